What follows belongs to an exercise in optimizing a design on an open flow for small area; a production flow would make more cautious choices. Only simulation tests tie the RTL to the original design; equivalence was not proved. The runs stand in the order in which they began. Some may have run side by side, so a run need not build on the results above it, and the first need not be the original design. Not every run is shown, and edits may drop behaviour that the tests do not exercise. Power is estimated from default activity; no workload was simulated. No driver is modelled on the clock port, so clocking that relies on it looks cheaper here than on a real chip.

==> run.sh <==
#!/bin/bash
# synth_recipe.tcl (not shown) runs the flow's synth.tcl, then flattens the netlist and writes it again
# the make line also repeats each setting of config.mk as NAME=value (left out here)
make -C /OpenROAD-flow-scripts/flow DESIGN_CONFIG=/design/flow/config.mk WORK_HOME=/design/flow/orfs CLKGATE_MAP_FILE= SYNTH_SCRIPT=/design/flow/synth_recipe.tcl finish
==> config.mk <==
export PLATFORM = sky130hd
export DESIGN_NAME = crc16_walk
export DESIGN_NICKNAME = crc16_walk
export VERILOG_FILES = /design/flow/design.v
export SDC_FILE = /design/flow/constraint.sdc
export NUM_CORES = 4
export LEC_CHECK = 0
export CAP_MARGIN = 20
export CORE_MARGIN = 2
export CORE_UTILIZATION = 40
export SLEW_MARGIN = 20
==> constraint.sdc <==
create_clock -name core_clock -period 16.0 [get_ports {clk}]
set_input_delay 3.2000 -clock core_clock [delete_from_list [all_inputs] [get_ports {clk}]]
set_output_delay 3.2000 -clock core_clock [all_outputs]
set_load 0.01 [all_outputs]
==> design.v <==
module crc16_walk (
    input  wire        clk,
    input  wire        rst,         
    input  wire        cmd_valid,
    input  wire [31:0] cmd,
    output wire        cmd_ready,
    output wire [31:0] rsp
);
    localparam integer BUF_SIZE = 256;
    localparam integer KEY_SIZE = 64;
    localparam integer BA = 8;      
    localparam integer KA = 6;      
    localparam [15:0] CRC_SEED = 16'hAAAA;
    localparam [15:0] CRC_FB   = 16'hAAAA;
    localparam [7:0]  XSEED    = 8'hAA;
    localparam [3:0] ERR_OP  = 4'd1;
    localparam [3:0] ERR_RSV = 4'd2;
    localparam [3:0] ERR_REG = 4'd3;
    localparam [3:0] ERR_VAL = 4'd4;
    localparam [3:0] ERR_ADR = 4'd5;
    localparam [3:0] ERR_POS = 4'd6;
    localparam [4:0] K_NOP   = 5'd0;
    localparam [4:0] K_RST   = 5'd1;
    localparam [4:0] K_WRR   = 5'd2;
    localparam [4:0] K_RDR   = 5'd3;
    localparam [4:0] K_STB   = 5'd4;
    localparam [4:0] K_LDB   = 5'd5;
    localparam [4:0] K_STK   = 5'd6;
    localparam [4:0] K_ROL   = 5'd7;
    localparam [4:0] K_ROLR  = 5'd8;
    localparam [4:0] K_ROR   = 5'd9;
    localparam [4:0] K_RORR  = 5'd10;
    localparam [4:0] K_CRCI  = 5'd11;
    localparam [4:0] K_CRCB  = 5'd12;
    localparam [4:0] K_CRCR  = 5'd13;
    localparam [4:0] K_EINIT = 5'd14;
    localparam [4:0] K_DINIT = 5'd15;
    localparam [4:0] K_ESTEP = 5'd16;
    localparam [4:0] K_DSTEP = 5'd17;
    localparam [4:0] K_EWALK = 5'd18;
    localparam [4:0] K_DWALK = 5'd19;
    localparam [1:0] S_IDLE = 2'd0;
    localparam [1:0] S_CRCB = 2'd1;    
    localparam [1:0] S_CRCR = 2'd2;    
    localparam [1:0] S_WALK = 2'd3;    
    reg [15:0] crc;
    reg [7:0]  x_or;
    reg [16:0] pos;
    reg [16:0] ln8;
    reg [16:0] klen;
    reg        dir;
    reg [7:0]  rot;
    reg [3:0]  err;
    reg [31:0] rsp_r;
    reg [7:0] buf_mem [0:BUF_SIZE-1];
    reg [7:0] key_mem [0:KEY_SIZE-1];
    reg [1:0]  state;
    reg [7:0]  sh_byte;      
    reg [2:0]  bit_idx;      
    reg [BA:0] crc_addr;     
    reg [BA:0] steps_left;   
    reg        walk_enc;     
    assign cmd_ready = (state == S_IDLE);
    assign rsp       = rsp_r;
    function [7:0] rotl8(input [7:0] v, input [2:0] n);
        rotl8 = (v << n) | (v >> (4'd8 - {1'b0, n}));
    endfunction
    function [7:0] rotr8(input [7:0] v, input [2:0] n);
        rotr8 = (v >> n) | (v << (4'd8 - {1'b0, n}));
    endfunction
    function [15:0] crc_bit(input [15:0] r, input d);
        crc_bit = (r[15] ^ d) ? ({r[14:0], 1'b0} ^ CRC_FB) : {r[14:0], 1'b0};
    endfunction
    wire [5:0]  nib_sum = crc[15:12] + crc[11:8] + crc[7:4] + crc[3:0];
    wire [2:0]  iv      = nib_sum[2:0];
    wire        par     = ^crc;
    wire [7:0]  x0      = XSEED ^ crc[15:8] ^ crc[7:0];
    wire [4:0]  op     = cmd[31:27];
    wire [4:0]  f_r    = cmd[26:22];
    wire [16:0] f_v    = cmd[16:0];
    wire [16:0] f_a    = cmd[24:8];
    wire [7:0]  f_d    = cmd[7:0];
    wire        f_s    = cmd[16];
    wire [7:0]  f_rv   = cmd[15:8];
    wire [7:0]  f_n    = cmd[7:0];
    reg  [4:0]  kind;
    reg  [3:0]  fault;       
    reg  [16:0] reg_val;
    always @(*) begin
        case (f_r)
            5'd0:    reg_val = {1'b0, crc};
            5'd1:    reg_val = {9'd0, x_or};
            5'd2:    reg_val = pos;
            5'd3:    reg_val = ln8;
            5'd4:    reg_val = klen;
            5'd5:    reg_val = {16'd0, dir};
            5'd6:    reg_val = {9'd0, rot};
            5'd7:    reg_val = {14'd0, iv};
            5'd8:    reg_val = {16'd0, par};
            5'd9:    reg_val = {9'd0, x0};
            5'd10:   reg_val = {13'd0, err};
            default: reg_val = 17'd0;
        endcase
    end
    always @(*) begin
        kind  = K_NOP;
        fault = 4'd0;
        case (op)
            5'h00, 5'h01, 5'h0A, 5'h0C, 5'h10, 5'h12, 5'h13, 5'h14, 5'h15: begin
                case (op)
                    5'h00: kind = K_NOP;
                    5'h01: kind = K_RST;
                    5'h0A: kind = K_CRCI;
                    5'h0C: kind = K_CRCR;
                    5'h10: kind = K_EINIT;
                    5'h12: kind = K_ESTEP;
                    5'h13: kind = K_DSTEP;
                    5'h14: kind = K_EWALK;
                    default: kind = K_DWALK;
                endcase
                if (cmd[26:0] != 27'd0)
                    fault = ERR_RSV;
                else if ((kind == K_ESTEP || kind == K_DSTEP || kind == K_EWALK ||
                          kind == K_DWALK) && pos >= ln8)
                    fault = ERR_POS;
            end
            5'h02: begin
                kind = K_WRR;
                if (cmd[21:17] != 5'd0)
                    fault = ERR_RSV;
                else if (f_r >= 5'd7)
                    fault = ERR_REG;
                else begin
                    case (f_r)
                        5'd0: if (f_v[16])    fault = ERR_VAL;
                        5'd1: if (f_v[16:8] != 0) fault = ERR_VAL;
                        5'd3: if (f_v[2:0] != 0 || f_v < 17'd8 || f_v > BUF_SIZE) fault = ERR_VAL;
                        5'd4: if (f_v[2:0] != 0 || f_v < 17'd8 || f_v > KEY_SIZE) fault = ERR_VAL;
                        5'd5: if (f_v[16:1] != 0) fault = ERR_VAL;
                        5'd6: if (f_v[16:8] != 0) fault = ERR_VAL;
                        default: ;
                    endcase
                end
            end
            5'h03: begin
                kind = K_RDR;
                if (cmd[21:0] != 22'd0)
                    fault = ERR_RSV;
                else if (f_r > 5'd10)
                    fault = ERR_REG;
            end
            5'h04, 5'h05, 5'h06: begin
                kind = (op == 5'h04) ? K_STB : (op == 5'h05) ? K_LDB : K_STK;
                if (cmd[26:25] != 2'd0 || (op == 5'h05 && f_d != 8'd0))
                    fault = ERR_RSV;
                else if (op == 5'h06 ? (f_a >= KEY_SIZE) : (f_a >= BUF_SIZE))
                    fault = ERR_ADR;
            end
            5'h08, 5'h09: begin
                if (op == 5'h08) kind = f_s ? K_ROLR : K_ROL;
                else             kind = f_s ? K_RORR : K_ROR;
                if (cmd[26:17] != 10'd0 || (f_s && f_rv != 8'd0))
                    fault = ERR_RSV;
            end
            5'h0B: begin
                kind = K_CRCB;
                if (cmd[26:8] != 19'd0)
                    fault = ERR_RSV;
            end
            5'h11: begin
                kind = K_DINIT;
                if (cmd[26:9] != 18'd0)
                    fault = ERR_RSV;
            end
            default: fault = ERR_OP;
        endcase
    end
    wire [BA-1:0] pos_a   = pos[BA-1:0];
    wire [KA-1:0] key_a   = pos_a % klen[KA:0];
    wire [7:0]    b_in    = buf_mem[pos_a];
    wire [7:0]    k_in    = key_mem[key_a];
    wire [7:0] e_t  = b_in ^ x_or ^ k_in;
    wire [7:0] e_bs = k_in ^ x_or;
    wire [7:0] e_c  = rotr8(rotl8(e_t, e_bs[2:0]), e_bs[6:4]);
    wire [7:0] e_x  = x_or ^ e_c;
    wire [7:0] d_x  = x_or ^ b_in;
    wire [7:0] d_bs = k_in ^ d_x;
    wire [7:0] d_t  = rotr8(rotl8(b_in, d_bs[6:4]), d_bs[2:0]);
    wire [7:0] d_b  = d_t ^ k_in ^ d_x;
    function [16:0] next_pos(input enc);
        if (dir == enc)
            next_pos = (pos == 17'd0) ? ln8 - 17'd1 : pos - 17'd1;
        else
            next_pos = (pos == ln8 - 17'd1) ? 17'd0 : pos + 17'd1;
    endfunction
    wire [7:0] crc_byte_in = buf_mem[crc_addr[BA-1:0]];
    always @(posedge clk) begin
        if (rst) begin
            crc      <= CRC_SEED;
            x_or     <= 8'd0;
            pos      <= 17'd0;
            ln8      <= 17'd8;
            klen     <= 17'd8;
            dir      <= 1'b0;
            rot      <= 8'd0;
            err      <= 4'd0;
            rsp_r    <= 32'd0;
            state    <= S_IDLE;
            sh_byte  <= 8'd0;
            bit_idx  <= 3'd0;
            crc_addr <= {(BA+1){1'b0}};
            steps_left <= {(BA+1){1'b0}};
            walk_enc <= 1'b0;
        end else begin
            case (state)
            S_IDLE: if (cmd_valid) begin
                if (err != 4'd0) begin
                    if (fault == 4'd0) begin
                        case (kind)
                            K_RST: begin
                                crc <= CRC_SEED; x_or <= 8'd0; pos <= 17'd0;
                                ln8 <= 17'd8; klen <= 17'd8; dir <= 1'b0;
                                rot <= 8'd0; err <= 4'd0; rsp_r <= 32'd0;
                            end
                            K_RDR: rsp_r <= {15'd0, reg_val};
                            K_LDB: rsp_r <= {24'd0, buf_mem[f_a[BA-1:0]]};
                            default: ;
                        endcase
                    end
                end else if (fault != 4'd0) begin
                    err <= fault;
                end else begin
                    case (kind)
                        K_RST: begin
                            crc <= CRC_SEED; x_or <= 8'd0; pos <= 17'd0;
                            ln8 <= 17'd8; klen <= 17'd8; dir <= 1'b0;
                            rot <= 8'd0; err <= 4'd0; rsp_r <= 32'd0;
                        end
                        K_WRR: case (f_r)
                            5'd0: crc  <= f_v[15:0];
                            5'd1: x_or <= f_v[7:0];
                            5'd2: pos  <= f_v;
                            5'd3: ln8  <= f_v;
                            5'd4: klen <= f_v;
                            5'd5: dir  <= f_v[0];
                            default: rot <= f_v[7:0];
                        endcase
                        K_RDR:  rsp_r <= {15'd0, reg_val};
                        K_STB:  buf_mem[f_a[BA-1:0]] <= f_d;
                        K_LDB:  rsp_r <= {24'd0, buf_mem[f_a[BA-1:0]]};
                        K_STK:  key_mem[f_a[KA-1:0]] <= f_d;
                        K_ROL:  rot <= rotl8(f_rv, f_n[2:0]);
                        K_ROLR: rot <= rotl8(rot, f_n[2:0]);
                        K_ROR:  rot <= rotr8(f_rv, f_n[2:0]);
                        K_RORR: rot <= rotr8(rot, f_n[2:0]);
                        K_CRCI: crc <= CRC_SEED;
                        K_CRCB: begin
                            sh_byte <= f_d;
                            bit_idx <= 3'd7;
                            state   <= S_CRCB;
                        end
                        K_CRCR: begin
                            crc      <= CRC_SEED;
                            crc_addr <= {(BA+1){1'b0}};
                            bit_idx  <= 3'd7;
                            state    <= S_CRCR;
                        end
                        K_EINIT: begin
                            pos  <= {14'd0, iv};
                            dir  <= par;
                            x_or <= x0;
                        end
                        K_DINIT: begin
                            dir  <= cmd[8];
                            x_or <= cmd[7:0];
                            if (cmd[8])
                                pos <= ({14'd0, iv} + 17'd1 == ln8) ? 17'd0 : {14'd0, iv} + 17'd1;
                            else
                                pos <= (iv == 3'd0) ? ln8 - 17'd1 : {14'd0, iv} - 17'd1;
                        end
                        K_ESTEP: begin
                            buf_mem[pos_a] <= e_c;
                            x_or <= e_x;
                            pos  <= next_pos(1'b1);
                        end
                        K_DSTEP: begin
                            buf_mem[pos_a] <= d_b;
                            x_or <= d_x;
                            pos  <= next_pos(1'b0);
                        end
                        K_EWALK, K_DWALK: begin
                            walk_enc   <= (kind == K_EWALK);
                            steps_left <= ln8[BA:0];
                            state      <= S_WALK;
                        end
                        default: ;    
                    endcase
                end
            end
            S_CRCB: begin
                crc     <= crc_bit(crc, sh_byte[bit_idx]);
                bit_idx <= bit_idx - 3'd1;
                if (bit_idx == 3'd0)
                    state <= S_IDLE;
            end
            S_CRCR: begin
                crc     <= crc_bit(crc, crc_byte_in[bit_idx]);
                bit_idx <= bit_idx - 3'd1;
                if (bit_idx == 3'd0) begin
                    crc_addr <= crc_addr + 1'b1;
                    if ({{(17-BA-1){1'b0}}, crc_addr} == ln8 - 17'd1)
                        state <= S_IDLE;
                end
            end
            S_WALK: begin
                if (walk_enc) begin
                    buf_mem[pos_a] <= e_c;
                    x_or <= e_x;
                end else begin
                    buf_mem[pos_a] <= d_b;
                    x_or <= d_x;
                end
                pos        <= next_pos(walk_enc);
                steps_left <= steps_left - 1'b1;
                if (steps_left == {{BA{1'b0}}, 1'b1})
                    state <= S_IDLE;
            end
            default: state <= S_IDLE;
            endcase
        end
    end
endmodule
==> results of run 1 <==
[synthesized netlist by cell type, types with 23 or more instances]
library cell	number
mux2_2	58
a31oi_1	53
inv_1	98
buf_1	180
or3_1	26
ha_1	79
xor2_1	54
o22ai_1	970
nand4_1	53
o21ai_0	209
dfxtp_1	153
nand2_1	491
a2111oi_0	23
o211ai_1	46
buf_4	27
a32oi_1	26
o21a_1	29
nand2b_1	29
a21oi_1	283
mux4_2	1394
nor4_1	198
buf_2	65
o22a_1	64
a22oi_1	55
clkbuf_1	629
a221oi_1	68
and3_1	85
and2_1	30
edfxtp_1	2560
nand3_1	109
nor2_1	522
mux2i_1	202
o221ai_1	73
nor3_1	293
a211oi_1	118
xnor2_1	89
o41ai_1	26
[worst register-to-register path, delay by kind of cell (launching register included)]
kind	cells	cell delay [ps]
compound gates	32	6230
simple gates	16	3690
fa+ha+maj	9	2460
buf+inv	6	1560
xor+xnor	2	490
flops	1	370
mux	1	360
[metal layers]
metal | vias up | track usage | part of all wire
met5 | - | 0 | 0.00052
met4 | 42 | 0.183 | 0.073
met3 | 2105 | 0.114 | 0.15
met2 | 9841 | 0.458 | 0.43
met1 | 55085 | 0.394 | 0.34
li1 | 41900 | - | -
[per-stage QoR]
step                      instance area [µm²]  utilization  hold slack [ps]  setup TNS, ps
after floorplan                        146000            -              430       -4601660
after global placement                 154000        0.427              443              0
after detailed placement               154000        0.427              448              0
after CTS                              164000        0.454              453              0
after global routing                   165000        0.456              473          -5180
final                                  165000        0.456              450              0
[sequential cells by signal, indices dropped and copies added (netlist names), 16 cells and up, named ones only]
signal / cells
buf_mem: 2048
key_mem: 512
klen: 17
ln8: 17
pos: 17
rsp_r: 17
crc: 16
[worst paths after layout]
check | from | end | slack (ps) | cells after the start
max | klen[0]$_SDFFE_PP0P_ | buf_mem[82][1]$_DFFE_PP_ | 620 | 66
min | rsp_r[11]$_SDFFE_PP0P_ | rsp_r[11]$_SDFFE_PP0P_ | 450 | 2
max reg2reg | klen[0]$_SDFFE_PP0P_ | buf_mem[82][1]$_DFFE_PP_ | 620 | 66
min reg2reg | rsp_r[11]$_SDFFE_PP0P_ | rsp_r[11]$_SDFFE_PP0P_ | 450 | 2
[kinds of logic (layout without fill, tap and decap cells)]
| family | Yosys count | in the layout | share of synthesized area |
|---|---|---|---|
| other | 1 | 35 | 0.0000258 |
| buffers and inverters | 1020 | 1344 | 0.0284 |
| adder cells (fa/ha/maj) | 83 | 83 | 0.00736 |
| AND/OR/NAND/NOR | 1935 | 1938 | 0.0636 |
| flip-flops | 2713 | 2713 | 0.551 |
| XOR/XNOR | 148 | 148 | 0.00919 |
| AO/OA/AOI/OAI | 2289 | 2289 | 0.106 |
| multiplexers | 1655 | 1655 | 0.235 |
[final cells by class]
| cell class | instances | share of cell area |
|---|---|---|
| Antenna cell | 20 | 0.000304 |
| Clock buffer | 358 | 0.0482 |
| Clock inverter | 184 | 0.0109 |
| Inverter | 107 | 0.00247 |
| Multi-Input combinational cell | 6128 | 0.379 |
| Sequential cell | 2713 | 0.485 |
| Tap cell | 4794 | 0.0364 |
| Timing Repair Buffer | 695 | 0.0379 |
[timing repair]
action	CTS	global route
endpoints found under the setup margin	0	2055
setup buffers	0	17
gates resized for setup	0	40
==> metrics.md, run 1 <==
| Metric | Value |
|---|---|
| Critical path class | `flip-flop to flip-flop` |
| Worst slew pin tran | `1300 ps` |
| Ports | `68` |
| Overflow after GRT | `0` |
| Max-slew headroom at the worst pin | `0.126` |
| Die ar. | `368000 µm²` |
| Clock Tree Buf Depth | `4` |
| Final Slew Violations | `0` |
| CP dominant cell by count | `ha_1` |
| Synth Flop Type | `edfxtp_1` |
| Skew-Pair Late Insertion Delay | `960 ps` |
| Layout area overhead | `13.6%` |
| Die Wd | `606 µm` |
| Clock Root Buffer | `clkbuf_16` |
| Vias in the first global route | `104071` |
| Clock-pin slew on the worst setup and hold paths | `60 ps` |
| First-pass GRT wire length | `813 mm` |
| Die H | `606 µm` |
| Top cells by area, synth | `edfxtp_1 (53%), mux4_2 (22%), o22ai_1 (4.2%)` |
| Endpoints failing setup | `0` |
| Max Cap Viol | `0` |
| Syn Area/Cell | `14.7 µm²` |
| Async SR Flop Fraction | `0` |
| Starting density of the core | `0.401` |
| Place WS | `190 ps` |
| Final std cells w/o fill | `14999` |
| Synth top area share | `0.530` |
| DR iter-0 viols | `18629` |
| CTS tree | `built` |
| Fin crit period | `15380 ps` |
| FMAX | `0.0650 GHz` |
| Register bit total from synthesis | `2713` |
| CTS Hold Buffers Added | `0` |
| Post-Place Cells | `14409` |
| CP arrival | `16120 ps` |
| Largest net degree at the start of global routing | `144` |
| Most frequent cells in the layout | `edfxtp_1 (2560), mux4_2 (1394), o22ai_1 (967)` |
| Remaining DRCs | `0` |
| WP buf/inv | `6` |
| Nets@finish | `10065` |
| Setup crit start kind | `flip-flop` |
| Sequential fraction of the synthesis area | `0.551` |
| Area of the multi-input gates | `62400 µm²` |
| Htree depth | `5` |
| Placer congestion estimate | `0.988` |
| Synth Cell Area | `145000 µm²` |
| Row cnt | `221` |
| Share of layout cells above drive strength 1 | `0.277` |
| Hold Path Class | `flip-flop to flip-flop` |
| Delay-heaviest family, CP | `compound AO/OA/AOI/OAI gates` |
| Final period utilization | `0.961` |
| Detail Route Antenna Nets | `0` |
| Status | `complete, no violations` |
| Initial antenna violation count | `55` |
| Sink Count | `2713` |
| Cell variety after synth | `115` |
| Layout Skew | `68.2 ps` |
| GRT Total Usage | `0.311` |
| Cells after Synth | `9844` |
| CP max stage delay | `640 ps` |
| WL per Instance | `39.2 µm` |
| Number of synthesized flops with an enable pin | `2560` |
| # port buffers | `52` |
| DP Wirelength | `375 mm` |
| Avg Vias per Cell | `7.27` |
| Final WS setup | `623 ps` |
| Num CTS Buffers | `302` |
| Crit-path slowest cell | `or4_1` |
| Leading area contributor after synthesis | `edfxtp_1` |
| Register area | `80000 µm²` |
| DR vias | `108973` |
| Commonest non-fill, non-tap cell in the layout | `edfxtp_1` |
| Ys Warns | `1` |
| Routed wire length | `588 mm` |
| CP Max Fanout | `64` |
| Critical path data required time | `16750 ps` |
| Count of final hold-check violations | `0` |
| Crit end category | `flip-flop` |
| Pre-antenna DRT Iters | `7` |
| # fillers | `31137` |
| Core Area | `362000 µm²` |
Power of run 1 is not shown: default switching activity piles up to over one toggle a cycle in this logic, so the estimate is an artifact.
==> run 2: changes to the inputs <==
==> design.v (replaced) <==
module crc16_walk (
    input  wire        clk,
    input  wire        rst,         
    input  wire        cmd_valid,
    input  wire [31:0] cmd,
    output wire        cmd_ready,
    output wire [31:0] rsp
);
    localparam [15:0] CRC_SEED = 16'hAAAA;
    localparam [15:0] CRC_FB   = 16'hAAAA;
    localparam [7:0]  XSEED    = 8'hAA;
    reg [15:0] crc;
    reg [7:0]  x_or;
    reg [16:0] pos;
    reg [4:0]  l5;         
    reg [2:0]  k3;         
    reg        dir;
    reg [7:0]  rot;
    reg [2:0]  err;
    reg [16:0] rsp_r;      
    reg [4:0]  ph;         
    reg [4:0]  wc;         
    reg [7:0]  cnt;        
    assign rsp = {15'd0, rsp_r};
    function [7:0] rotl8(input [7:0] v, input [2:0] n);
        rotl8 = (v << n) | (v >> (4'd8 - {1'b0, n}));
    endfunction
    function [15:0] crc_byte(input [15:0] r0, input [7:0] b);
        integer i;
        reg [15:0] r;
        begin
            r = r0;
            for (i = 7; i >= 0; i = i - 1)
                r = (r[15] ^ b[i]) ? ({r[14:0], 1'b0} ^ CRC_FB) : {r[14:0], 1'b0};
            crc_byte = r;
        end
    endfunction
    wire [2:0] iv  = crc[14:12] + crc[10:8] + crc[6:4] + crc[2:0];
    wire       par = ^crc;
    wire [7:0] x0  = XSEED ^ crc[15:8] ^ crc[7:0];
    wire [4:0]  op  = cmd[31:27];
    wire [4:0]  f_r = cmd[26:22];
    wire [16:0] f_v = cmd[16:0];
    wire k_nop   = (op == 5'h00);
    wire k_rst   = (op == 5'h01);
    wire k_wrr   = (op == 5'h02);
    wire k_rdr   = (op == 5'h03);
    wire k_stb   = (op == 5'h04);
    wire k_ldb   = (op == 5'h05);
    wire k_stk   = (op == 5'h06);
    wire k_rotc  = (op[4:1] == 4'b0100);    
    wire k_crci  = (op == 5'h0A);
    wire k_crcb  = (op == 5'h0B);
    wire k_crcr  = (op == 5'h0C);
    wire k_einit = (op == 5'h10);
    wire k_dinit = (op == 5'h11);
    wire k_step  = (op[4:1] == 4'b1001);    
    wire k_walk  = (op[4:1] == 4'b1010);    
    wire k_sw    = k_step | k_walk;
    wire k_nfmt  = k_nop | k_rst | k_crci | k_crcr | k_einit | k_sw;
    wire k_mem   = k_stb | k_ldb | k_stk;
    wire undef = ~(k_nfmt | k_wrr | k_rdr | k_mem | k_rotc | k_crcb | k_dinit);
    wire rsv = (k_nfmt  & (|cmd[26:0])) |
               (k_wrr   & (|cmd[21:17])) |
               (k_rdr   & (|cmd[21:0])) |
               (k_mem   & (|cmd[26:25])) |
               (k_ldb   & (|cmd[7:0])) |
               (k_rotc  & ((|cmd[26:17]) | (cmd[16] & (|cmd[15:8])))) |
               (k_crcb  & (|cmd[26:8])) |
               (k_dinit & (|cmd[26:9]));
    reg val_bad;
    always @(*) begin
        case (f_r[2:0])
            3'd0: val_bad = f_v[16];
            3'd1: val_bad = |f_v[16:8];
            3'd3: val_bad = (|f_v[2:0]) | (|f_v[16:9]) | (f_v[8:3] == 6'd0) |
                            (f_v[8] & (|f_v[7:3]));
            3'd4: val_bad = (|f_v[2:0]) | (|f_v[16:7]) | (f_v[6:3] == 4'd0) |
                            (f_v[6] & (|f_v[5:3]));
            3'd5: val_bad = |f_v[16:1];
            3'd6: val_bad = |f_v[16:8];
            default: val_bad = 1'b0;
        endcase
    end
    wire regf  = (k_wrr & (f_r >= 5'd7)) | (k_rdr & (f_r > 5'd10));
    wire valf  = k_wrr & val_bad;
    wire adrf  = ((k_stb | k_ldb) & (|cmd[24:16])) | (k_stk & (|cmd[24:14]));
    wire posf  = k_sw & ((|pos[16:8]) | (pos[7:3] > l5));
    wire [2:0] fault = undef ? 3'd1 : rsv ? 3'd2 : regf ? 3'd3 :
                       valf ? 3'd4 : adrf ? 3'd5 : posf ? 3'd6 : 3'd0;
    wire ok    = (fault == 3'd0);
    wire noerr = (err == 3'd0);
    wire slow   = ok & (noerr ? (k_mem | k_crcr | k_sw) : k_ldb);
    wire active = cmd_valid & slow;
    wire [7:0] addr = k_sw ? pos[7:0] : k_crcr ? cnt : cmd[15:8];
    wire       bmatch = (ph == addr[4:0]);
    wire       kmatch = (ph[2:0] == cmd[10:8]);
    wire       match  = k_stk ? kmatch : bmatch;
    reg [2:0] kring;
    always @(*) begin
        case (k3)
            3'd0: kring = 3'd0;
            3'd1: kring = pos[7:3] % 5'd2;
            3'd2: kring = pos[7:3] % 5'd3;
            3'd3: kring = pos[7:3] % 5'd4;
            3'd4: kring = pos[7:3] % 5'd5;
            3'd5: kring = pos[7:3] % 5'd6;
            3'd6: kring = pos[7:3] % 5'd7;
            default: kring = pos[7:3] % 5'd8;
        endcase
    end
    wire [63:0]  bheads;
    wire [63:0]  kheads;
    wire [7:0]   bhead = bheads[addr[7:5]*8 +: 8];
    wire [7:0]   khead = kheads[kring*8 +: 8];
    wire         bwe;
    wire [7:0]   bwd;
    wire         kwe = active & k_stk & kmatch;
    genvar j;
    generate
        for (j = 0; j < 8; j = j + 1) begin : gbuf
            reg [255:0] r;
            always @(posedge clk)
                r <= {(bwe && addr[7:5] == j) ? bwd : r[7:0], r[255:8]};
            assign bheads[j*8 +: 8] = r[7:0];
        end
        for (j = 0; j < 8; j = j + 1) begin : gkey
            reg [63:0] r;
            always @(posedge clk)
                r <= {(kwe && cmd[13:11] == j) ? cmd[7:0] : r[7:0], r[63:8]};
            assign kheads[j*8 +: 8] = r[7:0];
        end
    endgenerate
    wire       enc = ~op[0];                   
    wire [7:0] u   = x_or ^ (enc ? 8'd0 : bhead);
    wire [7:0] bs  = khead ^ u;
    wire [7:0] rin = bhead ^ (enc ? bs : 8'd0);
    wire [2:0] ra  = k_rotc ? (op[0] ? 3'd0 : cmd[2:0]) : (enc ? bs[2:0] : bs[6:4]);
    wire [2:0] rb  = k_rotc ? (op[0] ? cmd[2:0] : 3'd0) : (enc ? bs[6:4] : bs[2:0]);
    wire [7:0] rv  = k_rotc ? (cmd[16] ? rot : cmd[15:8]) : rin;
    wire [7:0] rr  = rotl8(rv, ra - rb);
    wire [7:0] wout = rr ^ (enc ? 8'd0 : bs);
    wire [7:0] x_nx = x_or ^ (enc ? wout : bhead);
    assign bwe = active & bmatch & (k_stb | k_sw);
    assign bwd = k_stb ? cmd[7:0] : wout;
    wire        crc_first = k_crcr & (cnt == 8'd0);
    wire [15:0] crc_nx = crc_byte(crc_first ? CRC_SEED : crc, k_crcr ? bhead : cmd[7:0]);
    wire [7:0] lnm1 = {l5, 3'b111};
    wire       down = dir ^ op[0];
    wire [7:0] pos_nx = down ? ((pos[7:0] == 8'd0) ? lnm1 : pos[7:0] - 8'd1)
                             : ((pos[7:0] == lnm1) ? 8'd0 : pos[7:0] + 8'd1);
    wire [7:0] dpos = cmd[8] ? ((iv == 3'd7 && l5 == 5'd0) ? 8'd0 : {5'd0, iv} + 8'd1)
                             : ((iv == 3'd0) ? lnm1 : {5'd0, iv} - 8'd1);
    reg [16:0] reg_val;
    always @(*) begin
        case (f_r[3:0])
            4'd0:    reg_val = {1'b0, crc};
            4'd1:    reg_val = {9'd0, x_or};
            4'd2:    reg_val = pos;
            4'd3:    reg_val = {8'd0, {1'b0, l5} + 6'd1, 3'd0};
            4'd4:    reg_val = {10'd0, {1'b0, k3} + 4'd1, 3'd0};
            4'd5:    reg_val = {16'd0, dir};
            4'd6:    reg_val = {9'd0, rot};
            4'd7:    reg_val = {14'd0, iv};
            4'd8:    reg_val = {16'd0, par};
            4'd9:    reg_val = {9'd0, x0};
            default: reg_val = {14'd0, err};
        endcase
    end
    wire last_win = (k_walk | k_crcr) ? (cnt == lnm1) : 1'b1;
    wire done     = (wc == 5'd31) & last_win;
    assign cmd_ready = ~(cmd_valid & slow & ~done);
    wire acc = cmd_valid & cmd_ready & ~rst;
    always @(posedge clk)
        ph <= ph + 5'd1;
    always @(posedge clk) begin
        wc  <= active ? wc + 5'd1 : 5'd0;
        cnt <= (~active | acc) ? 8'd0 :
               (k_ldb & bmatch) ? bhead : cnt + {7'd0, wc == 5'd31};
    end
    always @(posedge clk) begin
        if (rst) begin
            crc   <= CRC_SEED;
            x_or  <= 8'd0;
            pos   <= 17'd0;
            l5    <= 5'd0;
            k3    <= 3'd0;
            dir   <= 1'b0;
            rot   <= 8'd0;
            err   <= 3'd0;
            rsp_r <= 17'd0;
        end else begin
            if (active) begin
                if (k_crcr && bmatch)
                    crc <= crc_nx;
                if (k_sw && bmatch)
                    x_or <= x_nx;
                if (k_sw && wc == 5'd31)
                    pos <= {9'd0, pos_nx};
                if (acc && k_ldb)
                    rsp_r <= {9'd0, bmatch ? bhead : cnt};
            end else if (acc) begin
                if (!noerr) begin
                    if (ok && k_rst) begin
                        crc <= CRC_SEED; x_or <= 8'd0; pos <= 17'd0;
                        l5 <= 5'd0; k3 <= 3'd0; dir <= 1'b0;
                        rot <= 8'd0; err <= 3'd0; rsp_r <= 17'd0;
                    end
                    if (ok && k_rdr)
                        rsp_r <= reg_val;
                end else if (!ok) begin
                    err <= fault;
                end else begin
                    if (k_rst) begin
                        crc <= CRC_SEED; x_or <= 8'd0; pos <= 17'd0;
                        l5 <= 5'd0; k3 <= 3'd0; dir <= 1'b0;
                        rot <= 8'd0; err <= 3'd0; rsp_r <= 17'd0;
                    end
                    if (k_wrr) begin
                        case (f_r[2:0])
                            3'd0: crc  <= f_v[15:0];
                            3'd1: x_or <= f_v[7:0];
                            3'd2: pos  <= f_v;
                            3'd3: l5   <= f_v[7:3] - 5'd1;
                            3'd4: k3   <= f_v[5:3] - 3'd1;
                            3'd5: dir  <= f_v[0];
                            default: rot <= f_v[7:0];
                        endcase
                    end
                    if (k_rdr)
                        rsp_r <= reg_val;
                    if (k_rotc)
                        rot <= rr;
                    if (k_crci)
                        crc <= CRC_SEED;
                    if (k_crcb)
                        crc <= crc_nx;
                    if (k_einit) begin
                        pos  <= {14'd0, iv};
                        dir  <= par;
                        x_or <= x0;
                    end
                    if (k_dinit) begin
                        dir  <= cmd[8];
                        x_or <= cmd[7:0];
                        pos  <= {9'd0, dpos};
                    end
                end
            end
        end
    end
endmodule
==> run 2 against run 1 <==
- clock skew up 12 ps
- core utilization increased by 1.5 points
- maximum frequency grew 16%
- routed wire length decreased by 78%
- final cell count is 53% lower
- largest cell class unchanged
- worst hold slack got worse by 190 ps
- critical path type unchanged
- final area shrank 54%
- still clean
- sequential share of layout area increased by 21 points
==> metrics.md, run 2 <==
| Metric | Value |
|---|---|
| Peak supply drop | `132 µV` |
| Final Slew Violations | `0` |
| Most frequent cell after synthesis | `dfxtp_1` |
| Starting density of the core | `0.402` |
| DP Wirelength | `84.0 mm` |
| Overflow after GRT | `0` |
| Final period utilization | `0.825` |
| Clock-pin slew on the worst setup and hold paths | `60 ps` |
| Vias in the first global route | `31540` |
| Critical path data required time | `16700 ps` |
| Max reg flops | `2048` |
| CTS tree | `built` |
| Share of layout cells above drive strength 1 | `0.116` |
| CTS Hold Buffers Added | `0` |
| Async SR Flop Fraction | `0` |
| Commonest non-fill, non-tap cell in the layout | `dfxtp_1` |
| Htree depth | `4` |
| Synth Flop Type | `dfxtp_1` |
| Synth top area share | `0.816` |
| Placer congestion estimate | `0.918` |
| Max-slew headroom at the worst pin | `0.215` |
| Largest net degree at the start of global routing | `76` |
| Nets@finish | `4834` |
| Die H | `408 µm` |
| CP arrival | `13910 ps` |
| Row cnt | `148` |
| Endpoints failing setup | `0` |
| Sink Count | `2656` |
| Detail Route Antenna Nets | `0` |
| Pre-antenna DRT Iters | `8` |
| Critical path class | `flip-flop to flip-flop` |
| DR vias | `32361` |
| Core Area | `162000 µm²` |
| Biggest register | `gbuf.r` |
| Total power | `12.7 mW` |
| Hold Slack | `255 ps` |
| Leak | `29.8 nW` |
| RSZ-0062 raised after global routing | `no` |
| FMAX | `0.0757 GHz` |
| WL per Instance | `18.0 µm` |
| Final std cells w/o fill | `7124` |
| Remaining DRCs | `0` |
| Design area | `76300 µm²` |
| Leading area contributor after synthesis | `dfxtp_1` |
| Die ar. | `166000 µm²` |
| Worst slew pin tran | `1180 ps` |
| Skew-Pair Late Insertion Delay | `860 ps` |
| Number of synthesized flops with an enable pin | `0` |
| PD cells | `166 nW/µm²` |
| Sequential fraction of the synthesis area | `0.816` |
| Post-place instance area | `68200 µm²` |
| CP dominant cell by count | `ha_1` |
| Most frequent cells in the layout | `dfxtp_1 (2656), nor2_1 (236), clkbuf_16 (229)` |
| Hold Path Class | `flip-flop to flip-flop` |
| Clock Root Buffer | `clkbuf_16` |
| Postcts setup bufs | `0` |
| Fin crit period | `13210 ps` |
| Routed wire length | `129 mm` |
| # port buffers | `52` |
| Cells after Synth | `4568` |
| Final WS setup | `2790 ps` |
| Avg Vias per Cell | `4.54` |
| Crit-path slowest cell | `nor4_1` |
| Setup crit start kind | `flip-flop` |
| GRT Total Usage | `0.153` |
| R2R Setup Slk | `2790 ps` |
| Post-Place Cells | `6697` |
| Register bit total from synthesis | `2656` |
| Initial antenna violation count | `12` |
| Top cells by area, synth | `dfxtp_1 (82%), nor2_1 (1.4%), nand2_1 (1.2%)` |
| First-pass GRT wire length | `193 mm` |
| Ports | `68` |
| Syn Area/Cell | `14.3 µm²` |
| Layout area overhead | `17.1%` |
| # fillers | `14139` |
| Die Wd | `408 µm` |
| Util after Layout | `0.471` |
| Layout Skew | `80.4 ps` |
| Status | `complete, no violations` |
| Place WS | `2870 ps` |
| Crit end category | `flip-flop` |
| Post_cts resized | `0` |
| CP max stage delay | `790 ps` |
| Cell variety after synth | `94` |
| CP Max Fanout | `20` |
| Synth Cell Area | `65200 µm²` |
| DR iter-0 viols | `2376` |
| Ys Warns | `1` |
| Setup tns final | `0 ps` |
| Max Cap Viol | `0` |
| Most frequent cells after synthesis | `dfxtp_1 (2656), nor2_1 (237), nand2_1 (213), clkbuf_1 (131), a21oi_1 (124)` |
| Count of final hold-check violations | `0` |
| Clock Tree Buf Depth | `3` |
| Num CTS Buffers | `228` |
[run 2: logic make-up (layout without fill, tap and decap cells)]
family / count (synthesis) / in the layout / synth area share
compound gates: 579 / 579 / 0.0594
buf+inv: 235 / 597 / 0.0149
fa+ha+maj: 47 / 47 / 0.00960
mux: 144 / 144 / 0.0277
simple gates: 798 / 798 / 0.0576
other cells: 1 / 20 / 0.0000575
flops: 2656 / 2656 / 0.816
xor+xnor: 108 / 108 / 0.0147
[run 2: final timing paths]
kind                             to             startpoint  cells past startpoint
min           gkey[5].r[12]$_DFF_P_  gkey[5].r[20]$_DFF_P_                      0
max reg2reg  gbuf[1].r[248]$_DFF_P_     k3[0]$_SDFFE_PP0P_                     44
max          gbuf[1].r[248]$_DFF_P_     k3[0]$_SDFFE_PP0P_                     44
min reg2reg   gkey[5].r[12]$_DFF_P_  gkey[5].r[20]$_DFF_P_                      0
[run 2: report_power, final]
group / total [mW] / internal, mW / switching [mW]
logic: 0.380 / 0.128 / 0.252
clock network: 5.68 / 3.31 / 2.37
registers: 6.62 / 6.61 / 0.0102
total: 12.7 / 10.1 / 2.63
[run 2: per-layer routing]
metal  GRT usage  wire (µm)
met5           0         14
met1       0.209      60600
met2       0.233      55800
met3      0.0334       7180
met4      0.0693       4920
[run 2: final cells by class]
type,count,area (µm²),area share
diodes,5,12.5,0.000164
well taps,2175,2720,0.0357
clock buffers,321,6610,0.0865
clock inverters,101,1500,0.0196
flip-flops and latches,2656,53200,0.697
multi-input cells,1691,11100,0.146
repair buffers,111,948,0.0124
inverters,64,240,0.00315
[run 2: critical path: cells and delay by family, from the launching register on]
family          cells  cell delay [ps]
compound gates     14             3020
mux                 2             1000
flops               1              450
buf+inv             3              510
simple gates       15             4650
xor+xnor            2              490
fa+ha+maj           8             2870
==> run 3: changes to the inputs <==
--- a/design.v
+++ b/design.v
@@ -18,7 +18,7 @@
     reg [7:0]  rot;
     reg [2:0]  err;
     reg [16:0] rsp_r;      
-    reg [4:0]  ph;         
+    reg [5:0]  ph;         
     reg [4:0]  wc;         
     reg [7:0]  cnt;        
     assign rsp = {15'd0, rsp_r};
@@ -93,9 +93,8 @@
     wire slow   = ok & (noerr ? (k_mem | k_crcr | k_sw) : k_ldb);
     wire active = cmd_valid & slow;
     wire [7:0] addr = k_sw ? pos[7:0] : k_crcr ? cnt : cmd[15:8];
-    wire       bmatch = (ph == addr[4:0]);
-    wire       kmatch = (ph[2:0] == cmd[10:8]);
-    wire       match  = k_stk ? kmatch : bmatch;
+    wire       bmatch = (ph[4:0] == addr[4:0]);
+    wire       kmatch = (ph == cmd[13:8]);
     reg [2:0] kring;
     always @(*) begin
         case (k3)
@@ -110,9 +109,10 @@
         endcase
     end
     wire [63:0]  bheads;
-    wire [63:0]  kheads;
+    wire [63:0]  ktaps;
+    wire [2:0]   ktap  = kring - ph[5:3];
     wire [7:0]   bhead = bheads[addr[7:5]*8 +: 8];
-    wire [7:0]   khead = kheads[kring*8 +: 8];
+    wire [7:0]   khead = ktaps[ktap*8 +: 8];
     wire         bwe;
     wire [7:0]   bwd;
     wire         kwe = active & k_stk & kmatch;
@@ -124,11 +124,13 @@
                 r <= {(bwe && addr[7:5] == j) ? bwd : r[7:0], r[255:8]};
             assign bheads[j*8 +: 8] = r[7:0];
         end
-        for (j = 0; j < 8; j = j + 1) begin : gkey
-            reg [63:0] r;
-            always @(posedge clk)
-                r <= {(kwe && cmd[13:11] == j) ? cmd[7:0] : r[7:0], r[63:8]};
-            assign kheads[j*8 +: 8] = r[7:0];
+    endgenerate
+    reg [511:0] kr;
+    always @(posedge clk)
+        kr <= {kwe ? cmd[7:0] : kr[7:0], kr[511:8]};
+    generate
+        for (j = 0; j < 8; j = j + 1) begin : gtap
+            assign ktaps[j*8 +: 8] = kr[j*64 +: 8];
         end
     endgenerate
     wire       enc = ~op[0];                   
@@ -167,12 +169,12 @@
             default: reg_val = {14'd0, err};
         endcase
     end
-    wire last_win = (k_walk | k_crcr) ? (cnt == lnm1) : 1'b1;
+    wire last_win = (k_walk | k_crcr) ? (cnt == lnm1) : k_stk ? cnt[0] : 1'b1;
     wire done     = (wc == 5'd31) & last_win;
     assign cmd_ready = ~(cmd_valid & slow & ~done);
     wire acc = cmd_valid & cmd_ready & ~rst;
     always @(posedge clk)
-        ph <= ph + 5'd1;
+        ph <= ph + 6'd1;
     always @(posedge clk) begin
         wc  <= active ? wc + 5'd1 : 5'd0;
         cnt <= (~active | acc) ? 8'd0 :
--- a/config.mk
+++ b/config.mk
@@ -5,7 +5,10 @@
 export SDC_FILE = /design/flow/constraint.sdc
 export NUM_CORES = 4
 export LEC_CHECK = 0
+export ABC_AREA = 1
 export CAP_MARGIN = 20
 export CORE_MARGIN = 2
-export CORE_UTILIZATION = 40
+export CORE_UTILIZATION = 65
+export CTS_CLUSTER_DIAMETER = 80
+export CTS_CLUSTER_SIZE = 30
 export SLEW_MARGIN = 20
==> run 3 against run 2 <==
- die area down 39%
- still clean
- core utilization up 23 points
- clock skew down 21 ps
- critical endpoint is now gbuf[1].r[252]$_DFF_P_
- setup slack better by 1400 ps
- via count up 6.7%
- maximum frequency up 12%
==> metrics.md, run 3 <==
| Metric | Value |
|---|---|
| Hold Slack | `307 ps` |
| Biggest register | `gbuf.r` |
| CP dominant cell by count | `nand2_1` |
| R2r startpoint | `k3[0]$_SDFFE_PP0P_` |
| Worst slew pin tran | `1140 ps` |
| Sink Count | `2657` |
| Final Slew Violations | `0` |
| Die ar. | `102000 µm²` |
| Final period utilization | `0.739` |
| Crit-path slowest cell | `fa_1` |
| Cell variety after synth | `65` |
| DR iter-0 viols | `3855` |
| CTS Hold Buffers Added | `0` |
| CP arrival | `12490 ps` |
| Clock-pin slew on the worst setup and hold paths | `120 ps` |
| Synth Flop Type | `dfxtp_1` |
| CP Max Fanout | `17` |
| GR peak layer | `met2` |
| Clock Root Buffer | `clkbuf_16` |
| Leading area contributor after synthesis | `dfxtp_1` |
| Hold_sp | `kr[48]$_DFF_P_` |
| Max-slew headroom at the worst pin | `0.235` |
| Met2 usage | `0.506` |
| Initial antenna violation count | `17` |
| Number of synthesized flops with an enable pin | `0` |
| Synth Cell Area | `64700 µm²` |
| Endpoints failing setup | `0` |
| FMAX | `0.0846 GHz` |
| Starting density of the core | `0.657` |
| Sequential fraction of the synthesis area | `0.822` |
| Util after Layout | `0.705` |
| GRT Total Usage | `0.310` |
| PD cells | `157 nW/µm²` |
| DP Wirelength | `95.7 mm` |
| Pre-antenna DRT Iters | `6` |
| Layout Skew | `59.6 ps` |
| DR vias | `34515` |
| CTS tree | `built` |
| # port buffers | `52` |
| Ports | `68` |
| Share of layout cells above drive strength 1 | `0.0489` |
| Skew-Pair Late Insertion Delay | `760 ps` |
| Max Cap Viol | `0` |
| Die Wd | `320 µm` |
| Peak supply drop | `193 µV` |
| Placer congestion estimate | `0.993` |
| Most frequent cells after synthesis | `dfxtp_1 (2657), nand2_1 (656), inv_1 (232), o21ai_0 (216), nand3_1 (199)` |
| First-pass GRT wire length | `233 mm` |
| Most frequent cell after synthesis | `dfxtp_1` |
| Hold Path Class | `flip-flop to flip-flop` |
| M3 GR Usage | `0.0538` |
| Register bit total from synthesis | `2657` |
| WL per Instance | `25.1 µm` |
| Cells after Synth | `4916` |
| Ys Warns | `1` |
| Synth top area share | `0.822` |
| Overflow after GRT | `0` |
| Top cells by area, synth | `dfxtp_1 (82%), nand2_1 (3.8%), o21ai_0 (1.7%)` |
| Post_cts resized | `0` |
| Largest net degree at the start of global routing | `44` |
| Crit end category | `flip-flop` |
| Setup crit start kind | `flip-flop` |
| Remaining DRCs | `0` |
| Detail Route Antenna Nets | `0` |
| Async SR Flop Fraction | `0` |
| Syn Area/Cell | `13.2 µm²` |
| Critical path class | `flip-flop to flip-flop` |
| Nets@finish | `5080` |
| Core Area | `98600 µm²` |
| Status | `complete, no violations` |
| Total power | `10.9 mW` |
| Leak | `28.1 nW` |
| Vias in the first global route | `35139` |
| Crit. Startpoint | `k3[0]$_SDFFE_PP0P_` |
| Met1 usage | `0.411` |
| Fin crit period | `11830 ps` |
| Critical path data required time | `16660 ps` |
| Num CTS Buffers | `103` |
| Htree depth | `3` |
| Clock Tree Buf Depth | `3` |
| RSZ-0062 raised after global routing | `no` |
| Layout area overhead | `7.43%` |
| Max reg flops | `2048` |
| Avg Vias per Cell | `5.48` |
| Postcts setup bufs | `0` |
| Most frequent cells in the layout | `dfxtp_1 (2657), nand2_1 (655), inv_1 (232)` |
| Routed wire length | `158 mm` |
| Commonest non-fill, non-tap cell in the layout | `dfxtp_1` |
| Setup tns final | `0 ps` |
| CP max stage delay | `980 ps` |
| Count of final hold-check violations | `0` |
| Die H | `320 µm` |
| Row cnt | `115` |
## run 3: cell types whose count changed in the layout (fill, tap and decap cells not counted), sizes merged, moves of 31 or more
cell / before / now
clkinv: 61 / 14
clkbuf: 321 / 105
mux2: 61 / 0
buf: 62 / 31
nand2: 213 / 684
nor3: 81 / 32
xnor2: 73 / 25
nand3: 90 / 205
o21ai: 139 / 251
inv: 68 / 259
mux2i: 61 / 0
nor2: 238 / 163
## run 3: per-stage QoR
step / instance area [µm²] / cells / worst slack, ps
global placement: 66600 / 6177 / 4820
CTS: 69500 / 6295 / 4330
finish: 69500 / 6300 / 4170
floorplan: 64800 / 4930 / 6960
detailed placement: 66600 / 6177 / 4540
global route: 69500 / 6295 / 3290
## run 3: metal layers
layer / routed length (µm) / share of wire
met5: 79 / 0.00050
met4: 7760 / 0.049
met3: 10800 / 0.068
met2: 74300 / 0.47
met1: 65000 / 0.41
## run 3: cell families (layout without fill, tap and decap cells)
logic type,Yosys count,count (layout),synth area share
other,1,20,0.0000579
XOR/XNOR,83,83,0.0113
flip-flops,2657,2657,0.822
AO/OA/AOI/OAI,577,577,0.0531
adder cells (fa/ha/maj),50,50,0.0104
AND/OR/NAND/NOR,1164,1164,0.0793
buffers and inverters,384,462,0.0240
## run 3: worst paths after layout
check	slack (ps)	cells after the start	to
max reg2reg	4170	55	gbuf[1].r[252]$_DFF_P_
max	4170	55	gbuf[1].r[252]$_DFF_P_
min reg2reg	310	0	kr[40]$_DFF_P_
min	310	0	kr[40]$_DFF_P_
## run 3: power breakdown
part	switching [mW]	internal, mW	total, mW	leakage [nW]
Combinational	0.747	0.280	1.03	5.29
Sequential	0.0363	6.63	6.66	21.4
Clock	1.97	1.22	3.19	1.41
## run 3: final cells by class
type | count | area [µm²]
Inverter | 261 | 982
Tap cell | 1287 | 1610
Multi-Input combinational cell | 1889 | 10100
Fill cell | 5911 | 29000
Clock inverter | 13 | 285
Clock buffer | 105 | 2630
Timing Repair Buffer | 83 | 753
Antenna cell | 5 | 12.5
Sequential cell | 2657 | 53200
## run 3: critical path, delay by kind of cell (launching register included)
kind | cells | cell delay [ps]
fa+ha+maj | 10 | 4160
compound gates | 16 | 3520
simple gates | 20 | 2280
flops | 1 | 480
buf+inv | 9 | 1270
==> run 4: changes to the inputs <==
--- a/design.v
+++ b/design.v
@@ -18,9 +18,10 @@
     reg [7:0]  rot;
     reg [2:0]  err;
     reg [16:0] rsp_r;      
-    reg [5:0]  ph;         
-    reg [4:0]  wc;         
+    reg [5:0]  hr;         
+    reg [5:0]  wc;         
     reg [7:0]  cnt;        
+    reg        dn;         
     assign rsp = {15'd0, rsp_r};
     function [7:0] rotl8(input [7:0] v, input [2:0] n);
         rotl8 = (v << n) | (v >> (4'd8 - {1'b0, n}));
@@ -93,8 +94,9 @@
     wire slow   = ok & (noerr ? (k_mem | k_crcr | k_sw) : k_ldb);
     wire active = cmd_valid & slow;
     wire [7:0] addr = k_sw ? pos[7:0] : k_crcr ? cnt : cmd[15:8];
-    wire       bmatch = (ph[4:0] == addr[4:0]);
-    wire       kmatch = (ph == cmd[13:8]);
+    wire       bmatch = (hr == addr[5:0]);
+    wire       kmatch = (hr == cmd[13:8]);
+    wire       act    = active & ~dn & (k_stk ? kmatch : bmatch);
     reg [2:0] kring;
     always @(*) begin
         case (k3)
@@ -108,20 +110,20 @@
             default: kring = pos[7:3] % 5'd8;
         endcase
     end
-    wire [63:0]  bheads;
+    wire [31:0]  bheads;
     wire [63:0]  ktaps;
-    wire [2:0]   ktap  = kring - ph[5:3];
-    wire [7:0]   bhead = bheads[addr[7:5]*8 +: 8];
+    wire [2:0]   ktap  = hr[5:3] - kring;
+    wire [7:0]   bhead = bheads[addr[7:6]*8 +: 8];
     wire [7:0]   khead = ktaps[ktap*8 +: 8];
     wire         bwe;
     wire [7:0]   bwd;
-    wire         kwe = active & k_stk & kmatch;
+    wire         kwe = act & k_stk;
     genvar j;
     generate
-        for (j = 0; j < 8; j = j + 1) begin : gbuf
-            reg [255:0] r;
+        for (j = 0; j < 4; j = j + 1) begin : gbuf
+            reg [511:0] r;
             always @(posedge clk)
-                r <= {(bwe && addr[7:5] == j) ? bwd : r[7:0], r[255:8]};
+                r <= {(bwe && addr[7:6] == j) ? bwd : r[7:0], r[511:8]};
             assign bheads[j*8 +: 8] = r[7:0];
         end
     endgenerate
@@ -137,22 +139,34 @@
     wire [7:0] u   = x_or ^ (enc ? 8'd0 : bhead);
     wire [7:0] bs  = khead ^ u;
     wire [7:0] rin = bhead ^ (enc ? bs : 8'd0);
-    wire [2:0] ra  = k_rotc ? (op[0] ? 3'd0 : cmd[2:0]) : (enc ? bs[2:0] : bs[6:4]);
-    wire [2:0] rb  = k_rotc ? (op[0] ? cmd[2:0] : 3'd0) : (enc ? bs[6:4] : bs[2:0]);
+    wire [2:0] rs  = k_rotc ? cmd[2:0] : (bs[2:0] - bs[6:4]);
+    wire [2:0] ra  = op[0] ? (3'd0 - rs) : rs;
     wire [7:0] rv  = k_rotc ? (cmd[16] ? rot : cmd[15:8]) : rin;
-    wire [7:0] rr  = rotl8(rv, ra - rb);
+    wire [7:0] rr  = rotl8(rv, ra);
     wire [7:0] wout = rr ^ (enc ? 8'd0 : bs);
-    wire [7:0] x_nx = x_or ^ (enc ? wout : bhead);
-    assign bwe = active & bmatch & (k_stb | k_sw);
+    wire [7:0] x_nx = x_or ^ (enc ? rr : bhead);
+    assign bwe = act & (k_stb | k_sw);
     assign bwd = k_stb ? cmd[7:0] : wout;
     wire        crc_first = k_crcr & (cnt == 8'd0);
-    wire [15:0] crc_nx = crc_byte(crc_first ? CRC_SEED : crc, k_crcr ? bhead : cmd[7:0]);
+    wire [15:0] crc_in = crc_first ? CRC_SEED : crc;
+    wire [7:0]  ct = crc_in[15:8] ^ (k_crcr ? bhead : cmd[7:0]);
+    wire        cA = ct[0] ^ ct[1] ^ ct[3] ^ ct[4] ^ ct[6] ^ ct[7];
+    wire        cB = ct[1] ^ ct[2] ^ ct[4] ^ ct[5] ^ ct[7];
+    wire [7:0]  clo = {cA,
+                       ct[1] ^ ct[2] ^ ct[4] ^ ct[5],
+                       ct[0] ^ ct[1] ^ ct[3] ^ ct[4],
+                       ct[1] ^ ct[2] ^ ct[4] ^ ct[6] ^ ct[7],
+                       ct[0] ^ ct[1] ^ ct[3] ^ ct[5] ^ ct[6],
+                       ct[1] ^ ct[2] ^ ct[3] ^ ct[5] ^ ct[6],
+                       cB ^ ct[0],
+                       1'b0};
+    wire [15:0] crc_nx = {crc_in[7:0] ^ {cA, cB, cA, cB, cA, cB, cA, cB}, clo};
     wire [7:0] lnm1 = {l5, 3'b111};
-    wire       down = dir ^ op[0];
-    wire [7:0] pos_nx = down ? ((pos[7:0] == 8'd0) ? lnm1 : pos[7:0] - 8'd1)
-                             : ((pos[7:0] == lnm1) ? 8'd0 : pos[7:0] + 8'd1);
-    wire [7:0] dpos = cmd[8] ? ((iv == 3'd7 && l5 == 5'd0) ? 8'd0 : {5'd0, iv} + 8'd1)
-                             : ((iv == 3'd0) ? lnm1 : {5'd0, iv} - 8'd1);
+    wire [7:0] st_in  = k_dinit ? {5'd0, iv} : pos[7:0];
+    wire       down   = k_dinit ? ~cmd[8] : (dir ^ op[0]);
+    wire [7:0] st_add = st_in + (down ? 8'hFF : 8'h01);
+    wire [7:0] pos_nx = down ? ((st_in == 8'd0) ? lnm1 : st_add)
+                             : ((st_in == lnm1) ? 8'd0 : st_add);
     reg [16:0] reg_val;
     always @(*) begin
         case (f_r[3:0])
@@ -169,16 +183,29 @@
             default: reg_val = {14'd0, err};
         endcase
     end
-    wire last_win = (k_walk | k_crcr) ? (cnt == lnm1) : k_stk ? cnt[0] : 1'b1;
-    wire done     = (wc == 5'd31) & last_win;
-    assign cmd_ready = ~(cmd_valid & slow & ~done);
+    wire multi = k_walk | k_crcr;
+    wire last  = multi ? (cnt == lnm1) : 1'b1;
+    wire run   = multi & (cnt != 8'd0) & ~dn;      
+    wire done  = dn | (act & last);
+    assign cmd_ready = ~(cmd_valid & slow & ~((wc == 6'd63) & done));
     wire acc = cmd_valid & cmd_ready & ~rst;
     always @(posedge clk)
-        ph <= ph + 6'd1;
+        hr <= hr + 6'd31;
     always @(posedge clk) begin
-        wc  <= active ? wc + 5'd1 : 5'd0;
-        cnt <= (~active | acc) ? 8'd0 :
-               (k_ldb & bmatch) ? bhead : cnt + {7'd0, wc == 5'd31};
+        if (~active | acc) begin
+            wc  <= 6'd0;
+            cnt <= 8'd0;
+            dn  <= 1'b0;
+        end else begin
+            if (~((run | (act & multi)) & ~(act & last)))
+                wc <= wc + 6'd1;
+            if (k_ldb & bmatch)
+                cnt <= bhead;
+            else if (act)
+                cnt <= cnt + 8'd1;
+            if (act & last)
+                dn <= 1'b1;
+        end
     end
     always @(posedge clk) begin
         if (rst) begin
@@ -193,12 +220,12 @@
             rsp_r <= 17'd0;
         end else begin
             if (active) begin
-                if (k_crcr && bmatch)
+                if (k_crcr && act)
                     crc <= crc_nx;
-                if (k_sw && bmatch)
+                if (k_sw && act) begin
                     x_or <= x_nx;
-                if (k_sw && wc == 5'd31)
-                    pos <= {9'd0, pos_nx};
+                    pos  <= {9'd0, pos_nx};
+                end
                 if (acc && k_ldb)
                     rsp_r <= {9'd0, bmatch ? bhead : cnt};
             end else if (acc) begin
@@ -245,7 +272,7 @@
                     if (k_dinit) begin
                         dir  <= cmd[8];
                         x_or <= cmd[7:0];
-                        pos  <= {9'd0, dpos};
+                        pos  <= {9'd0, pos_nx};
                     end
                 end
             end
==> flow/run.sh (new file) <==
#!/bin/bash
# The standard layout (standard.sh: standard synthesis, floorplan,
# power grid, placement, CTS, routing) with two knobs that ORFS reads from
# the environment:
#  - CTS without dummy loads, with clkbuf_8 leaf buffers that each drive up
#    to 16 flip-flops within 60 um;
#  - port buffers of the smallest buffer cell (every port still gets one).
# standard.sh's own output goes to standard.log; ORFS keeps each step's log
# under orfs/logs.
set -euo pipefail
export CTS_ARGS="-sink_clustering_enable -repair_clock_nets -dont_use_dummy_load -sink_clustering_size 16 -sink_clustering_max_diameter 60 -sink_clustering_buffer sky130_fd_sc_hd__clkbuf_8"
export BUFFER_PORTS_ARGS="-buffer_cell sky130_fd_sc_hd__buf_1"
bash standard.sh > standard.log 2>&1
==> standard.sh (new file) <==
#!/bin/bash
# synth_recipe.tcl (not shown) runs the flow's synth.tcl, then flattens the netlist and writes it again
# the make line also repeats each setting of config.mk as NAME=value (left out here)
make -C /OpenROAD-flow-scripts/flow DESIGN_CONFIG=/design/flow/config.mk WORK_HOME=/design/flow/orfs CLKGATE_MAP_FILE= SYNTH_SCRIPT=/design/flow/synth_recipe.tcl "${@:-finish}"
--- a/config.mk
+++ b/config.mk
@@ -9,6 +9,4 @@
 export CAP_MARGIN = 20
 export CORE_MARGIN = 2
 export CORE_UTILIZATION = 65
-export CTS_CLUSTER_DIAMETER = 80
-export CTS_CLUSTER_SIZE = 30
 export SLEW_MARGIN = 20
removed: run.sh
==> run 4 against run 3 <==
- register-to-register slack lost 310 ps
- non-clock buffer count shrank 4
- synthesized cell count shrank 3.0%
- global-route usage shrank 4.4 points
- combinational power shrank 31%
- sequential power is essentially flat
- final area shrank 1.5%
- via count shrank 6.5%
==> metrics.md, run 4 <==
| Metric | Value |
|---|---|
| Status | `complete, no violations` |
| Remaining DRCs | `0` |
| Final Slew Violations | `0` |
| Gate power share | `0.068` |
| # port buffers | `52` |
| FMAX | `0.0824 GHz` |
| CP max stage delay | `950 ps` |
| Max reg flops | `2048` |
| CP dominant cell by count | `nand2_1` |
| Hold Path Class | `flip-flop to flip-flop` |
| Post_cts resized | `0` |
| Register bit total from synthesis | `2659` |
| Die ar. | `101000 µm²` |
| M3 GR Usage | `0.0441` |
| Clock Tree Buf Depth | `3` |
| Sink Count | `2659` |
| Die Wd | `318 µm` |
| Setup tns final | `0 ps` |
| DP Wirelength | `83.7 mm` |
| Top cells by area, synth | `dfxtp_1 (83%), nand2_1 (3.1%), o21ai_0 (1.5%)` |
| Biggest register | `gbuf.r` |
| Pre-antenna DRT Iters | `6` |
| Crit-path slowest cell | `ha_1` |
| Final period utilization | `0.759` |
| Core Area | `98000 µm²` |
| CP Max Fanout | `33` |
| GR peak layer | `met2` |
| Layout Skew | `114 ps` |
| Final std cells w/o fill | `6238` |
| Switching share of power | `0.232` |
| Max Cap Viol | `0` |
| Row cnt | `115` |
| Initial antenna violation count | `6` |
| First-pass GRT wire length | `202 mm` |
| Vias in the first global route | `33023` |
| Number of synthesized flops with an enable pin | `0` |
| Crit end category | `flip-flop` |
| Htree depth | `4` |
| Overflow after GRT | `0` |
| Routed wire length | `133 mm` |
| Clock Power Share | `0.294` |
| Largest net degree at the start of global routing | `45` |
| Nets@finish | `5029` |
| Count of final hold-check violations | `0` |
| # fillers | `6130` |
| Layout area overhead | `6.89%` |
| WL per Instance | `21.3 µm` |
| Critical path class | `flip-flop to flip-flop` |
| Ys Warns | `1` |
| Synth Cell Area | `64000 µm²` |
| Fin crit period | `12140 ps` |
| Die H | `318 µm` |
| Skew-Pair Late Insertion Delay | `770 ps` |
| Leading area contributor after synthesis | `dfxtp_1` |
| Synth Flop Type | `dfxtp_1` |
| Max-slew headroom at the worst pin | `0.306` |
| Met2 usage | `0.424` |
| Flop pwr share | `0.638` |
| Share of layout cells above drive strength 1 | `0.0605` |
| WP buf/inv | `11` |
| Synth top area share | `0.831` |
| Most frequent cells in the layout | `dfxtp_1 (2659), nand2_1 (531), inv_1 (248)` |
| Critical path data required time | `16580 ps` |
| CP arrival | `12720 ps` |
| Post-Place Cells | `6039` |
| Num CTS Buffers | `193` |
| Endpoints failing setup | `0` |
| Cell variety after synth | `62` |
| Detail Route Antenna Nets | `0` |
| RSZ-0062 raised after global routing | `no` |
| Total power | `10.4 mW` |
| DR vias | `32256` |
| Setup crit start kind | `flip-flop` |
| Place WS | `4020 ps` |
| CTS Hold Buffers Added | `0` |
| Cell internal pwr | `8.02 mW` |
| Clock-pin slew on the worst setup and hold paths | `100 ps` |
| Syn Area/Cell | `13.4 µm²` |
| Met1 usage | `0.360` |
| CTS tree | `built` |
| Cells after Synth | `4768` |
| Worst slew pin tran | `1020 ps` |
| Commonest non-fill, non-tap cell in the layout | `dfxtp_1` |
| Placer congestion estimate | `1.02` |
| GRT Total Usage | `0.266` |
| Ports | `68` |
| Net Sw Power | `2.42 mW` |
| Leak | `27.6 nW` |
| Final WS setup | `3860 ps` |
| Async SR Flop Fraction | `0` |
| Sequential fraction of the synthesis area | `0.831` |
| DR iter-0 viols | `2710` |
| Most frequent cells after synthesis | `dfxtp_1 (2659), nand2_1 (531), inv_1 (250), o21ai_0 (195), nand3_1 (192)` |
| Clock Root Buffer | `clkbuf_16` |
| Most frequent cell after synthesis | `dfxtp_1` |
| Starting density of the core | `0.654` |
| Delay-heaviest family, CP | `simple AND/OR/NAND/NOR gates` |
| PD cells | `152 nW/µm²` |
| Peak supply drop | `116 µV` |
| Avg Vias per Cell | `5.17` |
| Postcts setup bufs | `0` |
run 4: changes by cell type after synthesis, sizes merged, moves of 11 or more:
| cell | delta |
|---|---|
| nand2 | -143 |
| a211oi | -24 |
| o21ai | -22 |
| inv | +20 |
| o221ai | -18 |
| xnor2 | +17 |
| a21oi | +16 |
| a31oi | -15 |
| nand3b | -12 |
| o21a | +11 |
run 4: layout make-up:
class	instances	area, µm²	area share
Inverter	281	1060	0.0154
Clock buffer	193	2850	0.0416
Timing Repair Buffer	79	399	0.00583
Antenna cell	6	15.0	0.000219
Sequential cell	2659	53200	0.778
Multi-Input combinational cell	1733	9300	0.136
Tap cell	1287	1610	0.0235
run 4: worst reg2reg max path, delay by kind of cell (launching register included):
family / cells / cell delay [ps]
simple gates: 31 / 3740
fa+ha+maj: 9 / 3500
compound gates: 12 / 2320
buf+inv: 11 / 1990
flops: 1 / 450
run 4: cell families (layout without fill, tap and decap cells):
kind of cell / count (synthesis) / after routing / synth area share
buf+inv: 390 / 553 / 0.0244
flops: 2659 / 2659 / 0.831
compound gates: 566 / 566 / 0.0516
fa+ha+maj: 47 / 47 / 0.0100
simple gates: 1014 / 1014 / 0.0700
xor+xnor: 91 / 91 / 0.0128
other cells: 1 / 21 / 0.0000586
run 4: final timing paths:
check,cells after the start,end,startpoint,slack (ps)
setup / recovery,63,gbuf[2].r[505]$_DFF_P_,k3[0]$_SDFFE_PP0P_,3860
hold / removal,0,gbuf[2].r[47]$_DFF_P_,gbuf[2].r[55]$_DFF_P_,280
setup reg to reg,63,gbuf[2].r[505]$_DFF_P_,k3[0]$_SDFFE_PP0P_,3860
hold reg to reg,0,gbuf[2].r[47]$_DFF_P_,gbuf[2].r[55]$_DFF_P_,280
run 4: layer usage:
| metal | part of all wire | vias up |
|---|---|---|
| met5 | 0.000090 | - |
| met4 | 0.045 | 2 |
| met3 | 0.058 | 343 |
| met2 | 0.46 | 1179 |
| met1 | 0.44 | 15230 |
| li1 | - | 15502 |
run 4: power groups by stage:
stage	clock network (mW)	logic, mW	registers, mW
finish	3.07	0.713	6.66
global route	3.36	0.771	6.66
CTS	3.16	0.697	6.66
detailed placement	0	0.693	6.81
global placement	0	0.698	6.81
floorplan	0	0.492	6.80
run 4: stage by stage:
stage / util / area (µm²) / hold slack, ps
detailed placement: 0.669 / 65600 / 312
floorplan: - / 64100 / 310
CTS: 0.699 / 68400 / 272
global placement: 0.669 / 65600 / 310
global route: 0.699 / 68500 / 279
finish: 0.699 / 68500 / 276
==> run 5: changes to the inputs <==
==> flow/run.sh (replaced) <==
#!/bin/bash
# The standard layout (standard.sh: standard synthesis, floorplan,
# power grid, placement, CTS, routing) with two knobs that ORFS reads from
# the environment:
#  - CTS without dummy loads, with clkbuf_8 leaf buffers that each drive up
#    to 18 flip-flops within 60 um;
#  - port buffers of the smallest buffer cell (every port still gets one).
# standard.sh's own output goes to standard.log; ORFS keeps each step's log
# under orfs/logs.
set -euo pipefail
export CTS_ARGS="-sink_clustering_enable -repair_clock_nets -dont_use_dummy_load -sink_clustering_size 18 -sink_clustering_max_diameter 60 -sink_clustering_buffer sky130_fd_sc_hd__clkbuf_8"
export BUFFER_PORTS_ARGS="-buffer_cell sky130_fd_sc_hd__buf_1"
bash standard.sh > standard.log 2>&1
==> run 5 against run 4 <==
- combinational power about the same
- power is 1.5% lower
- die area unchanged
- largest power group unchanged
==> metrics.md, run 5 <==
| Metric | Value |
|---|---|
| # port buffers | `52` |
| DP Wirelength | `83.7 mm` |
| Worst slew pin tran | `1020 ps` |
| Fin crit period | `12220 ps` |
| Final WS setup | `3780 ps` |
| Leading area contributor after synthesis | `dfxtp_1` |
| Layout area overhead | `6.48%` |
| Num CTS Buffers | `174` |
| Sequential fraction of the synthesis area | `0.831` |
| Vias in the first global route | `32271` |
| Ports | `68` |
| Die Wd | `318 µm` |
| Setup tns final | `0 ps` |
| R2R Setup Slk | `3780 ps` |
| Hold_sp | `kr[496]$_DFF_P_` |
| Layout Skew | `110 ps` |
| R2R cell count | `63` |
| Syn Area/Cell | `13.4 µm²` |
| Clock-pin slew on the worst setup and hold paths | `100 ps` |
| Routed wire length | `129 mm` |
| Max-slew headroom at the worst pin | `0.301` |
| R2r startpoint | `k3[0]$_SDFFE_PP0P_` |
| Nets@finish | `5010` |
| Die ar. | `101000 µm²` |
| Status | `complete, no violations` |
| Final period utilization | `0.764` |
| First-pass GRT wire length | `196 mm` |
| Avg Vias per Cell | `5.14` |
| Clock Tree Buf Depth | `3` |
| Postcts setup bufs | `0` |
| Top cells by area, synth | `dfxtp_1 (83%), nand2_1 (3.1%), o21ai_0 (1.5%)` |
| Initial antenna violation count | `12` |
| Synth top area share | `0.831` |
| Endpoints failing setup | `0` |
| Core Area | `98000 µm²` |
| CP arrival | `12800 ps` |
| Total power | `10.3 mW` |
| Clock Root Buffer | `clkbuf_16` |
| Post-Place Cells | `6039` |
| Hold Path Depth | `0` |
| Detail Route Antenna Nets | `0` |
| Final Slew Violations | `0` |
| Async SR Flop Fraction | `0` |
| Cells after Synth | `4768` |
| Starting density of the core | `0.654` |
| Count of final hold-check violations | `0` |
| Place WS | `4020 ps` |
| Number of synthesized flops with an enable pin | `0` |
| Util after Layout | `0.696` |
| Overflow after GRT | `0` |
| Placer congestion estimate | `1.02` |
| DR iter-0 viols | `2617` |
| CTS Hold Buffers Added | `0` |
| Most frequent cell after synthesis | `dfxtp_1` |
| WL per Instance | `20.8 µm` |
| Sink Count | `2659` |
| Htree depth | `4` |
| CTS tree | `built` |
| Setup crit start kind | `flip-flop` |
| Synth Flop Type | `dfxtp_1` |
| RSZ-0062 raised after global routing | `no` |
| Crit end category | `flip-flop` |
| Max reg flops | `2048` |
| Most frequent cells in the layout | `dfxtp_1 (2659), nand2_1 (531), inv_1 (248)` |
| Hold Path Class | `flip-flop to flip-flop` |
| Most frequent cells after synthesis | `dfxtp_1 (2659), nand2_1 (531), inv_1 (250), o21ai_0 (195), nand3_1 (192)` |
| PD cells | `151 nW/µm²` |
| Final std cells w/o fill | `6217` |
| Leak | `27.4 nW` |
| Pre-antenna DRT Iters | `6` |
| FMAX | `0.0818 GHz` |
| Cell variety after synth | `62` |
| Commonest non-fill, non-tap cell in the layout | `dfxtp_1` |
| Die H | `318 µm` |
| Post_cts resized | `0` |
| Synth Cell Area | `64000 µm²` |
| CP Max Fanout | `33` |
| Skew-Pair Late Insertion Delay | `760 ps` |
| GRT Total Usage | `0.258` |
| DR vias | `31986` |
| WHS Endpoint | `kr[488]$_DFF_P_` |
| Ys Warns | `1` |
| Critical path data required time | `16580 ps` |
| CP dominant cell by count | `nand2_1` |
| Register bit total from synthesis | `2659` |
| Critical path class | `flip-flop to flip-flop` |
| Peak supply drop | `126 µV` |
| Biggest register | `gbuf.r` |
| CP max stage delay | `970 ps` |
| Row cnt | `115` |
| Remaining DRCs | `0` |
| Crit-path slowest cell | `ha_1` |
| Max Cap Viol | `0` |
| Share of layout cells above drive strength 1 | `0.0568` |
| Reg2Reg Capture Point | `gbuf[2].r[505]$_DFF_P_` |
| Largest net degree at the start of global routing | `45` |
## run 5: cell counts after synthesis
No cell type changed its count.
## run 5: per-layer routing
metal	up-vias	global-route usage	wire [µm]
li1	15473	-	-
met1	15094	0.353	57000
met2	1099	0.408	59200
met3	314	0.0436	7490
met4	6	0.117	5590
met5	-	0	37
## run 5: per-stage QoR
step / hold WS, ps / instance area [µm²]
floorplan: 310 / 64100
global placement: 310 / 65600
detailed placement: 312 / 65600
CTS: 264 / 68200
global route: 265 / 68200
finish: 271 / 68200
## run 5: cells by family (layout without fill, tap and decap cells)
group | after synthesis | count (layout) | synth area share
buffers and inverters | 390 | 534 | 0.0244
DFF | 2659 | 2659 | 0.831
adders and majority gates | 47 | 47 | 0.0100
xor gates and xnor gates | 91 | 91 | 0.0128
other | 1 | 19 | 0.0000586
AOI/OAI and AO/OA | 566 | 566 | 0.0516
and+or+nand+nor | 1014 | 1014 | 0.0700
## run 5: worst max-delay path, delay by kind of cell, from the launching register on
family	cells	cell delay [ps]
adder cells (fa/ha/maj)	9	3510
flip-flops	1	450
AND/OR/NAND/NOR	31	3780
AO/OA/AOI/OAI	12	2310
buffers and inverters	11	1980
## run 5: report_power, final
part	total [mW]	leakage (nW)	internal, mW	switching [mW]
Sequential	6.66	21.5	6.63	0.0274
Combinational	0.712	4.60	0.210	0.502
Clock	2.92	1.34	1.08	1.84
## run 5: final cells by class
class,instances,area [µm²]
Antenna cell,4,10.0
Multi-Input combinational cell,1733,9300
Timing Repair Buffer,79,399
Sequential cell,2659,53200
Tap cell,1287,1610
Fill cell,6203,29800
Inverter,281,1060
Clock buffer,174,2590
## run 5: worst max path at each step
stage | depth (start not counted) | slack (ps) | startpoint | endpoint
final | 63 | 3780 | k3[0]$_SDFFE_PP0P_ | gbuf[2].r[505]$_DFF_P_
after global routing | 63 | 2540 | k3[0]$_SDFFE_PP0P_ | gbuf[2].r[505]$_DFF_P_
after CTS | 63 | 3900 | k3[0]$_SDFFE_PP0P_ | gbuf[2].r[505]$_DFF_P_
after detailed placement | 63 | 4020 | k3[0]$_SDFFE_PP0P_ | gbuf[1].r[505]$_DFF_P_
after global placement | 63 | 4260 | k3[0]$_SDFFE_PP0P_ | gbuf[2].r[505]$_DFF_P_
after floorplan | 66 | 6550 | k3[0]$_SDFFE_PP0P_ | gbuf[1].r[505]$_DFF_P_
==> run 6: changes to the inputs <==
==> flow/run.sh (replaced) <==
#!/bin/bash
# The standard layout (standard.sh) with these changes:
#  - CTS without dummy loads, clustering up to 24 flip-flops within 80 um;
#  - port buffers of the smallest buffer cell (every port still gets one).
# standard.sh's own output goes to standard.log; ORFS keeps each step's log
# under orfs/logs.
set -euo pipefail
rm -rf scripts
cp -r "$FLOW_HOME/scripts" scripts
cp flow/abc_area.script scripts/abc_area.script
export SCRIPTS_DIR="$PWD/scripts"
export CTS_ARGS="-sink_clustering_enable -repair_clock_nets -dont_use_dummy_load -sink_clustering_size 24 -sink_clustering_max_diameter 80"
export BUFFER_PORTS_ARGS="-buffer_cell sky130_fd_sc_hd__buf_1"
bash standard.sh > standard.log 2>&1
==> flow/abc_area.script (new file) <==
strash
&get -n
&st
&dch -f
&nf -R 1000
&put
topo
dnsize -c
==> run 6 against run 5 <==
- still clean
- combinational power fell by 64%
- critical path depth shrank 13
- power barely moved
- synthesized cell count shrank 13%
- global-route usage grew 0.47 points
- clock skew down 53 ps
- core utilization rose by 1.7 points
- clock-buffer cell count shrank 43
- synthesized area down 2.7%
- first-iteration DRC count is 0.69% higher
- final area is 0.69% lower
- final cell count decreased by 8.9%
==> metrics.md, run 6 <==
| Metric | Value |
|---|---|
| Status | `complete, no violations` |
| Max-slew headroom at the worst pin | `0.210` |
| Core Area | `95000 µm²` |
| Flop pwr share | `0.644` |
| Final std cells w/o fill | `5663` |
| Synth top area share | `0.854` |
| Die Wd | `314 µm` |
| Postcts setup bufs | `0` |
| Layout Skew | `56.8 ps` |
| CP max stage delay | `580 ps` |
| CTS tree | `built` |
| Count of final hold-check violations | `0` |
| # fillers | `5702` |
| Synth Cell Area | `62300 µm²` |
| DP Wirelength | `70.2 mm` |
| Placer congestion estimate | `0.981` |
| Number of cells on the critical path | `50` |
| Biggest register | `gbuf.r` |
| Setup tns final | `0 ps` |
| R2r startpoint | `k3[0]$_SDFFE_PP0P_` |
| WL per Instance | `22.4 µm` |
| WHS Endpoint | `gbuf[1].r[192]$_DFF_P_` |
| Max reg flops | `2048` |
| Crit-path slowest cell | `o21ai_1` |
| Clock Power Share | `0.331` |
| Sink Count | `2659` |
| Top cells by area, synth | `dfxtp_1 (85%), a21oi_1 (1.6%), o21ai_0 (1.5%)` |
| Peak supply drop | `131 µV` |
| Routed wire length | `127 mm` |
| Cell variety after synth | `56` |
| DR iter-0 viols | `2635` |
| # port buffers | `52` |
| Reg2Reg Capture Point | `gbuf[1].r[505]$_DFF_P_` |
| Htree depth | `4` |
| Gate power share | `0.025` |
| Most frequent cells after synthesis | `dfxtp_1 (2659), nor2_1 (234), nand2_1 (216), a21oi_1 (203), o21ai_0 (185)` |
| Most frequent cells in the layout | `dfxtp_1 (2659), nor2_1 (234), nand2_1 (216)` |
| CTS Hold Buffers Added | `0` |
| CP arrival | `13350 ps` |
| Hold_sp | `gbuf[1].r[200]$_DFF_P_` |
| Critical path data required time | `16580 ps` |
| Remaining DRCs | `0` |
| Hold Path Class | `flip-flop to flip-flop` |
| Total power | `10.3 mW` |
| Worst slew pin tran | `1180 ps` |
| RSZ-0062 raised after global routing | `no` |
| Place WS | `2890 ps` |
| DR vias | `29513` |
| Met2 usage | `0.426` |
| Max Cap Viol | `0` |
| Final period utilization | `0.798` |
| Die ar. | `98400 µm²` |
| Initial antenna violation count | `4` |
| Hold Path Depth | `0` |
| Delay-heaviest family, CP | `compound AO/OA/AOI/OAI gates` |
| Syn Area/Cell | `15.0 µm²` |
| Number of synthesized flops with an enable pin | `0` |
| WP buf/inv | `8` |
| First-pass GRT wire length | `194 mm` |
| Setup crit start kind | `flip-flop` |
| Die H | `314 µm` |
| Detail Route Antenna Nets | `0` |
| Post-Place Cells | `5529` |
| Pre-antenna DRT Iters | `7` |
| Ports | `68` |
| Layout area overhead | `8.64%` |
| Sequential fraction of the synthesis area | `0.854` |
| FMAX | `0.0783 GHz` |
| Crit end category | `flip-flop` |
| Register bit total from synthesis | `2659` |
| Row cnt | `113` |
| Cells after Synth | `4165` |
| Final WS setup | `3220 ps` |
| Num CTS Buffers | `131` |
| Final Slew Violations | `0` |
| Leak | `26.5 nW` |
| GR peak layer | `met2` |
| Ys Warns | `1` |
| Endpoints failing setup | `0` |
| Avg Vias per Cell | `5.21` |
| Critical path class | `flip-flop to flip-flop` |
| Nets@finish | `4481` |
| Fin crit period | `12780 ps` |
| Share of layout cells above drive strength 1 | `0.0457` |
| Skew-Pair Late Insertion Delay | `750 ps` |
| CP Max Fanout | `16` |
| R2R cell count | `50` |
| CP dominant cell by count | `ha_1` |
| Commonest non-fill, non-tap cell in the layout | `dfxtp_1` |
| Leading area contributor after synthesis | `dfxtp_1` |
| Clock Root Buffer | `clkbuf_16` |
| Clock-pin slew on the worst setup and hold paths | `90 ps` |
| Met1 usage | `0.358` |
| Async SR Flop Fraction | `0` |
| Net Sw Power | `2.13 mW` |
| Most frequent cell after synthesis | `dfxtp_1` |
| PD cells | `152 nW/µm²` |
| M3 GR Usage | `0.0470` |
| Overflow after GRT | `0` |
| Synth Flop Type | `dfxtp_1` |
| Switching share of power | `0.207` |
| Clock Tree Buf Depth | `3` |
| Post_cts resized | `0` |
| Largest net degree at the start of global routing | `53` |
| Starting density of the core | `0.656` |
| R2R Setup Slk | `3220 ps` |
| GRT Total Usage | `0.263` |
| Vias in the first global route | `30810` |
| Cell internal pwr | `8.16 mW` |
[run 6: cell types whose count changed in the layout (fill, tap and decap cells not counted), moves of 32 or more]
| cell | before | now |
|---|---|---|
| nand2_1 | 531 | 216 |
| inv_1 | 248 | 0 |
| clkbuf_8 | 157 | 0 |
| nand3_1 | 192 | 40 |
| clkbuf_16 | 17 | 131 |
| nor2_1 | 156 | 234 |
| a21oi_1 | 153 | 203 |
| mux2i_1 | 0 | 41 |
| xnor2_1 | 41 | 82 |
| clkinv_1 | 6 | 40 |
| o22ai_1 | 45 | 11 |
| nand4_1 | 47 | 15 |
[run 6: per-stage QoR]
| stage | hold slack, ps | util | cell area [µm²] |
|---|---|---|---|
| floorplan | 310 | - | 62400 |
| global placement | 310 | 0.678 | 64400 |
| detailed placement | 312 | 0.678 | 64400 |
| CTS | 286 | 0.713 | 67700 |
| global route | 299 | 0.713 | 67700 |
| finish | 288 | 0.713 | 67700 |
[run 6: cells by family (layout without fill, tap and decap cells)]
family	count (synthesis)	count (layout)	synth area share
AOI/OAI and AO/OA	559	559	0.0527
xor gates and xnor gates	149	149	0.0209
adders and majority gates	47	47	0.0103
buffers and inverters	57	275	0.00434
DFF	2659	2659	0.854
muxes	68	68	0.0144
other	1	16	0.0000602
and+or+nand+nor	625	625	0.0435
[run 6: area by class of cell]
cell class | instances | area [µm²] | share of cell area
Antenna cell | 1 | 2.50 | 0.0000369
Clock buffer | 131 | 3280 | 0.0484
Inverter | 40 | 150 | 0.00222
Multi-Input combinational cell | 1463 | 8900 | 0.131
Sequential cell | 2659 | 53200 | 0.786
Tap cell | 1265 | 1580 | 0.0234
Timing Repair Buffer | 104 | 587 | 0.00866
[run 6: worst max path at each step]
stage	startpoint	end
final	k3[0]$_SDFFE_PP0P_	gbuf[1].r[505]$_DFF_P_
after global routing	k3[0]$_SDFFE_PP0P_	x_or[1]$_SDFFE_PP0P_
after CTS	k3[0]$_SDFFE_PP0P_	x_or[0]$_SDFFE_PP0P_
after detailed placement	k3[0]$_SDFFE_PP0P_	x_or[0]$_SDFFE_PP0P_
after global placement	k3[0]$_SDFFE_PP0P_	x_or[0]$_SDFFE_PP0P_
after floorplan	k3[0]$_SDFFE_PP0P_	x_or[0]$_SDFFE_PP0P_
[run 6: power by group through the flow]
stage / sequential [mW] / clock (mW) / combinational (mW)
2_1_floorplan: 6.78 / 0 / 0.157
3_3_place_gp: 6.78 / 0 / 0.251
3_5_place_dp: 6.78 / 0 / 0.251
4_1_cts: 6.62 / 3.47 / 0.253
5_1_grt: 6.63 / 3.67 / 0.277
6_report: 6.63 / 3.40 / 0.259
[run 6: routing by layer]
layer	part of all wire	up-vias	wire, µm
met5	0.000095	-	12
met4	0.036	2	4540
met3	0.056	280	7060
met2	0.47	967	59600
met1	0.44	14193	55500
li1	-	14071	-
==> run 7: changes to the inputs <==
==> flow/run.sh (replaced) <==
#!/bin/bash
# The standard layout (standard.sh) with these changes:
#  - CTS without dummy loads, clustering up to 27 flip-flops within 80 um;
#  - port buffers of the smallest buffer cell (every port still gets one).
# standard.sh's own output goes to standard.log; ORFS keeps each step's log
# under orfs/logs.
set -euo pipefail
rm -rf scripts
cp -r "$FLOW_HOME/scripts" scripts
cp flow/abc_area.script scripts/abc_area.script
export SCRIPTS_DIR="$PWD/scripts"
export CTS_ARGS="-sink_clustering_enable -repair_clock_nets -dont_use_dummy_load -sink_clustering_size 27 -sink_clustering_max_diameter 80"
export BUFFER_PORTS_ARGS="-buffer_cell sky130_fd_sc_hd__buf_1"
bash standard.sh > standard.log 2>&1
==> flow/abc_area.script (replaced) <==
strash
dc2
&get -n
&st
&dch -f
&nf -R 1000
&put
topo
dnsize -c
==> run 7 against run 6 <==
- still clean
- register-to-register slack got worse by 540 ps
- highest routed layer is now met4
- worst hold slack got worse by 15 ps
- non-clock buffer count decreased by 14
- largest cell class unchanged
- power increased by 1.7%
==> metrics.md, run 7 <==
| Metric | Value |
|---|---|
| Top cells by area, synth | `dfxtp_1 (85%), a21oi_1 (1.5%), nor2_1 (1.4%)` |
| Clock Tree Buf Depth | `3` |
| Post-Place Cells | `5460` |
| Pre-antenna DRT Iters | `6` |
| Num CTS Buffers | `112` |
| Avg Vias per Cell | `5.16` |
| Max-slew headroom at the worst pin | `0.176` |
| Layout Skew | `85.9 ps` |
| Worst slew pin tran | `1240 ps` |
| Post-place instance area | `64300 µm²` |
| Postcts setup bufs | `0` |
| R2r startpoint | `k3[0]$_SDFFE_PP0P_` |
| Critical path data required time | `16590 ps` |
| Most frequent cell after synthesis | `dfxtp_1` |
| Die ar. | `98300 µm²` |
| Crit. Startpoint | `k3[0]$_SDFFE_PP0P_` |
| Nets@finish | `4391` |
| Critical path class | `flip-flop to flip-flop` |
| Synth Cell Area | `62300 µm²` |
| Ys Warns | `1` |
| Max reg flops | `2048` |
| First-pass GRT wire length | `182 mm` |
| Hold_sp | `gbuf[1].r[188]$_DFF_P_` |
| DP Wirelength | `68.3 mm` |
| WL per Instance | `21.4 µm` |
| CTS tree | `built` |
| Vias in the first global route | `29191` |
| Leading area contributor after synthesis | `dfxtp_1` |
| Final std cells w/o fill | `5573` |
| Biggest register | `gbuf.r` |
| Skew-Pair Late Insertion Delay | `760 ps` |
| FMAX | `0.0751 GHz` |
| Design area | `67100 µm²` |
| Synth Flop Type | `dfxtp_1` |
| Clock Root Buffer | `clkbuf_16` |
| Sequential fraction of the synthesis area | `0.855` |
| Setup crit start kind | `flip-flop` |
| Clock-pin slew on the worst setup and hold paths | `100 ps` |
| Starting density of the core | `0.656` |
| Register bit total from synthesis | `2659` |
| Most frequent cells after synthesis | `dfxtp_1 (2659), nor2_1 (238), a21oi_1 (189), nand2_1 (161), o21ai_0 (132)` |
| PD cells | `156 nW/µm²` |
| WP buf/inv | `5` |
| Final Slew Violations | `0` |
| Status | `complete, no violations` |
| Crit-path slowest cell | `fa_1` |
| Post_cts resized | `0` |
| Setup tns final | `0 ps` |
| Overflow after GRT | `0` |
| RSZ-0062 raised after global routing | `no` |
| CP Max Fanout | `16` |
| Number of synthesized flops with an enable pin | `0` |
| # fillers | `5879` |
| Async SR Flop Fraction | `0` |
| Sink Count | `2659` |
| GRT Total Usage | `0.246` |
| CP dominant cell by count | `ha_1` |
| DR vias | `28731` |
| Core Area | `95000 µm²` |
| Cells after Synth | `4108` |
| CTS Hold Buffers Added | `0` |
| Hold Path Class | `flip-flop to flip-flop` |
| Ports | `68` |
| Synth top area share | `0.855` |
| Share of layout cells above drive strength 1 | `0.0413` |
| Place WS | `2860 ps` |
| Die Wd | `314 µm` |
| Placer congestion estimate | `0.993` |
| Peak supply drop | `136 µV` |
| Max Cap Viol | `0` |
| Largest net degree at the start of global routing | `79` |
| Htree depth | `3` |
| Routed wire length | `119 mm` |
| Row cnt | `113` |
| Endpoints failing setup | `0` |
| Initial antenna violation count | `7` |
| Total power | `10.5 mW` |
| Die H | `314 µm` |
| DR iter-0 viols | `2550` |
| Final WS setup | `2690 ps` |
| Remaining DRCs | `0` |
| Commonest non-fill, non-tap cell in the layout | `dfxtp_1` |
| Final period utilization | `0.832` |
| Util after Layout | `0.707` |
| Leak | `26.3 nW` |
| CP arrival | `13910 ps` |
| Crit end category | `flip-flop` |
| Detail Route Antenna Nets | `0` |
| Layout area overhead | `7.81%` |
| Count of final hold-check violations | `0` |
| R2R Setup Slk | `2690 ps` |
| Hold Slack | `273 ps` |
| Syn Area/Cell | `15.2 µm²` |
| Fin crit period | `13310 ps` |
| Cell variety after synth | `63` |
| Most frequent cells in the layout | `dfxtp_1 (2659), nor2_1 (237), a21oi_1 (187)` |
| CP max stage delay | `1040 ps` |
| Delay-heaviest family, CP | `compound AO/OA/AOI/OAI gates` |
| # port buffers | `52` |
==> run 7: cell types whose count changed in the layout (fill, tap and decap cells not counted), sizes merged, moves of 12 or more <==
cell    before  now
a211oi      12   60
clkbuf     132  113
nand2      216  161
mux2i       41   28
nor3        33   60
a22oi       26    9
a222oi       0   12
mux2        11   41
xor2        67   44
xnor2       82   96
a21oi      203  189
o21ai      185  132
buf        103   89
==> run 7: where the power goes <==
group	internal, mW	switching, mW	total [mW]
Combinational	0.235	0.430	0.665
Clock	1.25	1.86	3.12
Sequential	6.63	0.0457	6.68
Total	8.12	2.34	10.5
==> run 7: worst paths after layout <==
| kind | to | cells after the start |
|---|---|---|
| max reg2reg | gbuf[3].r[508]$_DFF_P_ | 52 |
| max | gbuf[3].r[508]$_DFF_P_ | 52 |
| min | gbuf[1].r[180]$_DFF_P_ | 0 |
| min reg2reg | gbuf[1].r[180]$_DFF_P_ | 0 |
==> run 7: per-layer routing <==
metal  wire length (µm)  share of wire  GRT usage
met5                  0              0          0
met4               4600          0.039     0.0921
met3               7280          0.061     0.0414
met2              53400           0.45      0.382
met1              54200           0.45      0.352
==> run 7: logic make-up (layout without fill, tap and decap cells) <==
logic type      Yosys count  in the layout  synth area share
xor+xnor                140            140            0.0197
buf+inv                  64            249           0.00476
flops                  2659           2659             0.855
compound gates          531            531            0.0523
fa+ha+maj                47             47            0.0103
simple gates            581            581            0.0406
other cells               1             16         0.0000602
mux                      85             85            0.0177
==> run 7: final cells by class <==
cell class / count / area (µm²) / share of cell area
inverters: 47 / 176 / 0.00263
flip-flops and latches: 2659 / 53200 / 0.793
well taps: 1265 / 1580 / 0.0236
diodes: 1 / 2.50 / 0.0000373
multi-input cells: 1399 / 8870 / 0.132
clock buffers: 112 / 2800 / 0.0417
repair buffers: 90 / 482 / 0.00717
==> run 8: changes to the inputs <==
==> flow/run.sh (replaced) <==
#!/bin/bash
# The standard layout (standard.sh) with these changes:
#  - CTS without dummy loads, clustering up to 30 flip-flops within 80 um;
#  - port buffers of the smallest buffer cell (every port still gets one).
# standard.sh's own output goes to standard.log; ORFS keeps each step's log
# under orfs/logs.
set -euo pipefail
rm -rf scripts
cp -r "$FLOW_HOME/scripts" scripts
cp flow/abc_area.script scripts/abc_area.script
export SCRIPTS_DIR="$PWD/scripts"
export CTS_ARGS="-sink_clustering_enable -repair_clock_nets -dont_use_dummy_load -sink_clustering_size 30 -sink_clustering_max_diameter 80"
export BUFFER_PORTS_ARGS="-buffer_cell sky130_fd_sc_hd__buf_1"
bash standard.sh > standard.log 2>&1
==> flow/abc_area.script (replaced) <==
strash
dc2
&get -n
&st
&synch2
&dch -f
&nf -R 1000
&put
topo
dnsize -c
==> run 8 against run 7 <==
- still clean
- synthesized cell count shrank 0.34%
- worst hold slack gained 27 ps
- final cell count shrank 0.25%
- global-route usage shrank 2.8 points
- maximum frequency grew 6.6%
- critical endpoint is now gbuf[0].r[509]$_DFF_P_
- highest routed layer unchanged
==> metrics.md, run 8 <==
| Metric | Value |
|---|---|
| Status | `complete, no violations` |
| Htree depth | `3` |
| Overflow after GRT | `0` |
| Leak | `26.0 nW` |
| Remaining DRCs | `0` |
| Ports | `68` |
| Fin crit period | `12490 ps` |
| CP arrival | `13030 ps` |
| Initial antenna violation count | `2` |
| Syn Area/Cell | `15.1 µm²` |
| Top cells by area, synth | `dfxtp_1 (86%), nand2_1 (1.3%), nor2_1 (1.2%)` |
| Critical path data required time | `16540 ps` |
| Sink Count | `2659` |
| Commonest non-fill, non-tap cell in the layout | `dfxtp_1` |
| CP Max Fanout | `16` |
| Placer congestion estimate | `0.975` |
| Sequential fraction of the synthesis area | `0.858` |
| Largest net degree at the start of global routing | `77` |
| Post-Place Cells | `5453` |
| RSZ-0062 raised after global routing | `no` |
| Total power | `9.91 mW` |
| Clock-pin slew on the worst setup and hold paths | `110 ps` |
| Synth Cell Area | `62000 µm²` |
| Vias in the first global route | `27827` |
| DP Wirelength | `62.6 mm` |
| Cells after Synth | `4094` |
| CP dominant cell by count | `ha_1` |
| Area of the multi-input gates | `8580 µm²` |
| GRT Total Usage | `0.218` |
| Post_cts resized | `0` |
| Ys Warns | `1` |
| Max-slew headroom at the worst pin | `0.235` |
| Die H | `313 µm` |
| Die ar. | `97900 µm²` |
| Peak supply drop | `122 µV` |
| Num CTS Buffers | `102` |
| # port buffers | `52` |
| Critical path class | `flip-flop to flip-flop` |
| Layout area overhead | `7.48%` |
| CTS Hold Buffers Added | `0` |
| First-pass GRT wire length | `165 mm` |
| Routed wire length | `106 mm` |
| Register area | `53200 µm²` |
| Crit end category | `flip-flop` |
| Crit-path slowest cell | `fa_1` |
| Row cnt | `113` |
| Most frequent cells after synthesis | `dfxtp_1 (2659), nand2_1 (216), nor2_1 (205), o21ai_0 (150), a21oi_1 (134)` |
| Async SR Flop Fraction | `0` |
| Avg Vias per Cell | `5.07` |
| Core Area | `94700 µm²` |
| Setup crit start kind | `flip-flop` |
| Hold Path Class | `flip-flop to flip-flop` |
| Biggest register | `gbuf.r` |
| DR iter-0 viols | `2327` |
| # fillers | `6115` |
| Final period utilization | `0.780` |
| Skew-Pair Late Insertion Delay | `710 ps` |
| Cell variety after synth | `61` |
| CTS tree | `built` |
| FMAX | `0.0801 GHz` |
| Clock Root Buffer | `clkbuf_16` |
| Final std cells w/o fill | `5559` |
| Max Cap Viol | `0` |
| Util after Layout | `0.704` |
| Final Slew Violations | `0` |
| Detail Route Antenna Nets | `0` |
| Share of layout cells above drive strength 1 | `0.0399` |
| Pre-antenna DRT Iters | `6` |
| WL per Instance | `19.0 µm` |
| Post-place instance area | `64100 µm²` |
| Max reg flops | `2048` |
| Postcts setup bufs | `0` |
| Starting density of the core | `0.655` |
| Synth top area share | `0.858` |
| Register bit total from synthesis | `2659` |
| Leading area contributor after synthesis | `dfxtp_1` |
| Most frequent cells in the layout | `dfxtp_1 (2659), nand2_1 (216), nor2_1 (202)` |
| Number of synthesized flops with an enable pin | `0` |
| Design area | `66600 µm²` |
| PD cells | `149 nW/µm²` |
| Layout Skew | `76.2 ps` |
| Clock Tree Buf Depth | `3` |
| DR vias | `28181` |
| Endpoints failing setup | `0` |
| Worst slew pin tran | `1140 ps` |
| Die Wd | `313 µm` |
| Count of final hold-check violations | `0` |
| Nets@finish | `4374` |
| CP max stage delay | `1090 ps` |
| Most frequent cell after synthesis | `dfxtp_1` |
| Setup tns final | `0 ps` |
| Synth Flop Type | `dfxtp_1` |
-- run 8: changes by cell type after synthesis, moves of 11 or more --
cell      before  now
o211ai_1       8   19
mux2_1        41   10
nor2_1       238  205
a211oi_1      60   24
mux2i_1       28   39
nand2_1      161  216
o22ai_1       12   31
nand2b_1       5   18
a21oi_1      189  134
xnor2_1       96   73
a22oi_1        9   22
o21ai_0      132  150
-- run 8: through the flow --
stage | setup slack [ps] | hold WS [ps]
floorplan | 4560 | 310
global placement | 3830 | 310
detailed placement | 3660 | 312
CTS | 3610 | 301
global route | 2370 | 303
finish | 3510 | 301
-- run 8: cells by family after synthesis --
family / after synthesis / synth area share
flops: 2659 / 0.858
simple gates: 649 / 0.0470
compound gates: 495 / 0.0489
xor+xnor: 120 / 0.0169
mux: 65 / 0.0139
buf+inv: 58 / 0.00442
fa+ha+maj: 47 / 0.0103
other cells: 1 / 0.0000605
-- run 8: worst paths after layout --
path	from	end	slack, ps	depth (start not counted)
max reg2reg	k3[0]$_SDFFE_PP0P_	gbuf[0].r[509]$_DFF_P_	3510	49
min reg2reg	gbuf[1].r[341]$_DFF_P_	gbuf[1].r[333]$_DFF_P_	300	0
min	gbuf[1].r[341]$_DFF_P_	gbuf[1].r[333]$_DFF_P_	300	0
max	k3[0]$_SDFFE_PP0P_	gbuf[0].r[509]$_DFF_P_	3510	49
-- run 8: routing by layer --
metal | global-route usage | routed length, µm
met4 | 0.0742 | 3600
met1 | 0.325 | 50700
met5 | 0 | 0
met3 | 0.0369 | 6000
met2 | 0.326 | 45500
-- run 8: worst max-delay path: cells and delay by family, from the launching register on --
family                   cells  cell delay [ps]
XOR/XNOR                     3             1190
multiplexers                 2              670
AO/OA/AOI/OAI               15             2940
flip-flops                   1              460
AND/OR/NAND/NOR             14             2850
buffers and inverters        7             1270
adder cells (fa/ha/maj)      8             2950
-- run 8: power breakdown --
part | internal (mW) | switching (mW) | leakage [nW]
registers | 6.62 | 0.0113 | 21.4
clock network | 1.15 | 1.79 | 1.26
logic | 0.112 | 0.229 | 3.30
total | 7.88 | 2.03 | 26.0
-- run 8: layout make-up --
type                            instances  share of cell area
Antenna cell                            4            0.000150
Clock buffer                          102              0.0383
Inverter                               41             0.00231
Multi-Input combinational cell       1391               0.129
Sequential cell                      2659               0.799
Tap cell                             1265              0.0237
Timing Repair Buffer                   97             0.00804
==> run 9: changes to the inputs <==
==> flow/run.sh (replaced) <==
#!/bin/bash
# The standard layout (standard.sh) with these changes:
#  - CTS without dummy loads, clustering up to 34 flip-flops within 90 um;
#  - port buffers of the smallest buffer cell (every port still gets one).
# standard.sh's own output goes to standard.log; ORFS keeps each step's log
# under orfs/logs.
set -euo pipefail
rm -rf scripts
cp -r "$FLOW_HOME/scripts" scripts
cp flow/abc_area.script scripts/abc_area.script
export SCRIPTS_DIR="$PWD/scripts"
export CTS_ARGS="-sink_clustering_enable -repair_clock_nets -dont_use_dummy_load -sink_clustering_size 34 -sink_clustering_max_diameter 90"
export BUFFER_PORTS_ARGS="-buffer_cell sky130_fd_sc_hd__buf_1"
bash standard.sh > standard.log 2>&1
==> run 9 against run 8 <==
- routed wire length decreased by 1.7%
- synthesized area did not move
- combinational power is essentially flat
- largest cell class unchanged
- register-to-register slack is essentially flat
- critical path depth unchanged
- core utilization shrank 0.32 points
- largest power group unchanged
==> metrics.md, run 9 <==
| Metric | Value |
|---|---|
| GRT Total Usage | `0.214` |
| Routed wire length | `104 mm` |
| Num CTS Buffers | `90` |
| Avg Vias per Cell | `5.05` |
| Commonest non-fill, non-tap cell in the layout | `dfxtp_1` |
| WL per Instance | `18.8 µm` |
| Hold Path Class | `flip-flop to flip-flop` |
| CP Max Fanout | `16` |
| Initial antenna violation count | `2` |
| R2r startpoint | `k3[0]$_SDFFE_PP0P_` |
| Ports | `68` |
| Sink Count | `2659` |
| Critical path data required time | `16520 ps` |
| Skew-Pair Late Insertion Delay | `710 ps` |
| Remaining DRCs | `0` |
| CP dominant cell by count | `ha_1` |
| # fillers | `6200` |
| Worst slew pin tran | `1130 ps` |
| Cells after Synth | `4094` |
| Nets@finish | `4362` |
| Crit-path slowest cell | `fa_1` |
| Row cnt | `113` |
| DP Wirelength | `62.6 mm` |
| Vias in the first global route | `27486` |
| Clock Tree Buf Depth | `3` |
| Design area | `66300 µm²` |
| CP arrival | `13000 ps` |
| Hold_sp | `gbuf[3].r[288]$_DFF_P_` |
| Setup tns final | `0 ps` |
| Share of layout cells above drive strength 1 | `0.0372` |
| Postcts setup bufs | `0` |
| Leading area contributor after synthesis | `dfxtp_1` |
| Pre-antenna DRT Iters | `6` |
| Hold Slack | `278 ps` |
| Most frequent cells in the layout | `dfxtp_1 (2659), nand2_1 (216), nor2_1 (202)` |
| Layout Skew | `77.0 ps` |
| Async SR Flop Fraction | `0` |
| Largest net degree at the start of global routing | `77` |
| R2R cell count | `49` |
| Adder-Cell Fraction of Synth Area | `0.0103` |
| Multiplexer share of the synthesized area | `0.0139` |
| Max Cap Viol | `0` |
| Area of the multi-input gates | `8580 µm²` |
| Total power | `9.74 mW` |
| Post_cts resized | `0` |
| Placer congestion estimate | `0.975` |
| Layout area overhead | `6.99%` |
| Ys Warns | `1` |
| Final Slew Violations | `0` |
| Max reg flops | `2048` |
| Overflow after GRT | `0` |
| First-pass GRT wire length | `162 mm` |
| Die Wd | `313 µm` |
| RSZ-0062 raised after global routing | `no` |
| Setup crit start kind | `flip-flop` |
| Syn Area/Cell | `15.1 µm²` |
| Largest family of logic cells by synthesized area | `compound AO/OA/AOI/OAI gates` |
| Sequential fraction of the synthesis area | `0.858` |
| Place WS | `3660 ps` |
| Count of final hold-check violations | `0` |
| Final period utilization | `0.780` |
| Max-slew headroom at the worst pin | `0.239` |
| Crit. Startpoint | `k3[0]$_SDFFE_PP0P_` |
| Endpoints failing setup | `0` |
| Synth top area share | `0.858` |
| CTS tree | `built` |
| Clock-pin slew on the worst setup and hold paths | `120 ps` |
| Final WS setup | `3530 ps` |
| Register area | `53200 µm²` |
| Complex-gate fraction of the synthesized area | `0.0489` |
| Starting density of the core | `0.655` |
| Detail Route Antenna Nets | `0` |
| CP max stage delay | `1090 ps` |
| DR vias | `28033` |
| Critical path class | `flip-flop to flip-flop` |
| Clock Root Buffer | `clkbuf_16` |
| R2R Setup Slk | `3530 ps` |
| Simple-gate area share of the yosys netlist | `0.0470` |
| Top cells by area, synth | `dfxtp_1 (86%), nand2_1 (1.3%), nor2_1 (1.2%)` |
| # port buffers | `52` |
| CTS Hold Buffers Added | `0` |
| Most frequent cell after synthesis | `dfxtp_1` |
| PD cells | `147 nW/µm²` |
| XOR/XNOR Fraction of Synth Area | `0.0169` |
| Post-place instance area | `64100 µm²` |
| Critical path destination | `gbuf[0].r[509]$_DFF_P_` |
| Biggest register | `gbuf.r` |
| FMAX | `0.0802 GHz` |
| Most frequent cells after synthesis | `dfxtp_1 (2659), nand2_1 (216), nor2_1 (205), o21ai_0 (150), a21oi_1 (134)` |
| Peak supply drop | `129 µV` |
| Fin crit period | `12470 ps` |
| Die H | `313 µm` |
| DR iter-0 viols | `2354` |
| Htree depth | `3` |
| Register bit total from synthesis | `2659` |
| Cell variety after synth | `61` |
| Status | `complete, no violations` |
| Reg2Reg Capture Point | `gbuf[0].r[509]$_DFF_P_` |
| Core Area | `94700 µm²` |
| Die ar. | `97900 µm²` |
| Synth Cell Area | `62000 µm²` |
| Crit end category | `flip-flop` |
| Leak | `25.8 nW` |
| Number of synthesized flops with an enable pin | `0` |
| Synth Flop Type | `dfxtp_1` |
[run 9: cell counts after synthesis]
No cell type changed its count.
[run 9: layout make-up]
cell class	count	area share
Multi-Input combinational cell	1391	0.129
Timing Repair Buffer	97	0.00807
Sequential cell	2659	0.802
Antenna cell	4	0.000151
Tap cell	1265	0.0239
Clock buffer	90	0.0339
Inverter	41	0.00232
[run 9: power by group]
group / internal, mW / leakage, nW / switching (mW)
Clock: 1.02 / 1.11 / 1.74
Sequential: 6.62 / 21.4 / 0.0113
Combinational: 0.112 / 3.30 / 0.229
Total: 7.76 / 25.8 / 1.98
[run 9: metal layers]
metal	share of wire	global-route usage
met5	0	0
met4	0.031	0.0761
met3	0.057	0.0331
met2	0.42	0.317
met1	0.49	0.323
[run 9: how the worst min path moves through the flow]
stage                                        end  cells after the start
after floorplan             gbuf[0].r[0]$_DFF_P_                      0
after global routing      gbuf[3].r[232]$_DFF_P_                      0
final                     gbuf[3].r[280]$_DFF_P_                      0
after global placement           kr[192]$_DFF_P_                      0
after detailed placement  gbuf[0].r[220]$_DFF_P_                      0
after CTS                 gbuf[3].r[280]$_DFF_P_                      0
[run 9: kinds of logic (layout without fill, tap and decap cells)]
kind of cell,count (synthesis),in the layout
muxes,65,65
DFF,2659,2659
xor gates and xnor gates,120,120
buffers and inverters,58,228
adders and majority gates,47,47
and+or+nand+nor,649,649
other,1,19
AOI/OAI and AO/OA,495,495
[run 9: metrics by stage]
step / std cells / utilization
6_report: 5547 / 0.700
5_1_grt: 5543 / 0.700
4_1_cts: 5543 / 0.700
3_5_place_dp: 5453 / 0.676
3_3_place_gp: 5453 / 0.676
2_1_floorplan: 4108 / -
[run 9: worst max-delay path: cells and delay by family, from the launching register on]
| kind | cells | cell delay (ps) |
|---|---|---|
| xor+xnor | 3 | 1200 |
| fa+ha+maj | 8 | 2950 |
| compound gates | 15 | 2870 |
| flops | 1 | 470 |
| buf+inv | 7 | 1280 |
| simple gates | 14 | 2850 |
| mux | 2 | 670 |
==> run 10: changes to the inputs <==
==> flow/run.sh (replaced) <==
#!/bin/bash
# The standard layout (standard.sh) with these changes:
#  - CTS without dummy loads, clustering up to 32 flip-flops within 80 um;
#  - port buffers of the smallest buffer cell (every port still gets one).
# standard.sh's own output goes to standard.log; ORFS keeps each step's log
# under orfs/logs.
set -euo pipefail
rm -rf scripts
cp -r "$FLOW_HOME/scripts" scripts
cp flow/abc_area.script scripts/abc_area.script
export SCRIPTS_DIR="$PWD/scripts"
export CTS_ARGS="-sink_clustering_enable -repair_clock_nets -dont_use_dummy_load -sink_clustering_size 32 -sink_clustering_max_diameter 80"
export BUFFER_PORTS_ARGS="-buffer_cell sky130_fd_sc_hd__buf_1"
bash standard.sh > standard.log 2>&1
==> run 10 against run 9 <==
- sequential share of layout area decreased by 0.21 points
- synthesized area unchanged
- via count decreased by 0.20%
- setup slack improved by 72 ps
==> metrics.md, run 10 <==
| Metric | Value |
|---|---|
| Status | `complete, no violations` |
| Die Wd | `313 µm` |
| CP Max Fanout | `16` |
| Peak supply drop | `144 µV` |
| DR iter-0 viols | `2434` |
| Endpoints failing setup | `0` |
| Commonest non-fill, non-tap cell in the layout | `dfxtp_1` |
| Critical path class | `flip-flop to flip-flop` |
| Max Cap Viol | `0` |
| Final period utilization | `0.775` |
| Simple-gate area share of the yosys netlist | `0.0470` |
| Multiplexer share of the synthesized area | `0.0139` |
| Pre-antenna DRT Iters | `8` |
| Cells after Synth | `4094` |
| Biggest register | `gbuf.r` |
| Placer congestion estimate | `0.975` |
| Remaining DRCs | `0` |
| Switching share of power | `0.205` |
| Vias in the first global route | `27484` |
| Crit end category | `flip-flop` |
| Setup tns final | `0 ps` |
| Leak | `25.9 nW` |
| Post-place instance area | `64100 µm²` |
| Largest net degree at the start of global routing | `77` |
| Postcts setup bufs | `0` |
| Detail Route Antenna Nets | `0` |
| Flop pwr share | `0.674` |
| Util after Layout | `0.702` |
| Ports | `68` |
| Die H | `313 µm` |
| Layout Skew | `82.3 ps` |
| Critical path data required time | `16540 ps` |
| Final WS setup | `3600 ps` |
| Register bit total from synthesis | `2659` |
| Leading area contributor after synthesis | `dfxtp_1` |
| Adder-Cell Fraction of Synth Area | `0.0103` |
| Avg Vias per Cell | `5.04` |
| Initial antenna violation count | `3` |
| Sink Count | `2659` |
| FMAX | `0.0806 GHz` |
| DR vias | `27977` |
| DP Wirelength | `62.6 mm` |
| Clock Root Buffer | `clkbuf_16` |
| GRT Total Usage | `0.216` |
| Complex-gate fraction of the synthesized area | `0.0489` |
| # port buffers | `52` |
| Synth Flop Type | `dfxtp_1` |
| Count of final hold-check violations | `0` |
| Row cnt | `113` |
| Post-Place Cells | `5453` |
| Place WS | `3660 ps` |
| Top cells by area, synth | `dfxtp_1 (86%), nand2_1 (1.3%), nor2_1 (1.2%)` |
| Overflow after GRT | `0` |
| Net Sw Power | `2.01 mW` |
| Fin crit period | `12400 ps` |
| Post_cts resized | `0` |
| Syn Area/Cell | `15.1 µm²` |
| Largest family of logic cells by synthesized area | `compound AO/OA/AOI/OAI gates` |
| Ys Warns | `1` |
| WL per Instance | `18.9 µm` |
| Final std cells w/o fill | `5553` |
| First-pass GRT wire length | `163 mm` |
| Hold Path Class | `flip-flop to flip-flop` |
| Most frequent cell after synthesis | `dfxtp_1` |
| CTS tree | `built` |
| Max reg flops | `2048` |
| XOR/XNOR Fraction of Synth Area | `0.0169` |
| Cell variety after synth | `61` |
| Worst slew pin tran | `1150 ps` |
| Cell internal pwr | `7.83 mW` |
| Sequential fraction of the synthesis area | `0.858` |
| Delay-heaviest family, CP | `adder cells` |
| CP dominant cell by count | `ha_1` |
| Htree depth | `3` |
| Async SR Flop Fraction | `0` |
| Clock-pin slew on the worst setup and hold paths | `110 ps` |
| CP max stage delay | `1080 ps` |
| Share of layout cells above drive strength 1 | `0.0387` |
| Num CTS Buffers | `97` |
| Routed wire length | `105 mm` |
| Most frequent cells after synthesis | `dfxtp_1 (2659), nand2_1 (216), nor2_1 (205), o21ai_0 (150), a21oi_1 (134)` |
| Nets@finish | `4369` |
| Layout area overhead | `7.27%` |
| Max-slew headroom at the worst pin | `0.227` |
| CTS Hold Buffers Added | `0` |
| Clock Tree Buf Depth | `3` |
| Hold Slack | `284 ps` |
| WP buf/inv | `7` |
| Synth Cell Area | `62000 µm²` |
| Gate power share | `0.035` |
| Core Area | `94700 µm²` |
| Total power | `9.84 mW` |
| Die ar. | `97900 µm²` |
| Most frequent cells in the layout | `dfxtp_1 (2659), nand2_1 (216), nor2_1 (202)` |
| CP arrival | `12940 ps` |
| Design area | `66500 µm²` |
| Final Slew Violations | `0` |
| PD cells | `148 nW/µm²` |
| Crit-path slowest cell | `fa_1` |
| Skew-Pair Late Insertion Delay | `710 ps` |
| Setup crit start kind | `flip-flop` |
| Clock Power Share | `0.292` |
| Number of synthesized flops with an enable pin | `0` |
| Starting density of the core | `0.655` |
| Synth top area share | `0.858` |
| RSZ-0062 raised after global routing | `no` |
run 10: power groups by stage:
stage	Sequential [mW]	Clock, mW	Combinational (mW)
5_1_grt	6.63	3.16	0.371
3_3_place_gp	6.78	0	0.334
4_1_cts	6.63	2.95	0.335
3_5_place_dp	6.78	0	0.333
2_1_floorplan	6.78	0	0.223
6_report	6.63	2.87	0.341
run 10: layer usage:
layer  wire length, µm  GRT usage
met2             44600      0.321
met5                 0          0
met4              3620     0.0788
met3              5600     0.0311
met1             51000      0.324
run 10: path summary, 6_finish.rpt:
check | from | to | slack [ps] | cells past startpoint
setup reg to reg | k3[0]$_SDFFE_PP0P_ | gbuf[0].r[509]$_DFF_P_ | 3600 | 49
hold / removal | gbuf[3].r[248]$_DFF_P_ | gbuf[3].r[240]$_DFF_P_ | 280 | 0
hold reg to reg | gbuf[3].r[248]$_DFF_P_ | gbuf[3].r[240]$_DFF_P_ | 280 | 0
setup / recovery | k3[0]$_SDFFE_PP0P_ | gbuf[0].r[509]$_DFF_P_ | 3600 | 49
run 10: cell type report:
type                    instances  area, µm²
fillers                      6165      28200
well taps                    1265       1580
repair buffers                 97        536
flip-flops and latches       2659      53200
clock buffers                  97       2430
diodes                          3       7.51
inverters                      41        154
multi-input cells            1391       8580
run 10: kinds of logic after synthesis:
logic type               count (synthesis)
flip-flops                            2659
AND/OR/NAND/NOR                        649
multiplexers                            65
buffers and inverters                   58
XOR/XNOR                               120
AO/OA/AOI/OAI                          495
other                                    1
adder cells (fa/ha/maj)                 47
run 10: worst register-to-register path, delay by kind of cell, from the launching register on:
kind / cells / cell delay [ps]
adders and majority gates: 8 / 2950
AOI/OAI and AO/OA: 15 / 2870
and+or+nand+nor: 14 / 2860
buffers and inverters: 7 / 1290
xor gates and xnor gates: 3 / 1180
muxes: 2 / 670
DFF: 1 / 460

-- re-timing with driven ports --
In the flow no input, the clock included, has a driving cell. The finished layouts below were timed again as built, in two steps.
Step 1, drivers: a clkbuf_16 drives clk and a buf_2 each remaining input, both assumed.
Step 2 also shifts input and output timing later by t, the mid clock arrival at the registers, as if the neighbouring blocks saw the same clock.
a / b / c = ideal ports / drivers / drivers and shift; a / b = the first two.
run | t, ns | slack for setup (ns) | latest minus earliest clock arrival (ns)
run 1 | 1.039 | 0.623 / 0.623 / 0.623 | 0.074 / 0.073
run 2 | 0.889 | 2.794 / 2.794 / 2.794 | 0.080 / 0.080
run 3 | 0.799 | 4.174 / 4.174 / 4.174 | 0.061 / 0.061
run 4 | 0.782 | 3.864 / 3.864 / 3.864 | 0.119 / 0.119
run 5 | 0.774 | 3.782 / 3.782 / 3.782 | 0.111 / 0.112
run 6 | 0.803 | 3.224 / 3.224 / 3.224 | 0.068 / 0.068
run 7 | 0.772 | 2.687 / 2.687 / 2.687 | 0.109 / 0.109
run 8 | 0.740 | 3.513 / 3.513 / 3.513 | 0.082 / 0.082
run 9 | 0.734 | 3.527 / 3.527 / 3.527 | 0.084 / 0.084
run 10 | 0.748 | 3.599 / 3.599 / 3.599 | 0.102 / 0.103
After both steps every run listed still meets setup and hold.
